This is an optimization exercise on Yosys and OpenROAD, whose aim is small area and few clock cycles, not a production implementation.
At most, simulation tests tie the RTL to the original design; equivalence was not proved.
Runs are listed by start time; runs that overlapped did not see each other's results, and the first one shown may already differ from the original design.
Not every run is shown, and edits may drop behaviour that the tests do not exercise.
The RTL of runs 6 and 7 was laid out without a check of its function.

$ cat flow/config.mk
export PLATFORM = sky130hd
export DESIGN_NAME = ice_node
export DESIGN_NICKNAME = ice_node
export VERILOG_FILES = /design/flow/design.v
export SDC_FILE = /design/flow/constraint.sdc
export NUM_CORES = 4
export LEC_CHECK = 0
export CAP_MARGIN = 20
export CORE_MARGIN = 2
export CORE_UTILIZATION = 40
export PLACE_DENSITY = 0.6
export SLEW_MARGIN = 20
$ cat flow/run.sh
#!/bin/bash
# synth_recipe.tcl (not shown) runs the flow's synth.tcl, then flattens the netlist and writes it again
# the make line also repeats each setting of config.mk as NAME=value (left out here)
make -C /OpenROAD-flow-scripts/flow DESIGN_CONFIG=/design/flow/config.mk WORK_HOME=/design/flow/orfs CLKGATE_MAP_FILE= SYNTH_SCRIPT=/design/flow/synth_recipe.tcl finish
$ cat flow/design.v
module ice_node (
    input  wire        clk,
    input  wire        rst,
    input  wire        stored_addr_valid,
    input  wire [15:0] stored_addr,
    input  wire        channel_init_ok,
    input  wire        timer_arm_ok,
    input  wire [1:0]  thermal_status,
    input  wire        rx_valid,
    input  wire [7:0]  rx_data,
    output wire        rx_ready,
    input  wire        cmd_valid,
    input  wire [2:0]  cmd_op,
    input  wire [2:0]  cmd_idx,
    input  wire [15:0] cmd_dest,
    input  wire [15:0] cmd_x,
    input  wire [15:0] cmd_y,
    input  wire [15:0] cmd_z,
    output wire        cmd_ready,
    output wire        tx_valid,
    output wire [7:0]  tx_data,
    input  wire        tx_ready,
    output reg         rpt_valid,
    output reg  [7:0]  rpt_code,
    output reg  [31:0] rpt_info,
    output wire        pwm_valid,
    output wire [2:0]  pwm_idx,
    output wire        pwm_ch,
    output wire [7:0]  pwm_level
);
    localparam [7:0]  MAGIC0        = 8'hC5;
    localparam [7:0]  MAGIC1        = 8'h34;
    localparam [7:0]  PROTO_VERSION = 8'h01;
    localparam [7:0]  FW_VERSION    = 8'h12;       
    localparam [15:0] DEFAULT_ADDR  = 16'h0010;
    localparam [15:0] BROADCAST     = 16'hFFFF;
    localparam integer BANK_SIZE    = 6;
    localparam [7:0] T_DEVINFO  = 8'h10;
    localparam [7:0] T_SOLENOID = 8'h11;
    localparam [7:0] T_TEMP     = 8'h12;
    localparam [7:0] T_ACCEL    = 8'h13;
    localparam [7:0] R_BAD_MAGIC    = 8'h01;
    localparam [7:0] R_BAD_CHECKSUM = 8'h02;
    localparam [7:0] R_BAD_VERSION  = 8'h03;
    localparam [7:0] R_MISADDRESSED = 8'h04;
    localparam [7:0] R_UNKNOWN_TYPE = 8'h05;
    localparam [7:0] R_ACT_ID_RANGE = 8'h06;
    localparam [7:0] R_PEER_INFO    = 8'h10;
    localparam [7:0] R_FATAL_CHAN   = 8'hF0;
    localparam [7:0] R_FATAL_TIMER  = 8'hF1;
    localparam [2:0] OP_ENABLE     = 3'd0;
    localparam [2:0] OP_DISABLE    = 3'd1;
    localparam [2:0] OP_ANNOUNCE   = 3'd2;
    localparam [2:0] OP_SEND_TEMP  = 3'd3;
    localparam [2:0] OP_SEND_ACCEL = 3'd4;
    localparam [2:0] OP_TICK       = 3'd5;
    localparam [2:0] PH_BOOT0  = 3'd0;
    localparam [2:0] PH_BOOT1  = 3'd1;
    localparam [2:0] PH_BOOT2  = 3'd2;
    localparam [2:0] PH_BOOT3  = 3'd3;
    localparam [2:0] PH_BOOT4  = 3'd4;
    localparam [2:0] PH_RUN    = 3'd5;
    localparam [2:0] PH_FAILED = 3'd6;
    function [15:0] crc_step;
        input [15:0] crc;
        input [7:0]  b;
        reg   [7:0]  tmp;
        begin
            tmp      = crc[15:8] ^ b;
            tmp      = tmp ^ (tmp >> 4);
            crc_step = (crc << 8) ^ ({8'd0, tmp} << 12) ^ ({8'd0, tmp} << 5) ^ {8'd0, tmp};
        end
    endfunction
    function [15:0] frame_checksum;
        input [127:0] f;
        integer k;
        reg [15:0] c;
        begin
            c = 16'hFFFF;
            for (k = 4; k <= 13; k = k + 1)
                c = crc_step(c, f[8*k +: 8]);
            frame_checksum = c;
        end
    endfunction
    function [127:0] build_frame;
        input [7:0]  ptype;
        input [15:0] dest;
        input [63:0] payload;    
        reg   [127:0] f;
        reg   [15:0]  c;
        begin
            f             = 128'd0;
            f[7:0]        = MAGIC0;
            f[15:8]       = MAGIC1;
            f[23:16]      = dest[7:0];
            f[31:24]      = dest[15:8];
            f[39:32]      = PROTO_VERSION;
            f[47:40]      = ptype;
            f[111:48]     = payload;
            c             = frame_checksum(f);
            f[119:112]    = c[7:0];
            f[127:120]    = c[15:8];
            build_frame   = f;
        end
    endfunction
    reg [2:0]   phase;
    reg [15:0]  node_addr;
    reg [BANK_SIZE-1:0] act_en;
    reg [7:0]   act_hi [0:BANK_SIZE-1];
    reg [7:0]   act_lo [0:BANK_SIZE-1];
    reg [2*BANK_SIZE-1:0] pwm_pend;    
    reg         rx_collect;
    reg [3:0]   rx_count;
    reg [7:0]   rxbuf [0:15];
    reg [15:0]  rx_crc;
    reg         tx_busy;
    reg [3:0]   tx_count;
    reg [127:0] txbuf;
    wire running = (phase == PH_RUN);
    assign rx_ready  = running && (pwm_pend == {2*BANK_SIZE{1'b0}});
    assign cmd_ready = running && !tx_busy;
    wire rx_fire  = rx_valid  && rx_ready;
    wire cmd_fire = cmd_valid && cmd_ready;
    assign tx_valid = tx_busy;
    assign tx_data  = txbuf[8*tx_count +: 8];
    reg [3:0] pend_sel;
    integer   p;
    always @(*) begin
        pend_sel = 4'd0;
        for (p = 2*BANK_SIZE-1; p >= 0; p = p - 1)
            if (pwm_pend[p]) pend_sel = p[3:0];
    end
    assign pwm_valid = (pwm_pend != {2*BANK_SIZE{1'b0}});
    assign pwm_idx   = pend_sel[3:1];
    assign pwm_ch    = pend_sel[0];
    assign pwm_level = pend_sel[0] ? act_lo[pend_sel[3:1]] : act_hi[pend_sel[3:1]];
    wire        last_byte  = rx_fire && rx_collect && (rx_count == 4'd15);
    wire [15:0] csum_rx    = {rx_data, rxbuf[14]};
    wire [15:0] dest       = {rxbuf[3], rxbuf[2]};
    wire [7:0]  ptype      = rxbuf[5];
    wire [7:0]  sol_id     = rxbuf[6];
    wire [15:0] sol_value  = {rxbuf[8], rxbuf[7]};
    wire magic_ok   = (rxbuf[0] == MAGIC0) && (rxbuf[1] == MAGIC1);
    wire csum_ok    = (csum_rx == rx_crc);
    wire version_ok = (rxbuf[4] == PROTO_VERSION);
    wire addr_ok    = (dest == BROADCAST) || (dest == node_addr);
    wire accepted   = magic_ok && csum_ok && version_ok && addr_ok;
    wire is_solenoid = (ptype == T_SOLENOID);
    wire is_halt     = is_solenoid && (sol_id == 8'hFF) && (sol_value == 16'd0);
    wire id_ok       = (sol_id < BANK_SIZE);
    wire do_halt     = last_byte && accepted && is_halt;
    wire do_set      = last_byte && accepted && is_solenoid && !is_halt && id_ok;
    reg [7:0] mot_hi, mot_lo;
    always @(*) begin
        mot_hi = 8'd0;
        mot_lo = 8'd0;
        if (sol_value[15]) begin
            if ((~sol_value + 16'd1) > 16'd255)
                mot_lo = 8'd255;
            else
                mot_lo = (~sol_value[7:0]) + 8'd1;
        end else if (sol_value != 16'd0) begin
            if (sol_value > 16'd255)
                mot_hi = 8'd255;
            else
                mot_hi = sol_value[7:0];
        end
    end
    always @(posedge clk) begin
        if (rst) begin
            phase <= PH_BOOT0;
        end else begin
            case (phase)
                PH_BOOT0: begin
                    node_addr <= stored_addr_valid ? stored_addr : DEFAULT_ADDR;
                    phase     <= PH_BOOT1;
                end
                PH_BOOT1: phase <= PH_BOOT2;
                PH_BOOT2: phase <= channel_init_ok ? PH_BOOT3 : PH_FAILED;
                PH_BOOT3: phase <= timer_arm_ok ? PH_BOOT4 : PH_FAILED;
                PH_BOOT4: phase <= PH_RUN;
                default:  phase <= phase;
            endcase
        end
    end
    always @(posedge clk) begin
        if (rst) begin
            rx_collect <= 1'b0;
            rx_count   <= 4'd0;
        end else if (rx_fire) begin
            if (!rx_collect) begin
                if (rx_data == MAGIC0) begin
                    rxbuf[0]   <= rx_data;
                    rx_count   <= 4'd1;
                    rx_collect <= 1'b1;
                    rx_crc     <= 16'hFFFF;
                end
            end else begin
                rxbuf[rx_count] <= rx_data;
                if (rx_count >= 4'd4 && rx_count <= 4'd13)
                    rx_crc <= crc_step(rx_crc, rx_data);
                if (rx_count == 4'd15) begin
                    rx_count   <= 4'd0;
                    rx_collect <= 1'b0;
                end else begin
                    rx_count <= rx_count + 4'd1;
                end
            end
        end
    end
    always @(posedge clk) begin
        if (rst) begin
            rpt_valid <= 1'b0;
            rpt_code  <= 8'd0;
            rpt_info  <= 32'd0;
        end else begin
            rpt_valid <= 1'b0;
            rpt_code  <= 8'd0;
            rpt_info  <= 32'd0;
            if (phase == PH_BOOT2 && !channel_init_ok) begin
                rpt_valid <= 1'b1;
                rpt_code  <= R_FATAL_CHAN;
            end else if (phase == PH_BOOT3 && !timer_arm_ok) begin
                rpt_valid <= 1'b1;
                rpt_code  <= R_FATAL_TIMER;
            end else if (last_byte) begin
                if (!magic_ok) begin
                    rpt_valid <= 1'b1;
                    rpt_code  <= R_BAD_MAGIC;
                    rpt_info  <= {24'd0, rxbuf[1]};
                end else if (!csum_ok) begin
                    rpt_valid <= 1'b1;
                    rpt_code  <= R_BAD_CHECKSUM;
                    rpt_info  <= {csum_rx, rx_crc};
                end else if (!version_ok) begin
                    rpt_valid <= 1'b1;
                    rpt_code  <= R_BAD_VERSION;
                    rpt_info  <= {24'd0, rxbuf[4]};
                end else if (!addr_ok) begin
                    rpt_valid <= 1'b1;
                    rpt_code  <= R_MISADDRESSED;
                    rpt_info  <= {16'd0, dest};
                end else if (ptype == T_DEVINFO) begin
                    rpt_valid <= 1'b1;
                    rpt_code  <= R_PEER_INFO;
                    rpt_info  <= {rxbuf[7], rxbuf[6], rxbuf[8], rxbuf[9]};
                end else if (!is_solenoid) begin
                    rpt_valid <= 1'b1;
                    rpt_code  <= R_UNKNOWN_TYPE;
                    rpt_info  <= {24'd0, ptype};
                end else if (!is_halt && !id_ok) begin
                    rpt_valid <= 1'b1;
                    rpt_code  <= R_ACT_ID_RANGE;
                    rpt_info  <= {24'd0, sol_id};
                end
            end
        end
    end
    integer i;
    always @(posedge clk) begin
        if (rst) begin
            act_en   <= {BANK_SIZE{1'b0}};
            pwm_pend <= {2*BANK_SIZE{1'b0}};
            for (i = 0; i < BANK_SIZE; i = i + 1) begin
                act_hi[i] <= 8'd0;
                act_lo[i] <= 8'd0;
            end
        end else begin
            if (pwm_valid)
                pwm_pend[pend_sel] <= 1'b0;
            if (phase == PH_BOOT1)
                act_en <= {BANK_SIZE{1'b1}};
            if (do_halt) begin
                for (i = 0; i < BANK_SIZE; i = i + 1) begin
                    if (act_en[i]) begin
                        if (act_hi[i] != 8'd0) begin
                            act_hi[i]       <= 8'd0;
                            pwm_pend[2*i]   <= 1'b1;
                        end
                        if (act_lo[i] != 8'd0) begin
                            act_lo[i]       <= 8'd0;
                            pwm_pend[2*i+1] <= 1'b1;
                        end
                    end
                end
            end else if (do_set) begin
                for (i = 0; i < BANK_SIZE; i = i + 1) begin
                    if (sol_id == i && act_en[i]) begin
                        if (act_hi[i] != mot_hi) begin
                            act_hi[i]       <= mot_hi;
                            pwm_pend[2*i]   <= 1'b1;
                        end
                        if (act_lo[i] != mot_lo) begin
                            act_lo[i]       <= mot_lo;
                            pwm_pend[2*i+1] <= 1'b1;
                        end
                    end
                end
            end
            if (cmd_fire && cmd_op == OP_ENABLE && cmd_idx < BANK_SIZE)
                act_en[cmd_idx] <= 1'b1;
            if (cmd_fire && cmd_op == OP_DISABLE && cmd_idx < BANK_SIZE)
                act_en[cmd_idx] <= 1'b0;
        end
    end
    wire [63:0] announce_payload = {32'd0, 6'd0, thermal_status, FW_VERSION, node_addr[15:8], node_addr[7:0]};
    always @(posedge clk) begin
        if (rst) begin
            tx_busy  <= 1'b0;
            tx_count <= 4'd0;
        end else begin
            if (tx_busy && tx_ready) begin
                tx_count <= tx_count + 4'd1;
                if (tx_count == 4'd15)
                    tx_busy <= 1'b0;
            end
            if (phase == PH_BOOT4) begin
                txbuf    <= build_frame(T_DEVINFO, BROADCAST, announce_payload);
                tx_busy  <= 1'b1;
                tx_count <= 4'd0;
            end else if (cmd_fire) begin
                case (cmd_op)
                    OP_ANNOUNCE, OP_TICK: begin
                        txbuf    <= build_frame(T_DEVINFO, BROADCAST, announce_payload);
                        tx_busy  <= 1'b1;
                        tx_count <= 4'd0;
                    end
                    OP_SEND_TEMP: begin
                        txbuf    <= build_frame(T_TEMP, cmd_dest, {48'd0, cmd_x});
                        tx_busy  <= 1'b1;
                        tx_count <= 4'd0;
                    end
                    OP_SEND_ACCEL: begin
                        txbuf    <= build_frame(T_ACCEL, cmd_dest, {16'd0, cmd_z, cmd_y, cmd_x});
                        tx_busy  <= 1'b1;
                        tx_count <= 4'd0;
                    end
                    default: ;
                endcase
            end
        end
    end
endmodule
$ cat flow/constraint.sdc
create_clock -name core_clock -period 6.5 [get_ports {clk}]
set_input_delay 1.3000 -clock core_clock [delete_from_list [all_inputs] [get_ports {clk}]]
set_output_delay 1.3000 -clock core_clock [all_outputs]
set_load 0.01 [all_outputs]
==> results of run 1 <==
-- sequential cells by signal, summed over array words and instances (netlist names), 6 cells and up --
signal,cells
act_en,6
act_hi,48
act_lo,48
node_addr,16
pwm_pend,12
rpt_info,32
rx_crc,16
rxbuf,88
txbuf,82
-- synth_stat cells, types with 7 or more instances --
cell                       count
sky130_fd_sc_hd__a211oi_1     18
sky130_fd_sc_hd__a21oi_1      69
sky130_fd_sc_hd__a221oi_1     15
sky130_fd_sc_hd__a22o_1       11
sky130_fd_sc_hd__a22oi_1      37
sky130_fd_sc_hd__a311o_1       7
sky130_fd_sc_hd__a311oi_1      7
sky130_fd_sc_hd__a31oi_1      19
sky130_fd_sc_hd__and2_1       47
sky130_fd_sc_hd__buf_1        10
sky130_fd_sc_hd__buf_2        20
sky130_fd_sc_hd__clkbuf_1    110
sky130_fd_sc_hd__dfxtp_1     165
sky130_fd_sc_hd__edfxtp_1    202
sky130_fd_sc_hd__ha_1         13
sky130_fd_sc_hd__inv_1        49
sky130_fd_sc_hd__mux2_2        9
sky130_fd_sc_hd__mux2i_1     123
sky130_fd_sc_hd__mux4_2       17
sky130_fd_sc_hd__nand2_1     165
sky130_fd_sc_hd__nand2b_1     33
sky130_fd_sc_hd__nand3_1      32
sky130_fd_sc_hd__nand4_1      24
sky130_fd_sc_hd__nor2_1      214
sky130_fd_sc_hd__nor2b_1       8
sky130_fd_sc_hd__nor3_1       36
sky130_fd_sc_hd__nor3b_1      14
sky130_fd_sc_hd__nor4_1       37
sky130_fd_sc_hd__nor4b_1       7
sky130_fd_sc_hd__o211ai_1     12
sky130_fd_sc_hd__o21a_1        9
sky130_fd_sc_hd__o21ai_0      58
sky130_fd_sc_hd__o221ai_1     11
sky130_fd_sc_hd__o22ai_1       9
sky130_fd_sc_hd__o31ai_1      16
sky130_fd_sc_hd__o41ai_1       7
sky130_fd_sc_hd__or2_2         7
sky130_fd_sc_hd__or3_1        14
sky130_fd_sc_hd__or4_1        11
sky130_fd_sc_hd__xnor2_1     313
sky130_fd_sc_hd__xnor3_1      45
sky130_fd_sc_hd__xor2_1      100
sky130_fd_sc_hd__xor3_1        7
-- kinds of logic after synthesis --
logic type      after synthesis  share of synthesized area
flops                       367                     0.4094
buf+inv                     196                    0.03406
mux                         149                    0.07495
compound gates              364                     0.1125
fa+ha+maj                    13                   0.007107
xor+xnor                    471                     0.2146
simple gates                683                     0.1473
other cells                   1                  0.0001638
-- stage by stage --
stage	worst slack, ps	instance area [um^2]	hold WS [ps]	std cells
floorplan	834.7	22890	448.0	2244
global placement	861.7	25400	487.1	3081
detailed placement	825.5	25400	485.9	3081
CTS	858.5	26820	500.8	3160
global route	632.8	26850	526.9	3161
finish	797.1	26850	498.6	3161
-- final cells by class --
class / instances / area, um^2
repair buffers: 226 / 2137
fillers: 5266 / 29640
multi-input cells: 1681 / 12780
inverters: 52 / 195.2
clock inverters: 10 / 127.6
clock buffers: 69 / 1295
flip-flops and latches: 367 / 9370
well taps: 756 / 945.9
-- worst max path at each step --
stage,to,slack [ps],cells past startpoint
finish,pwm_level[1],800,10
global route,pwm_level[1],630,10
CTS,pwm_level[1],860,10
detailed placement,txbuf[119]$_DFFE_PP_,830,11
global placement,txbuf[113]$_DFFE_PP_,860,12
floorplan,txbuf[112]$_DFFE_PP_,830,3
-- per-layer routing --
metal	track usage	wire [um]	vias to the layer above
met3	0.03295	4589	131
met4	0.07416	2059	0
met2	0.4153	35510	693
li1	-	-	8312
met5	0	0	-
met1	0.3315	32180	8805
-- worst max-delay path: cells and delay by family (launching register included) --
family,cells,cell delay (ps)
flip-flops,1,340
AO/OA/AOI/OAI,3,400
AND/OR/NAND/NOR,4,1600
buffers and inverters,3,1440
==> impl_metrics.xml, run 1 <==
<?xml version="1.0" encoding="UTF-8"?>
<metrics>
  <group name="status">
    <metric name="outcome" unit="">no timing/DRC/antenna violations</metric>
  </group>
  <group name="global_routing">
    <metric name="grt_pass1_vias" unit="">17740</metric>
    <metric name="maximum_number_of_pins_on_one_net_before_global_route_repair" unit="">69</metric>
    <metric name="groute.usage.overall" unit="">0.2474</metric>
    <metric name="antenna_violations_before_repair" unit="">2</metric>
    <metric name="grt_remaining_overflow" unit="">0</metric>
    <metric name="grt_first_pass_wirelength" unit="mm">112.2</metric>
  </group>
  <group name="clock_tree">
    <metric name="clock-sinks" unit="">367</metric>
    <metric name="cts_hold_repair.buffers" unit="">0</metric>
    <metric name="cts-root-buf" unit="">sky130_fd_sc_hd__clkbuf_16</metric>
    <metric name="worstSkewPairLatency" unit="ps">610</metric>
    <metric name="worst_setup_hold_path_clk_slew" unit="ps">60</metric>
    <metric name="clock_path_buffers" unit="">3</metric>
    <metric name="level_count_of_the_clock_h_tree" unit="">2</metric>
    <metric name="numCtsBuffers" unit="">43</metric>
    <metric name="tritoncts" unit="">done</metric>
    <metric name="postcts_setup_bufs" unit="">0</metric>
    <metric name="postCtsResizedCells" unit="">0</metric>
  </group>
  <group name="placement">
    <metric name="globalplace.congestion" unit="">0.9191</metric>
    <metric name="buffer_ports.inserted" unit="">167</metric>
    <metric name="place_hpwl" unit="mm">55.77</metric>
  </group>
  <group name="final_layout">
    <metric name="commonest_non_fill_non_tap_cell_in_the_layout" unit="">sky130_fd_sc_hd__xnor2_1</metric>
    <metric name="layout.cells.most_common_list" unit="">sky130_fd_sc_hd__xnor2_1, sky130_fd_sc_hd__nor2_1, sky130_fd_sc_hd__edfxtp_1</metric>
    <metric name="final_layout_size_suffix_gt1_frac" unit="">0.07651</metric>
    <metric name="syn2layout_area_growth" unit="%">17.33</metric>
    <metric name="utilization" unit="">0.4753</metric>
    <metric name="antenna_cells_inserted" unit="">0</metric>
    <metric name="fin_nets" unit="">2488</metric>
  </group>
  <group name="worst_setup_path">
    <metric name="worstPathArrival" unit="ps">4400</metric>
    <metric name="setup.worst_path.start" unit="">pwm_pend[3]$_SDFF_PP0_</metric>
    <metric name="rrSetupSlack" unit="ps">1430</metric>
    <metric name="worst_r2r_startpoint" unit="">rxbuf[7][1]$_DFFE_PP_</metric>
    <metric name="critical_path.max_stage_delay" unit="ps">640</metric>
    <metric name="setup.worst_path.end_class" unit="">primary output</metric>
    <metric name="critical_path.slowest_cell" unit="">sky130_fd_sc_hd__inv_1</metric>
    <metric name="critical_setup_path_kind" unit="">reg -&gt; out</metric>
    <metric name="crit_path_start_kind" unit="">flip-flop</metric>
    <metric name="worst_r2r_path_cells" unit="">13</metric>
    <metric name="regToRegEndpoint" unit="">act_lo[0][5]$_SDFFE_PP0P_</metric>
    <metric name="worstPathCellList" unit="">or4_1, nand2b_1, inv_1, nor3_1, buf_4, or2_2, o2111ai_1, o211ai_1, o21ai_0, clkdlybuf4s50_1</metric>
    <metric name="critical_path.max_fanout" unit="">14</metric>
    <metric name="timing.critical_path.required" unit="ps">5200</metric>
  </group>
  <group name="route">
    <metric name="drt.antenna.violating_nets" unit="">0</metric>
    <metric name="drc" unit="">0</metric>
    <metric name="avgViaCountPerCell" unit="">5.676</metric>
    <metric name="dr_total_vias" unit="">17940</metric>
    <metric name="drt_first_iter_violations" unit="">1744</metric>
    <metric name="firstDrtPassIters" unit="">8</metric>
    <metric name="route.detailed.wl_per_inst" unit="um">23.52</metric>
    <metric name="wirelength" unit="mm">74.34</metric>
  </group>
  <group name="die">
    <metric name="io_pins" unit="">169</metric>
    <metric name="die_height" unit="um">243.2</metric>
    <metric name="die_w" unit="um">243.2</metric>
    <metric name="fp.coreArea" unit="mm^2">0.05650</metric>
    <metric name="die_area" unit="mm^2">0.05915</metric>
    <metric name="floorplan.initialDensity" unit="">0.4051</metric>
    <metric name="standard_cell_row_count" unit="">87</metric>
  </group>
  <group name="logic_synthesis">
    <metric name="synth_seq_area_share" unit="">0.4094</metric>
    <metric name="synth_seq_cells" unit="">367</metric>
    <metric name="post_syn_area_per_cell" unit="um^2">10.20</metric>
    <metric name="synth.largest_area_cell" unit="">sky130_fd_sc_hd__edfxtp_1</metric>
    <metric name="synth_flop_cell" unit="">sky130_fd_sc_hd__edfxtp_1</metric>
    <metric name="synth-edff-count" unit="">202</metric>
    <metric name="synth_cell_type_count" unit="">89</metric>
    <metric name="async_flop_share" unit="">0</metric>
    <metric name="synth_cells" unit="">2244</metric>
    <metric name="ys_top_cells_by_area" unit="">sky130_fd_sc_hd__edfxtp_1, sky130_fd_sc_hd__dfxtp_1, sky130_fd_sc_hd__xnor2_1</metric>
    <metric name="syn-cell-area" unit="mm^2">0.02289</metric>
    <metric name="syn-num-nets" unit="">2361</metric>
    <metric name="yosys_warns" unit="">3</metric>
    <metric name="yosys.area.top_type_share" unit="">0.2650</metric>
  </group>
  <group name="timing">
    <metric name="fin_crit" unit="ps">5703</metric>
    <metric name="finalHoldViolCount" unit="">0</metric>
    <metric name="maxClockFrequency" unit="MHz">175.4</metric>
    <metric name="finalSetupViolations" unit="">0</metric>
    <metric name="worst-slew-pin-transition" unit="ps">1198</metric>
    <metric name="finClkSkew" unit="ps">42.47</metric>
    <metric name="fin_crit_sh" unit="">0.8774</metric>
    <metric name="grt_setup_unrepaired" unit="">false</metric>
    <metric name="finalSetupTns" unit="ps">0</metric>
    <metric name="drv_slew" unit="">0</metric>
    <metric name="max-slew-margin-rel" unit="">0.1944</metric>
  </group>
  <group name="min_path">
    <metric name="timing.hold.worst_endpoint" unit="">pwm_pend[2]$_SDFF_PP0_</metric>
    <metric name="hold_path_startpoint" unit="">pwm_pend[2]$_SDFF_PP0_</metric>
    <metric name="timing.hold.worst_path_depth" unit="">2</metric>
    <metric name="timing.hold.worst.class" unit="">reg -&gt; reg</metric>
  </group>
  <group name="flow_run">
    <metric name="cap_violations" unit="">0</metric>
  </group>
</metrics>
Testbench counts, summed over its fixed seeds: cycles 13,453.
Power of run 1 is not shown: the default activity estimate is doubtful for this run.
==> run 2: changes to the inputs <==
==> flow/design.v (replaced) <==
module ice_node (
    input  wire        clk,
    input  wire        rst,
    input  wire        stored_addr_valid,
    input  wire [15:0] stored_addr,
    input  wire        channel_init_ok,
    input  wire        timer_arm_ok,
    input  wire [1:0]  thermal_status,
    input  wire        rx_valid,
    input  wire [7:0]  rx_data,
    output wire        rx_ready,
    input  wire        cmd_valid,
    input  wire [2:0]  cmd_op,
    input  wire [2:0]  cmd_idx,
    input  wire [15:0] cmd_dest,
    input  wire [15:0] cmd_x,
    input  wire [15:0] cmd_y,
    input  wire [15:0] cmd_z,
    output wire        cmd_ready,
    output wire        tx_valid,
    output wire [7:0]  tx_data,
    input  wire        tx_ready,
    output reg         rpt_valid,
    output reg  [7:0]  rpt_code,
    output wire [31:0] rpt_info,
    output wire        pwm_valid,
    output wire [2:0]  pwm_idx,
    output wire        pwm_ch,
    output wire [7:0]  pwm_level
);
    function [15:0] crc_step;
        input [15:0] crc;
        input [7:0]  b;
        reg   [7:0]  tmp;
        begin
            tmp      = crc[15:8] ^ b;
            tmp      = tmp ^ (tmp >> 4);
            crc_step = (crc << 8) ^ ({8'd0, tmp} << 12) ^ ({8'd0, tmp} << 5) ^ {8'd0, tmp};
        end
    endfunction
    localparam [15:0] CRC_AFTER_VER = 16'hF1D1;
    wire        boot_ok   = channel_init_ok & timer_arm_ok;
    wire [15:0] node_addr = stored_addr_valid ? stored_addr : 16'h0010;
    assign rx_ready = boot_ok & ~rst;
    wire   rx_fire  = rx_valid & rx_ready;
    reg    busy;          
    assign cmd_ready = boot_ok & ~rst & ~busy;
    wire   cmd_fire  = cmd_valid & cmd_ready;
    localparam [2:0] V_PEER  = 3'd0;    
    localparam [2:0] V_MAGIC = 3'd1;    
    localparam [2:0] V_OK    = 3'd2;    
    localparam [2:0] V_VER   = 3'd3;    
    localparam [2:0] V_ADDR  = 3'd4;    
    localparam [2:0] V_UNK   = 3'd5;    
    localparam [2:0] V_RANGE = 3'd6;    
    localparam [2:0] V_SOL   = 3'd7;    
    reg [3:0]  cnt;           
    reg [15:0] crc;
    reg [2:0]  v;
    reg        cb;            
    reg [31:0] info;          
    wire take = rx_fire & ((cnt != 4'd0) | (rx_data == 8'hC5));
    wire last = rx_fire & (cnt == 4'd15);
    wire [15:0] dest_rx  = {rx_data, info[7:0]};
    wire        addr_ok  = (dest_rx == 16'hFFFF) || (dest_rx == node_addr);
    wire        cb_now   = cb | (rx_data != crc[15:8]);
    wire        frame_ok = ~cb_now;      
    assign rpt_info = info;
    always @(posedge clk) begin
        if (rst) begin
            cnt <= 4'd0;
        end else if (take) begin
            cnt <= cnt + 4'd1;
        end
    end
    always @(posedge clk) begin
        if (take) begin
            if (cnt[3:2] == 2'b00)
                crc <= 16'hFFFF;
            else if (cnt <= 4'd13)
                crc <= crc_step(crc, rx_data);
        end
    end
    always @(posedge clk) begin
        if (take) begin
            case (cnt)
                4'd1: v <= (rx_data == 8'h34) ? V_OK : V_MAGIC;
                4'd3: if (v == V_OK && !addr_ok) v <= V_ADDR;
                4'd4: if ((v == V_OK || v == V_ADDR) && rx_data != 8'h01) v <= V_VER;
                4'd5: if (v == V_OK) v <= (rx_data == 8'h10) ? V_PEER :
                                          (rx_data == 8'h11) ? V_SOL : V_UNK;
                4'd6: if (v == V_SOL) v <= (rx_data < 8'd6)    ? V_OK :
                                          (rx_data == 8'hFF)   ? V_SOL : V_RANGE;
                4'd7, 4'd8: if (v == V_SOL && rx_data != 8'h00) v <= V_RANGE;
                default: ;
            endcase
        end
    end
    always @(posedge clk) begin
        if (take) begin
            if (cnt == 4'd14) cb <= (rx_data != crc[7:0]);
            if (cnt == 4'd15) cb <= cb_now;
        end
    end
    always @(posedge clk) begin
        if (rst) begin
            info <= 32'd0;
        end else if (take) begin
            case (cnt)
                4'd1: info <= {24'd0, rx_data};
                4'd2: if (v == V_OK) info[7:0]  <= rx_data;
                4'd3: if (v == V_OK) info[15:8] <= rx_data;
                4'd4: if ((v == V_OK || v == V_ADDR) && rx_data != 8'h01)
                          info[15:0] <= {8'd0, rx_data};
                4'd5: if (v == V_OK && rx_data != 8'h10 && rx_data != 8'h11)
                          info[15:0] <= {8'd0, rx_data};
                4'd6: begin
                    if (v == V_PEER) info[23:16] <= rx_data;
                    if (v == V_SOL)  info[15:0]  <= {8'd0, rx_data};
                end
                4'd7: if (v == V_PEER || v == V_OK) info[31:24] <= rx_data;
                4'd8: if (v == V_PEER || v == V_OK) info[15:8]  <= rx_data;
                4'd9: if (v == V_PEER) info[7:0] <= rx_data;
                4'd14: if (v != V_MAGIC && rx_data != crc[7:0])
                          info[23:0] <= {rx_data, crc};
                4'd15: if (v != V_MAGIC && cb_now) begin
                          info[31:24] <= rx_data;
                          if (!cb) info[23:0] <= {crc[7:0], crc};
                      end
                default: ;
            endcase
        end
    end
    always @(posedge clk) begin
        if (rst)
            rpt_valid <= ~boot_ok;
        else
            rpt_valid <= last && (cb_now || (v != V_OK && v != V_SOL));
    end
    always @(*) begin
        if (!boot_ok)
            rpt_code = channel_init_ok ? 8'hF1 : 8'hF0;
        else if (v == V_MAGIC)
            rpt_code = 8'h01;
        else if (cb)
            rpt_code = 8'h02;
        else
            rpt_code = {3'd0, v == V_PEER, 1'b0, v};
    end
    reg [5:0]  act_en;
    reg [5:0]  act_s;
    reg [7:0]  act_m [0:5];
    reg [11:0] pend;          
    wire do_set  = last && frame_ok && (v == V_OK);
    wire do_halt = last && frame_ok && (v == V_SOL);
    wire [2:0]  sid  = info[2:0];
    wire [15:0] sval = {info[15:8], info[31:24]};
    reg [7:0] new_m;
    always @(*) begin
        if (sval[15])
            new_m = (sval[15:8] == 8'hFF && sval[7:0] != 8'd0) ? (8'd0 - sval[7:0]) : 8'd255;
        else
            new_m = (sval[15:8] == 8'd0) ? sval[7:0] : 8'd255;
    end
    wire new_s = sval[15];
    reg [3:0] psel;
    integer p;
    always @(*) begin
        psel = 4'd0;
        for (p = 11; p >= 0; p = p - 1)
            if (pend[p]) psel = p[3:0];
    end
    wire       pend_any = (pend != 12'd0);
    wire [2:0] ridx     = pend_any ? psel[3:1] : sid;
    wire [7:0] rd_m     = act_m[ridx];
    wire       rd_s     = act_s[ridx];
    assign pwm_valid = pend_any;
    assign pwm_idx   = psel[3:1];
    assign pwm_ch    = psel[0];
    assign pwm_level = (psel[0] == rd_s) ? rd_m : 8'd0;
    wire [7:0] old_hi = rd_s  ? 8'd0 : rd_m;
    wire [7:0] old_lo = rd_s  ? rd_m : 8'd0;
    wire [7:0] new_hi = new_s ? 8'd0 : new_m;
    wire [7:0] new_lo = new_s ? new_m : 8'd0;
    integer i;
    always @(posedge clk) begin
        if (rst) begin
            act_en <= 6'h3F;
            pend   <= 12'd0;
            for (i = 0; i < 6; i = i + 1)
                act_m[i] <= 8'd0;
        end else begin
            if (pend_any)
                pend[psel] <= 1'b0;
            if (do_halt) begin
                for (i = 0; i < 6; i = i + 1)
                    if (act_en[i] && act_m[i] != 8'd0) begin
                        act_m[i] <= 8'd0;
                        pend[2*i + act_s[i]] <= 1'b1;
                    end
            end else if (do_set) begin
                for (i = 0; i < 6; i = i + 1)
                    if (sid == i && act_en[i]) begin
                        act_m[i]    <= new_m;
                        act_s[i]    <= new_s;
                        pend[2*i]   <= (old_hi != new_hi);
                        pend[2*i+1] <= (old_lo != new_lo);
                    end
            end
            if (cmd_fire && cmd_op[2:1] == 2'b00 && cmd_idx < 3'd6)
                act_en[cmd_idx] <= ~cmd_op[0];
        end
    end
    reg [3:0]  tc;
    reg [1:0]  ttype;         
    reg [1:0]  th;
    reg [15:0] tcrc;          
    reg [15:0] tx_x, tx_y, tx_z;
    assign tx_valid = busy;
    wire ann   = (ttype == 2'd0);
    wire accel = (ttype == 2'd3);
    reg [7:0] txd;
    always @(*) begin
        case (tc)
            4'd0:  txd = 8'hC5;
            4'd1:  txd = 8'h34;
            4'd2:  txd = tcrc[7:0];
            4'd3:  txd = tcrc[15:8];
            4'd4:  txd = 8'h01;
            4'd5:  txd = {6'b000100, ttype};
            4'd6:  txd = ann ? node_addr[7:0]  : tx_x[7:0];
            4'd7:  txd = ann ? node_addr[15:8] : tx_x[15:8];
            4'd8:  txd = ann ? 8'h12 : accel ? tx_y[7:0]  : 8'd0;
            4'd9:  txd = ann ? {6'd0, th} : accel ? tx_y[15:8] : 8'd0;
            4'd10: txd = accel ? tx_z[7:0]  : 8'd0;
            4'd11: txd = accel ? tx_z[15:8] : 8'd0;
            4'd14: txd = tcrc[7:0];
            4'd15: txd = tcrc[15:8];
            default: txd = 8'd0;
        endcase
    end
    assign tx_data = txd;
    always @(posedge clk) begin
        if (rst) begin
            busy  <= boot_ok;
            tc    <= 4'd0;
            ttype <= 2'd0;
            th    <= thermal_status;
            tcrc  <= 16'hFFFF;
        end else if (busy) begin
            if (tx_ready) begin
                tc <= tc + 4'd1;
                if (tc == 4'd15)
                    busy <= 1'b0;
                if (tc == 4'd4)
                    tcrc <= CRC_AFTER_VER;
                else if (tc >= 4'd5 && tc <= 4'd13)
                    tcrc <= crc_step(tcrc, txd);
            end
        end else if (cmd_fire) begin
            case (cmd_op)
                3'd2, 3'd5: begin
                    busy  <= 1'b1;
                    ttype <= 2'd0;
                    th    <= thermal_status;
                    tcrc  <= 16'hFFFF;
                end
                3'd3, 3'd4: begin
                    busy  <= 1'b1;
                    ttype <= {1'b1, cmd_op[2]};
                    tcrc  <= cmd_dest;
                end
                default: ;
            endcase
        end
    end
    always @(posedge clk) begin
        if (cmd_fire) begin
            tx_x <= cmd_x;
            tx_y <= cmd_y;
            tx_z <= cmd_z;
        end
    end
endmodule
==> impl_metrics.xml, run 2 <==
<?xml version="1.0" encoding="UTF-8"?>
<metrics>
  <group name="global_routing">
    <metric name="grt_remaining_overflow" unit="">0</metric>
    <metric name="grt_first_pass_wirelength" unit="mm">61.80</metric>
    <metric name="antenna_violations_before_repair" unit="">0</metric>
    <metric name="maximum_number_of_pins_on_one_net_before_global_route_repair" unit="">73</metric>
    <metric name="groute.usage.overall" unit="">0.2470</metric>
    <metric name="grt_pass1_vias" unit="">11090</metric>
  </group>
  <group name="timing">
    <metric name="fin_crit_sh" unit="">0.8521</metric>
    <metric name="maxClockFrequency" unit="MHz">180.5</metric>
    <metric name="worst-slew-pin-transition" unit="ps">1129</metric>
    <metric name="fin_crit" unit="ps">5539</metric>
    <metric name="finClkSkew" unit="ps">14.84</metric>
    <metric name="finalSetupTns" unit="ps">0</metric>
    <metric name="grt_setup_unrepaired" unit="">false</metric>
    <metric name="finalHoldViolCount" unit="">0</metric>
    <metric name="drv_slew" unit="">0</metric>
    <metric name="finalSetupViolations" unit="">0</metric>
    <metric name="fin_ws" unit="ps">961.1</metric>
    <metric name="max-slew-margin-rel" unit="">0.2415</metric>
  </group>
  <group name="logic_synthesis">
    <metric name="yosys.area.top_type_share" unit="">0.2085</metric>
    <metric name="syn-num-nets" unit="">1566</metric>
    <metric name="synth-edff-count" unit="">76</metric>
    <metric name="synth_seq_cells" unit="">202</metric>
    <metric name="synth_seq_area_share" unit="">0.3972</metric>
    <metric name="ys_top_cells_by_area" unit="">sky130_fd_sc_hd__dfxtp_1, sky130_fd_sc_hd__edfxtp_1, sky130_fd_sc_hd__nor2_1</metric>
    <metric name="yosys.cell_count.top_type" unit="">sky130_fd_sc_hd__nor2_1</metric>
    <metric name="async_flop_share" unit="">0</metric>
    <metric name="synth_cell_type_count" unit="">87</metric>
    <metric name="netlist_top_cells_count" unit="">sky130_fd_sc_hd__nor2_1, sky130_fd_sc_hd__nand2_1, sky130_fd_sc_hd__dfxtp_1</metric>
    <metric name="yosys_warns" unit="">2</metric>
    <metric name="synth_cells" unit="">1443</metric>
    <metric name="syn-cell-area" unit="mm^2">0.01210</metric>
    <metric name="synth.largest_area_cell" unit="">sky130_fd_sc_hd__dfxtp_1</metric>
    <metric name="post_syn_area_per_cell" unit="um^2">8.383</metric>
    <metric name="synth_flop_cell" unit="">sky130_fd_sc_hd__dfxtp_1</metric>
  </group>
  <group name="flow_run">
    <metric name="cap_violations" unit="">0</metric>
  </group>
  <group name="min_path">
    <metric name="timing.hold.worst.class" unit="">reg -&gt; reg</metric>
  </group>
  <group name="route">
    <metric name="dr_total_vias" unit="">11640</metric>
    <metric name="firstDrtPassIters" unit="">6</metric>
    <metric name="drc" unit="">0</metric>
    <metric name="route.detailed.wl_per_inst" unit="um">20.20</metric>
    <metric name="drt.antenna.violating_nets" unit="">0</metric>
    <metric name="wirelength" unit="mm">39.63</metric>
    <metric name="drt_first_iter_violations" unit="">1125</metric>
    <metric name="avgViaCountPerCell" unit="">5.932</metric>
  </group>
  <group name="clock_tree">
    <metric name="clock_path_buffers" unit="">3</metric>
    <metric name="postCtsResizedCells" unit="">0</metric>
    <metric name="level_count_of_the_clock_h_tree" unit="">1</metric>
    <metric name="tritoncts" unit="">done</metric>
    <metric name="numCtsBuffers" unit="">24</metric>
    <metric name="postcts_setup_bufs" unit="">0</metric>
    <metric name="cts-root-buf" unit="">sky130_fd_sc_hd__clkbuf_16</metric>
    <metric name="clock-sinks" unit="">202</metric>
    <metric name="worstSkewPairLatency" unit="ps">530</metric>
    <metric name="cts_hold_repair.buffers" unit="">0</metric>
    <metric name="worst_setup_hold_path_clk_slew" unit="ps">70</metric>
  </group>
  <group name="placement">
    <metric name="place_hpwl" unit="mm">28.99</metric>
    <metric name="placed_cell_area" unit="mm^2">0.01398</metric>
    <metric name="buffer_ports.inserted" unit="">167</metric>
    <metric name="globalplace.congestion" unit="">0.9520</metric>
    <metric name="pre_cts_setup_slack" unit="ps">1468</metric>
  </group>
  <group name="die">
    <metric name="die_height" unit="um">177.9</metric>
    <metric name="die_w" unit="um">177.9</metric>
    <metric name="fp.coreArea" unit="mm^2">0.02972</metric>
    <metric name="die_area" unit="mm^2">0.03165</metric>
    <metric name="standard_cell_row_count" unit="">63</metric>
    <metric name="floorplan.initialDensity" unit="">0.4071</metric>
    <metric name="io_pins" unit="">169</metric>
  </group>
  <group name="final_layout">
    <metric name="syn2layout_area_growth" unit="%">22.52</metric>
    <metric name="num-fill-cells" unit="">2855</metric>
    <metric name="biggest_regs" unit="">act_m x48, info x32</metric>
    <metric name="seq_area" unit="mm^2">0.004805</metric>
    <metric name="multi_input_gate_area" unit="mm^2">0.006769</metric>
    <metric name="commonest_non_fill_non_tap_cell_in_the_layout" unit="">sky130_fd_sc_hd__nor2_1</metric>
    <metric name="antenna_cells_inserted" unit="">0</metric>
    <metric name="largest_register_ffs" unit="">48</metric>
    <metric name="utilization" unit="">0.4987</metric>
    <metric name="final_layout_size_suffix_gt1_frac" unit="">0.06425</metric>
    <metric name="regMostFlops" unit="">act_m</metric>
    <metric name="postLayoutCellArea" unit="mm^2">0.01482</metric>
    <metric name="layout.cells.most_common_list" unit="">sky130_fd_sc_hd__nor2_1, sky130_fd_sc_hd__clkdlybuf4s50_1, sky130_fd_sc_hd__nand2_1</metric>
    <metric name="fin_nets" unit="">1677</metric>
  </group>
  <group name="worst_setup_path">
    <metric name="timing.critical_path.required" unit="ps">5200</metric>
    <metric name="crit_path_start_kind" unit="">flip-flop</metric>
    <metric name="critical_path.max_fanout" unit="">16</metric>
    <metric name="critical_setup_path_kind" unit="">reg -&gt; out</metric>
    <metric name="setup.worst_path.end_class" unit="">primary output</metric>
    <metric name="worstPathArrival" unit="ps">4240</metric>
  </group>
  <group name="status">
    <metric name="outcome" unit="">no timing/DRC/antenna violations</metric>
  </group>
</metrics>
[run 2: cell types whose count changed after synthesis, sizes merged, moves of 39 or more]
cell,previous run,this run
dfxtp,165,126
edfxtp,202,76
mux2i,123,21
nand3,32,93
nor2,214,172
xnor2,316,55
xnor3,45,1
xor2,101,24
[run 2: kinds of logic after synthesis]
logic type | share of synthesized area
AO/OA/AOI/OAI | 0.2241
XOR/XNOR | 0.05906
adder cells (fa/ha/maj) | 0.01965
buffers and inverters | 0.04499
flip-flops | 0.3972
multiplexers | 0.03041
other | 0.0003100
AND/OR/NAND/NOR | 0.2242
[run 2: layout make-up]
type	instances	share of cell area
clock buffers	33	0.04795
well taps	390	0.03293
multi-input cells	1104	0.4567
clock inverters	11	0.007851
inverters	40	0.01013
flip-flops and latches	202	0.3242
repair buffers	182	0.1202
[run 2: final timing paths]
kind | depth (start not counted) | slack, ps | from | to
max | 9 | 960 | pend[4]$_SDFF_PP0_ | pwm_level[4]
min | 2 | 490 | act_m[1][2]$_SDFFE_PP0P_ | act_m[1][2]$_SDFFE_PP0P_
max reg2reg | 11 | 2250 | pend[4]$_SDFF_PP0_ | pend[6]$_SDFF_PP0_
min reg2reg | 2 | 490 | act_m[1][2]$_SDFFE_PP0P_ | act_m[1][2]$_SDFFE_PP0P_
[run 2: metrics by stage]
step	cells	hold slack, ps
final	1962	485.5
after global routing	1962	508.2
after CTS	1961	486.0
after detailed placement	1917	479.1
after global placement	1917	477.6
after floorplan	1443	457.2
[run 2: metal layers]
layer  part of all wire  track usage  wire length, um
met1               0.45       0.3420            17720
met2               0.45       0.3897            17980
met3              0.068      0.04113             2691
met4              0.031      0.08402             1241
met5                  0            0                0
[run 2: critical path, stage by stage (launching register included)]
cell,delay (ps)
sky130_fd_sc_hd__dfxtp_1,340
sky130_fd_sc_hd__nor4_1,680
sky130_fd_sc_hd__nand4_1,340
sky130_fd_sc_hd__o21ai_2,400
sky130_fd_sc_hd__mux2_2,430
sky130_fd_sc_hd__a221oi_2,230
sky130_fd_sc_hd__buf_4,270
sky130_fd_sc_hd__xnor2_1,370
sky130_fd_sc_hd__nor2_1,130
sky130_fd_sc_hd__clkdlybuf4s50_1,510
Testbench counts for the RTL of run 2, summed over its fixed seeds: cycles 13,116.
Power of run 2 is not shown: the default activity estimate is doubtful for this run.
==> run 3: changes to the inputs <==
--- a/flow/design.v
+++ b/flow/design.v
@@ -150,7 +150,8 @@
     reg [5:0]  act_en;
     reg [5:0]  act_s;
     reg [7:0]  act_m [0:5];
-    reg [11:0] pend;          
+    reg [5:0]  hpend;         
+    reg        ph, pl;        
     wire do_set  = last && frame_ok && (v == V_OK);
     wire do_halt = last && frame_ok && (v == V_SOL);
     wire [2:0]  sid  = info[2:0];
@@ -162,50 +163,58 @@
         else
             new_m = (sval[15:8] == 8'd0) ? sval[7:0] : 8'd255;
     end
-    wire new_s = sval[15];
-    reg [3:0] psel;
+    wire new_s  = sval[15];
+    wire new_nz = (sval != 16'd0);
+    reg [2:0] hsel;
     integer p;
     always @(*) begin
-        psel = 4'd0;
-        for (p = 11; p >= 0; p = p - 1)
-            if (pend[p]) psel = p[3:0];
-    end
-    wire       pend_any = (pend != 12'd0);
-    wire [2:0] ridx     = pend_any ? psel[3:1] : sid;
-    wire [7:0] rd_m     = act_m[ridx];
-    wire       rd_s     = act_s[ridx];
-    assign pwm_valid = pend_any;
-    assign pwm_idx   = psel[3:1];
-    assign pwm_ch    = psel[0];
-    assign pwm_level = (psel[0] == rd_s) ? rd_m : 8'd0;
-    wire [7:0] old_hi = rd_s  ? 8'd0 : rd_m;
-    wire [7:0] old_lo = rd_s  ? rd_m : 8'd0;
-    wire [7:0] new_hi = new_s ? 8'd0 : new_m;
-    wire [7:0] new_lo = new_s ? new_m : 8'd0;
+        hsel = 3'd0;
+        for (p = 5; p >= 0; p = p - 1)
+            if (hpend[p]) hsel = p[2:0];
+    end
+    wire h_any = (hpend != 6'd0);
+    wire [2:0] ridx = h_any ? hsel : sid;
+    wire [7:0] rd_m = act_m[ridx];
+    wire       rd_s = act_s[ridx];
+    assign pwm_valid = h_any | ph | pl;
+    assign pwm_idx   = ridx;
+    assign pwm_ch    = h_any ? rd_s : ~ph;
+    assign pwm_level = (h_any || (pwm_ch != rd_s)) ? 8'd0 : rd_m;
+    wire eq_m   = (rd_m == new_m);
+    wire old_nz = (rd_m != 8'd0);
+    wire hi_ev  = (rd_s == new_s) ? (~rd_s & ~eq_m) : (rd_s ? new_nz : old_nz);
+    wire lo_ev  = (rd_s == new_s) ? ( rd_s & ~eq_m) : (rd_s ? old_nz : new_nz);
+    wire set_en = act_en[sid];
     integer i;
     always @(posedge clk) begin
         if (rst) begin
             act_en <= 6'h3F;
-            pend   <= 12'd0;
+            hpend  <= 6'd0;
+            ph     <= 1'b0;
+            pl     <= 1'b0;
             for (i = 0; i < 6; i = i + 1)
                 act_m[i] <= 8'd0;
         end else begin
-            if (pend_any)
-                pend[psel] <= 1'b0;
+            if (h_any)
+                hpend[hsel] <= 1'b0;
+            if (ph)
+                ph <= 1'b0;
+            else
+                pl <= 1'b0;
             if (do_halt) begin
                 for (i = 0; i < 6; i = i + 1)
-                    if (act_en[i] && act_m[i] != 8'd0) begin
+                    if (act_en[i]) begin
                         act_m[i] <= 8'd0;
-                        pend[2*i + act_s[i]] <= 1'b1;
+                        hpend[i] <= (act_m[i] != 8'd0);
                     end
-            end else if (do_set) begin
+            end else if (do_set && set_en) begin
                 for (i = 0; i < 6; i = i + 1)
-                    if (sid == i && act_en[i]) begin
-                        act_m[i]    <= new_m;
-                        act_s[i]    <= new_s;
-                        pend[2*i]   <= (old_hi != new_hi);
-                        pend[2*i+1] <= (old_lo != new_lo);
+                    if (sid == i) begin
+                        act_m[i] <= new_m;
+                        act_s[i] <= new_s;
                     end
+                ph         <= hi_ev;
+                pl         <= lo_ev;
             end
             if (cmd_fire && cmd_op[2:1] == 2'b00 && cmd_idx < 3'd6)
                 act_en[cmd_idx] <= ~cmd_op[0];
==> impl_metrics.xml, run 3 <==
<?xml version="1.0" encoding="UTF-8"?>
<metrics>
  <group name="placement">
    <metric name="buffer_ports.inserted" unit="">167</metric>
    <metric name="place_hpwl" unit="mm">26.31</metric>
    <metric name="globalplace.congestion" unit="">0.8974</metric>
    <metric name="pre_cts_setup_slack" unit="ps">1385</metric>
    <metric name="placed_cells_incl_taps" unit="">1773</metric>
  </group>
  <group name="timing">
    <metric name="finalSetupTns" unit="ps">0</metric>
    <metric name="finalSetupViolations" unit="">0</metric>
    <metric name="finClkSkew" unit="ps">13.49</metric>
    <metric name="fin_crit" unit="ps">5238</metric>
    <metric name="worst-slew-pin-transition" unit="ps">992.9</metric>
    <metric name="fin_crit_sh" unit="">0.8059</metric>
    <metric name="max-slew-margin-rel" unit="">0.3330</metric>
    <metric name="grt_setup_unrepaired" unit="">false</metric>
    <metric name="finalHoldViolCount" unit="">0</metric>
    <metric name="drv_slew" unit="">0</metric>
    <metric name="fin_ws" unit="ps">1262</metric>
    <metric name="maxClockFrequency" unit="MHz">190.9</metric>
  </group>
  <group name="final_layout">
    <metric name="layout.cells.most_common_list" unit="">sky130_fd_sc_hd__nor2_1, sky130_fd_sc_hd__clkdlybuf4s50_1, sky130_fd_sc_hd__dfxtp_1</metric>
    <metric name="multi_input_gate_area" unit="mm^2">0.006255</metric>
    <metric name="layoutNonFillerInstCount" unit="">1806</metric>
    <metric name="final_layout_size_suffix_gt1_frac" unit="">0.06470</metric>
    <metric name="biggest_regs" unit="">act_m x48, info x32</metric>
    <metric name="num-fill-cells" unit="">2690</metric>
    <metric name="seq_area" unit="mm^2">0.004725</metric>
    <metric name="regMostFlops" unit="">act_m</metric>
    <metric name="fin_nets" unit="">1529</metric>
    <metric name="syn2layout_area_growth" unit="%">21.82</metric>
    <metric name="commonest_non_fill_non_tap_cell_in_the_layout" unit="">sky130_fd_sc_hd__nor2_1</metric>
    <metric name="largest_register_ffs" unit="">48</metric>
    <metric name="antenna_cells_inserted" unit="">0</metric>
  </group>
  <group name="worst_setup_path">
    <metric name="critical_setup_path_kind" unit="">reg -&gt; out</metric>
    <metric name="worstPathArrival" unit="ps">3940</metric>
    <metric name="setup.worst_path.end_class" unit="">primary output</metric>
    <metric name="crit_path_start_kind" unit="">flip-flop</metric>
    <metric name="critical_path.max_fanout" unit="">16</metric>
    <metric name="regToRegEndpoint" unit="">tcrc[5]$_SDFFE_PP1P_</metric>
    <metric name="timing.critical_path.required" unit="ps">5200</metric>
    <metric name="worst_r2r_path_cells" unit="">8</metric>
    <metric name="rrSetupSlack" unit="ps">2860</metric>
    <metric name="worst_r2r_startpoint" unit="">tc[3]$_SDFFE_PP0P_</metric>
  </group>
  <group name="clock_tree">
    <metric name="postcts_setup_bufs" unit="">0</metric>
    <metric name="level_count_of_the_clock_h_tree" unit="">4</metric>
    <metric name="worstSkewPairLatency" unit="ps">470</metric>
    <metric name="cts_hold_repair.buffers" unit="">0</metric>
    <metric name="postCtsResizedCells" unit="">0</metric>
    <metric name="worst_setup_hold_path_clk_slew" unit="ps">80</metric>
    <metric name="cts-root-buf" unit="">sky130_fd_sc_hd__clkbuf_16</metric>
    <metric name="numCtsBuffers" unit="">17</metric>
    <metric name="clock-sinks" unit="">198</metric>
    <metric name="tritoncts" unit="">done</metric>
    <metric name="clock_path_buffers" unit="">2</metric>
  </group>
  <group name="min_path">
    <metric name="hold_path_startpoint" unit="">pl$_SDFF_PP0_</metric>
    <metric name="timing.hold.worst_path_depth" unit="">2</metric>
    <metric name="timing.hold.worst_endpoint" unit="">pl$_SDFF_PP0_</metric>
    <metric name="timing.hold.worst.class" unit="">reg -&gt; reg</metric>
  </group>
  <group name="logic_synthesis">
    <metric name="synth.largest_area_cell" unit="">sky130_fd_sc_hd__dfxtp_1</metric>
    <metric name="yosys_warns" unit="">2</metric>
    <metric name="synth_seq_area_share" unit="">0.4113</metric>
    <metric name="synth_flop_cell" unit="">sky130_fd_sc_hd__dfxtp_1</metric>
    <metric name="netlist_top_cells_count" unit="">sky130_fd_sc_hd__nor2_1, sky130_fd_sc_hd__dfxtp_1, sky130_fd_sc_hd__nand2_1</metric>
    <metric name="synth_cells" unit="">1294</metric>
    <metric name="synth_seq_cells" unit="">198</metric>
    <metric name="post_syn_area_per_cell" unit="um^2">8.877</metric>
    <metric name="syn-cell-area" unit="mm^2">0.01149</metric>
    <metric name="syn-num-nets" unit="">1414</metric>
    <metric name="yosys.area.top_type_share" unit="">0.2126</metric>
    <metric name="async_flop_share" unit="">0</metric>
    <metric name="synth-edff-count" unit="">76</metric>
    <metric name="synth_cell_type_count" unit="">98</metric>
    <metric name="ys_top_cells_by_area" unit="">sky130_fd_sc_hd__dfxtp_1, sky130_fd_sc_hd__edfxtp_1, sky130_fd_sc_hd__nor2_1</metric>
    <metric name="yosys.cell_count.top_type" unit="">sky130_fd_sc_hd__nor2_1</metric>
  </group>
  <group name="global_routing">
    <metric name="grt_pass1_vias" unit="">9972</metric>
    <metric name="groute.usage.overall" unit="">0.2361</metric>
    <metric name="antenna_violations_before_repair" unit="">1</metric>
    <metric name="grt_first_pass_wirelength" unit="mm">56.08</metric>
    <metric name="grt_remaining_overflow" unit="">0</metric>
    <metric name="maximum_number_of_pins_on_one_net_before_global_route_repair" unit="">83</metric>
  </group>
  <group name="die">
    <metric name="die_area" unit="mm^2">0.03009</metric>
    <metric name="fp.coreArea" unit="mm^2">0.02847</metric>
    <metric name="standard_cell_row_count" unit="">62</metric>
    <metric name="floorplan.initialDensity" unit="">0.4035</metric>
    <metric name="io_pins" unit="">169</metric>
    <metric name="die_height" unit="um">173.5</metric>
    <metric name="die_w" unit="um">173.5</metric>
  </group>
  <group name="status">
    <metric name="outcome" unit="">no timing/DRC/antenna violations</metric>
  </group>
  <group name="flow_run">
    <metric name="cap_violations" unit="">0</metric>
  </group>
  <group name="route">
    <metric name="avgViaCountPerCell" unit="">5.819</metric>
    <metric name="drt_first_iter_violations" unit="">1045</metric>
    <metric name="route.detailed.wl_per_inst" unit="um">19.98</metric>
    <metric name="wirelength" unit="mm">36.08</metric>
    <metric name="drc" unit="">0</metric>
    <metric name="drt.antenna.violating_nets" unit="">0</metric>
    <metric name="firstDrtPassIters" unit="">5</metric>
    <metric name="dr_total_vias" unit="">10510</metric>
  </group>
</metrics>
==> run 3: cell types whose count changed in the layout (fill, tap and decap cells not counted), sizes merged, moves of 12 or more <==
cell / delta
nand2: -61
nand3: -41
mux2i: +30
a21oi: -25
clkbuf: -17
mux2: -13
inv: +12
==> run 3: cell families (layout without fill, tap and decap cells) <==
family / count (synthesis) / in the layout / synth area share
AND/OR/NAND/NOR: 501 / 501 / 0.2203
AO/OA/AOI/OAI: 325 / 325 / 0.1949
flip-flops: 198 / 198 / 0.4113
buffers and inverters: 122 / 250 / 0.04422
XOR/XNOR: 77 / 77 / 0.06187
multiplexers: 54 / 54 / 0.04967
adder cells (fa/ha/maj): 16 / 16 / 0.01743
other: 1 / 1 / 0.0003264
==> run 3: area by class of cell <==
class / count / area share
clock inverters: 15 / 0.01314
well taps: 384 / 0.03433
repair buffers: 182 / 0.1279
inverters: 36 / 0.009657
multi-input cells: 974 / 0.4470
flip-flops and latches: 198 / 0.3376
clock buffers: 17 / 0.03040
==> run 3: how the worst max path moves through the flow <==
stage | from | end | cells after the start
2_1_floorplan | channel_init_ok | tcrc[5]$_SDFFE_PP1P_ | 9
3_3_place_gp | stored_addr_valid | tx_data[1] | 7
3_5_place_dp | stored_addr_valid | tx_data[1] | 7
4_1_cts | info[0]$_SDFFE_PP0P_ | pwm_level[0] | 9
5_1_grt | info[0]$_SDFFE_PP0P_ | pwm_level[1] | 9
6_report | info[0]$_SDFFE_PP0P_ | pwm_level[4] | 9
==> run 3: per-stage QoR <==
stage               utilization  hold slack [ps]  cell area [um^2]
finish                   0.4915            499.3             13990
CTS                      0.4910            498.3             13980
global placement         0.4696            480.9             13370
detailed placement       0.4696            488.6             13370
global route             0.4915            534.7             13990
floorplan                     -            455.9             11490
==> run 3: routing by layer <==
layer | part of all wire | track usage
met1 | 0.44 | 0.3211
met2 | 0.46 | 0.3788
met3 | 0.070 | 0.04232
met4 | 0.025 | 0.08051
met5 | 0.00044 | 0
==> run 3: critical path, stage by stage (launching register included) <==
cell and delay (ps):
sky130_fd_sc_hd__dfxtp_1 840, sky130_fd_sc_hd__nor3b_1 410, sky130_fd_sc_hd__and2_4 250, sky130_fd_sc_hd__nor2_4 90
sky130_fd_sc_hd__mux4_2 510, sky130_fd_sc_hd__a22oi_4 310, sky130_fd_sc_hd__xnor2_1 220, sky130_fd_sc_hd__nand2_1 150
sky130_fd_sc_hd__nor2_1 170, sky130_fd_sc_hd__clkdlybuf4s50_1 540
Testbench counts for the RTL of run 3, summed over its fixed seeds: cycles 13,116.
Power of run 3 is not shown: the default activity estimate is doubtful for this run.
==> run 4: changes to the inputs <==
==> flow/flow/run.sh (new file) <==
#!/bin/bash
# Standard layout, with the port buffers made of the smallest buffer cell.
set -euo pipefail
export BUFFER_PORTS_ARGS="-buffer_cell sky130_fd_sc_hd__buf_1"
bash standard.sh > standard.log 2>&1
==> flow/standard.sh (new file) <==
#!/bin/bash
# synth_recipe.tcl (not shown) runs the flow's synth.tcl, then flattens the netlist and writes it again
# the make line also repeats each setting of config.mk as NAME=value (left out here)
make -C /OpenROAD-flow-scripts/flow DESIGN_CONFIG=/design/flow/config.mk WORK_HOME=/design/flow/orfs CLKGATE_MAP_FILE= SYNTH_SCRIPT=/design/flow/synth_recipe.tcl "${@:-finish}"
removed: flow/run.sh
==> impl_metrics.xml, run 4 <==
<?xml version="1.0" encoding="UTF-8"?>
<metrics>
  <group name="logic_synthesis">
    <metric name="synth_cell_type_count" unit="">98</metric>
    <metric name="netlist_top_cells_count" unit="">sky130_fd_sc_hd__nor2_1, sky130_fd_sc_hd__dfxtp_1, sky130_fd_sc_hd__nand2_1</metric>
    <metric name="yosys_warns" unit="">2</metric>
    <metric name="synth_seq_cells" unit="">198</metric>
    <metric name="synth-edff-count" unit="">76</metric>
    <metric name="async_flop_share" unit="">0</metric>
    <metric name="synth_seq_area_share" unit="">0.4113</metric>
    <metric name="syn-num-nets" unit="">1414</metric>
    <metric name="synth_cells" unit="">1294</metric>
    <metric name="syn-cell-area" unit="mm^2">0.01149</metric>
    <metric name="post_syn_area_per_cell" unit="um^2">8.877</metric>
    <metric name="yosys.cell_count.top_type" unit="">sky130_fd_sc_hd__nor2_1</metric>
    <metric name="synth_flop_cell" unit="">sky130_fd_sc_hd__dfxtp_1</metric>
    <metric name="yosys.area.top_type_share" unit="">0.2126</metric>
    <metric name="ys_top_cells_by_area" unit="">sky130_fd_sc_hd__dfxtp_1, sky130_fd_sc_hd__edfxtp_1, sky130_fd_sc_hd__nor2_1</metric>
    <metric name="synth.largest_area_cell" unit="">sky130_fd_sc_hd__dfxtp_1</metric>
  </group>
  <group name="final_layout">
    <metric name="utilization" unit="">0.4513</metric>
    <metric name="antenna_cells_inserted" unit="">0</metric>
    <metric name="syn2layout_area_growth" unit="%">11.85</metric>
    <metric name="fin_nets" unit="">1524</metric>
    <metric name="commonest_non_fill_non_tap_cell_in_the_layout" unit="">sky130_fd_sc_hd__nor2_1</metric>
    <metric name="final_layout_size_suffix_gt1_frac" unit="">0.05999</metric>
    <metric name="regMostFlops" unit="">act_m</metric>
    <metric name="biggest_regs" unit="">act_m x48, info x32</metric>
    <metric name="largest_register_ffs" unit="">48</metric>
    <metric name="layoutNonFillerInstCount" unit="">1801</metric>
    <metric name="num-fill-cells" unit="">2872</metric>
    <metric name="layout.cells.most_common_list" unit="">sky130_fd_sc_hd__nor2_1, sky130_fd_sc_hd__buf_1, sky130_fd_sc_hd__dfxtp_1</metric>
  </group>
  <group name="worst_setup_path">
    <metric name="crit_path_start_kind" unit="">flip-flop</metric>
    <metric name="setup.worst_path.end_class" unit="">primary output</metric>
    <metric name="timing.critical_path.required" unit="ps">5200</metric>
    <metric name="critical_path.slowest_cell" unit="">sky130_fd_sc_hd__a221oi_4</metric>
    <metric name="critical_path.max_fanout" unit="">14</metric>
    <metric name="worstPathCellList" unit="">nand2b_1, a221oi_4, nor2_4, mux4_2, a22oi_4, xnor2_1, nand2_1, nor2_1, buf_1</metric>
    <metric name="critical_setup_path_kind" unit="">reg -&gt; out</metric>
    <metric name="critical_path.max_stage_delay" unit="ps">570</metric>
    <metric name="worstPathArrival" unit="ps">3420</metric>
  </group>
  <group name="timing">
    <metric name="maxClockFrequency" unit="MHz">212.0</metric>
    <metric name="grt_setup_unrepaired" unit="">false</metric>
    <metric name="finalSetupViolations" unit="">0</metric>
    <metric name="fin_crit_sh" unit="">0.7256</metric>
    <metric name="finalSetupTns" unit="ps">0</metric>
    <metric name="worst-slew-pin-transition" unit="ps">1046</metric>
    <metric name="finalHoldViolCount" unit="">0</metric>
    <metric name="fin_crit" unit="ps">4717</metric>
    <metric name="drv_slew" unit="">0</metric>
    <metric name="max-slew-margin-rel" unit="">0.2956</metric>
    <metric name="fin_ws" unit="ps">1783</metric>
    <metric name="finClkSkew" unit="ps">15.89</metric>
  </group>
  <group name="placement">
    <metric name="placed_cells_incl_taps" unit="">1769</metric>
    <metric name="place_hpwl" unit="mm">25.93</metric>
    <metric name="buffer_ports.inserted" unit="">167</metric>
    <metric name="pre_cts_setup_slack" unit="ps">1950</metric>
    <metric name="globalplace.congestion" unit="">0.9089</metric>
  </group>
  <group name="flow_run">
    <metric name="cap_violations" unit="">0</metric>
  </group>
  <group name="die">
    <metric name="die_w" unit="um">173.5</metric>
    <metric name="fp.coreArea" unit="mm^2">0.02847</metric>
    <metric name="standard_cell_row_count" unit="">62</metric>
    <metric name="io_pins" unit="">169</metric>
    <metric name="die_area" unit="mm^2">0.03009</metric>
    <metric name="floorplan.initialDensity" unit="">0.4035</metric>
    <metric name="die_height" unit="um">173.5</metric>
  </group>
  <group name="clock_tree">
    <metric name="postcts_setup_bufs" unit="">0</metric>
    <metric name="level_count_of_the_clock_h_tree" unit="">4</metric>
    <metric name="cts-root-buf" unit="">sky130_fd_sc_hd__clkbuf_16</metric>
    <metric name="postCtsResizedCells" unit="">0</metric>
    <metric name="clock-sinks" unit="">198</metric>
    <metric name="worstSkewPairLatency" unit="ps">440</metric>
    <metric name="cts_hold_repair.buffers" unit="">0</metric>
    <metric name="tritoncts" unit="">done</metric>
    <metric name="clock_path_buffers" unit="">2</metric>
    <metric name="worst_setup_hold_path_clk_slew" unit="ps">70</metric>
    <metric name="numCtsBuffers" unit="">17</metric>
  </group>
  <group name="route">
    <metric name="drt.antenna.violating_nets" unit="">0</metric>
    <metric name="drt_first_iter_violations" unit="">942</metric>
    <metric name="firstDrtPassIters" unit="">5</metric>
    <metric name="wirelength" unit="mm">35.26</metric>
    <metric name="drc" unit="">0</metric>
    <metric name="route.detailed.wl_per_inst" unit="um">19.58</metric>
    <metric name="avgViaCountPerCell" unit="">5.837</metric>
    <metric name="dr_total_vias" unit="">10510</metric>
  </group>
  <group name="global_routing">
    <metric name="grt_first_pass_wirelength" unit="mm">54.74</metric>
    <metric name="maximum_number_of_pins_on_one_net_before_global_route_repair" unit="">61</metric>
    <metric name="grt_remaining_overflow" unit="">0</metric>
    <metric name="groute.usage.overall" unit="">0.2293</metric>
    <metric name="antenna_violations_before_repair" unit="">1</metric>
    <metric name="grt_pass1_vias" unit="">9633</metric>
  </group>
  <group name="min_path">
    <metric name="timing.hold.worst.class" unit="">reg -&gt; reg</metric>
  </group>
  <group name="status">
    <metric name="outcome" unit="">no timing/DRC/antenna violations</metric>
  </group>
</metrics>
run 4: cell types whose count changed in the layout (fill, tap and decap cells not counted), sizes merged:
cell / before / now
clkinvlp: 0 / 2
clkdlybuf4s50: 166 / 0
clkbuf: 17 / 20
buf: 16 / 176
inv: 48 / 44
run 4: cells by family after synthesis:
family | count (synthesis) | synth area share
AO/OA/AOI/OAI | 325 | 0.1949
XOR/XNOR | 77 | 0.06187
adder cells (fa/ha/maj) | 16 | 0.01743
buffers and inverters | 122 | 0.04422
flip-flops | 198 | 0.4113
multiplexers | 54 | 0.04967
other | 1 | 0.0003264
AND/OR/NAND/NOR | 501 | 0.2203
run 4: per-stage QoR:
| stage | area [um^2] | hold slack, ps |
|---|---|---|
| CTS | 12850 | 501.4 |
| detailed placement | 12300 | 491.4 |
| global route | 12850 | 512.3 |
| global placement | 12300 | 481.9 |
| floorplan | 11490 | 455.9 |
| finish | 12850 | 499.1 |
run 4: worst paths after layout:
| kind | slack, ps | to | start | cells past startpoint |
|---|---|---|---|---|
| setup / recovery | 1780 | pwm_level[7] | hpend[5]$_SDFF_PP0_ | 9 |
| hold / removal | 500 | pl$_SDFF_PP0_ | pl$_SDFF_PP0_ | 2 |
| setup reg to reg | 2810 | tcrc[3]$_SDFFE_PP1P_ | tc[0]$_SDFFE_PP0P_ | 11 |
| hold reg to reg | 500 | pl$_SDFF_PP0_ | pl$_SDFF_PP0_ | 2 |
run 4: layout make-up:
cell class                 count  area (um^2)  area share
multi-input combinational    974         6255      0.4868
clock buffer                  19        432.9     0.03369
sequential                   198         4725      0.3677
clock inverter                13        115.1    0.008959
tap                          384        480.5     0.03739
timing repair buffer         177        705.7     0.05492
inverter                      36        135.1     0.01052
run 4: metal layers:
metal / share of wire / wire [um] / vias to the layer above / global-route usage
met1: 0.45 / 15740 / 5000 / 0.3131
met2: 0.45 / 15960 / 440 / 0.3560
met4: 0.035 / 1246 / 2 / 0.09958
met3: 0.065 / 2298 / 85 / 0.04211
li1: - / - / 4986 / -
met5: 0.00037 / 13 / - / 0
run 4: critical path: cells and delay by family, from the launching register on:
family,cells,cell delay [ps]
xor gates and xnor gates,1,220
buffers and inverters,1,160
muxes,1,520
and+or+nand+nor,4,680
AOI/OAI and AO/OA,2,880
DFF,1,500
Power of run 4 is not shown: the default activity estimate is doubtful for this run.
==> run 5: changes to the inputs <==
--- a/flow/design.v
+++ b/flow/design.v
@@ -44,7 +44,9 @@
     assign rx_ready = boot_ok & ~rst;
     wire   rx_fire  = rx_valid & rx_ready;
     reg    busy;          
-    assign cmd_ready = boot_ok & ~rst & ~busy;
+    reg [3:0] cnt;        
+    reg    hm;
+    assign cmd_ready = boot_ok & ~rst & ~busy & ~hm & ~(rx_valid & (cnt == 4'd15));
     wire   cmd_fire  = cmd_valid & cmd_ready;
     localparam [2:0] V_PEER  = 3'd0;    
     localparam [2:0] V_MAGIC = 3'd1;    
@@ -54,7 +56,6 @@
     localparam [2:0] V_UNK   = 3'd5;    
     localparam [2:0] V_RANGE = 3'd6;    
     localparam [2:0] V_SOL   = 3'd7;    
-    reg [3:0]  cnt;           
     reg [15:0] crc;
     reg [2:0]  v;
     reg        cb;            
@@ -150,7 +151,8 @@
     reg [5:0]  act_en;
     reg [5:0]  act_s;
     reg [7:0]  act_m [0:5];
-    reg [5:0]  hpend;         
+    reg [2:0]  hk;            
+    reg        hz;            
     reg        ph, pl;        
     wire do_set  = last && frame_ok && (v == V_OK);
     wire do_halt = last && frame_ok && (v == V_SOL);
@@ -165,64 +167,60 @@
     end
     wire new_s  = sval[15];
     wire new_nz = (sval != 16'd0);
-    reg [2:0] hsel;
-    integer p;
-    always @(*) begin
-        hsel = 3'd0;
-        for (p = 5; p >= 0; p = p - 1)
-            if (hpend[p]) hsel = p[2:0];
-    end
-    wire h_any = (hpend != 6'd0);
-    wire [2:0] ridx = h_any ? hsel : sid;
-    wire [7:0] rd_m = act_m[ridx];
-    wire       rd_s = act_s[ridx];
-    assign pwm_valid = h_any | ph | pl;
+    wire [2:0] ridx  = hm ? hk : sid;
+    wire [7:0] rd_m  = act_m[ridx];
+    wire       rd_s  = act_s[ridx];
+    wire       rd_en = act_en[ridx];
+    wire       old_nz = (rd_m != 8'd0);
+    wire       h_ev   = hm & ~hz & rd_en & old_nz;
+    assign pwm_valid = h_ev | ph | pl;
     assign pwm_idx   = ridx;
-    assign pwm_ch    = h_any ? rd_s : ~ph;
-    assign pwm_level = (h_any || (pwm_ch != rd_s)) ? 8'd0 : rd_m;
+    assign pwm_ch    = hm ? rd_s : ~ph;
+    assign pwm_level = (hm || (pwm_ch != rd_s)) ? 8'd0 : rd_m;
     wire eq_m   = (rd_m == new_m);
-    wire old_nz = (rd_m != 8'd0);
     wire hi_ev  = (rd_s == new_s) ? (~rd_s & ~eq_m) : (rd_s ? new_nz : old_nz);
     wire lo_ev  = (rd_s == new_s) ? ( rd_s & ~eq_m) : (rd_s ? old_nz : new_nz);
-    wire set_en = act_en[sid];
+    wire       wr    = h_ev | hz | (do_set & rd_en);
+    wire [7:0] wdata = hm ? 8'd0 : new_m;
     integer i;
     always @(posedge clk) begin
         if (rst) begin
             act_en <= 6'h3F;
-            hpend  <= 6'd0;
+            hm     <= 1'b1;
+            hk     <= 3'd0;
+            hz     <= 1'b1;
             ph     <= 1'b0;
             pl     <= 1'b0;
-            for (i = 0; i < 6; i = i + 1)
-                act_m[i] <= 8'd0;
         end else begin
-            if (h_any)
-                hpend[hsel] <= 1'b0;
             if (ph)
                 ph <= 1'b0;
             else
                 pl <= 1'b0;
-            if (do_halt) begin
-                for (i = 0; i < 6; i = i + 1)
-                    if (act_en[i]) begin
-                        act_m[i] <= 8'd0;
-                        hpend[i] <= (act_m[i] != 8'd0);
-                    end
-            end else if (do_set && set_en) begin
-                for (i = 0; i < 6; i = i + 1)
-                    if (sid == i) begin
-                        act_m[i] <= new_m;
-                        act_s[i] <= new_s;
-                    end
-                ph         <= hi_ev;
-                pl         <= lo_ev;
+            if (hm) begin
+                hk <= hk + 3'd1;
+                if (hk == 3'd5) begin
+                    hm <= 1'b0;
+                    hz <= 1'b0;
+                end
+            end else if (do_halt) begin
+                hm <= 1'b1;
+                hk <= 3'd0;
             end
+            if (do_set && rd_en) begin
+                ph <= hi_ev;
+                pl <= lo_ev;
+            end
+            for (i = 0; i < 6; i = i + 1)
+                if (wr && ridx == i) begin
+                    act_m[i] <= wdata;
+                    if (!hm) act_s[i] <= new_s;
+                end
             if (cmd_fire && cmd_op[2:1] == 2'b00 && cmd_idx < 3'd6)
                 act_en[cmd_idx] <= ~cmd_op[0];
         end
     end
     reg [3:0]  tc;
     reg [1:0]  ttype;         
-    reg [1:0]  th;
     reg [15:0] tcrc;          
     reg [15:0] tx_x, tx_y, tx_z;
     assign tx_valid = busy;
@@ -240,7 +238,7 @@
             4'd6:  txd = ann ? node_addr[7:0]  : tx_x[7:0];
             4'd7:  txd = ann ? node_addr[15:8] : tx_x[15:8];
             4'd8:  txd = ann ? 8'h12 : accel ? tx_y[7:0]  : 8'd0;
-            4'd9:  txd = ann ? {6'd0, th} : accel ? tx_y[15:8] : 8'd0;
+            4'd9:  txd = ann ? {6'd0, tx_y[9:8]} : accel ? tx_y[15:8] : 8'd0;
             4'd10: txd = accel ? tx_z[7:0]  : 8'd0;
             4'd11: txd = accel ? tx_z[15:8] : 8'd0;
             4'd14: txd = tcrc[7:0];
@@ -254,7 +252,6 @@
             busy  <= boot_ok;
             tc    <= 4'd0;
             ttype <= 2'd0;
-            th    <= thermal_status;
             tcrc  <= 16'hFFFF;
         end else if (busy) begin
             if (tx_ready) begin
@@ -271,8 +268,7 @@
                 3'd2, 3'd5: begin
                     busy  <= 1'b1;
                     ttype <= 2'd0;
-                    th    <= thermal_status;
-                    tcrc  <= 16'hFFFF;
+                            tcrc  <= 16'hFFFF;
                 end
                 3'd3, 3'd4: begin
                     busy  <= 1'b1;
@@ -283,10 +279,11 @@
             endcase
         end
     end
-    always @(posedge clk) begin
-        if (cmd_fire) begin
+    wire ann_op = (cmd_op == 3'd2) || (cmd_op == 3'd5);
+    always @(posedge clk) begin
+        if (rst || cmd_fire) begin
             tx_x <= cmd_x;
-            tx_y <= cmd_y;
+            tx_y <= {cmd_y[15:10], (rst || ann_op) ? thermal_status : cmd_y[9:8], cmd_y[7:0]};
             tx_z <= cmd_z;
         end
     end
==> impl_metrics.xml, run 5 <==
<?xml version="1.0" encoding="UTF-8"?>
<metrics>
  <group name="timing">
    <metric name="max-slew-margin-rel" unit="">0.2848</metric>
    <metric name="finalSetupTns" unit="ps">0</metric>
    <metric name="fin_ws" unit="ps">1356</metric>
    <metric name="finalSetupViolations" unit="">0</metric>
    <metric name="finClkSkew" unit="ps">16.66</metric>
    <metric name="grt_setup_unrepaired" unit="">false</metric>
    <metric name="worst-slew-pin-transition" unit="ps">1069</metric>
    <metric name="fin_crit_sh" unit="">0.7914</metric>
    <metric name="finalHoldViolCount" unit="">0</metric>
    <metric name="maxClockFrequency" unit="MHz">194.4</metric>
    <metric name="drv_slew" unit="">0</metric>
    <metric name="fin_crit" unit="ps">5144</metric>
  </group>
  <group name="placement">
    <metric name="place_hpwl" unit="mm">24.25</metric>
    <metric name="placed_cells_incl_taps" unit="">1652</metric>
    <metric name="globalplace.congestion" unit="">0.9398</metric>
    <metric name="buffer_ports.inserted" unit="">167</metric>
    <metric name="pre_cts_setup_slack" unit="ps">1668</metric>
  </group>
  <group name="final_layout">
    <metric name="biggest_regs" unit="">act_m x48, info x32</metric>
    <metric name="regMostFlops" unit="">act_m</metric>
    <metric name="fin_nets" unit="">1412</metric>
    <metric name="final_layout_size_suffix_gt1_frac" unit="">0.06585</metric>
    <metric name="syn2layout_area_growth" unit="%">12.55</metric>
    <metric name="layout.cells.most_common_list" unit="">sky130_fd_sc_hd__buf_1, sky130_fd_sc_hd__edfxtp_1, sky130_fd_sc_hd__nor2_1</metric>
    <metric name="commonest_non_fill_non_tap_cell_in_the_layout" unit="">sky130_fd_sc_hd__buf_1</metric>
    <metric name="layoutNonFillerInstCount" unit="">1685</metric>
    <metric name="largest_register_ffs" unit="">48</metric>
  </group>
  <group name="worst_setup_path">
    <metric name="rrSetupSlack" unit="ps">2250</metric>
    <metric name="critical_path.max_fanout" unit="">24</metric>
    <metric name="worst_path_dominant_cell_family" unit="">compound AO/OA/AOI/OAI gates</metric>
    <metric name="worstPathArrival" unit="ps">3840</metric>
    <metric name="critical_path.slowest_cell" unit="">sky130_fd_sc_hd__mux2i_4</metric>
    <metric name="critical_path.max_stage_delay" unit="ps">620</metric>
    <metric name="timing.critical_path.required" unit="ps">5200</metric>
    <metric name="worst_r2r_path_cells" unit="">10</metric>
    <metric name="setup.worst_path.end_class" unit="">primary output</metric>
    <metric name="crit_path_start_kind" unit="">flip-flop</metric>
    <metric name="worst_r2r_startpoint" unit="">hm$_SDFF_PP1_</metric>
    <metric name="regToRegEndpoint" unit="">act_m[5][1]$_DFFE_PP_</metric>
    <metric name="worstPathCellList" unit="">buf_4, mux2i_4, inv_2, nor2_1, a21oi_2, o22ai_1, nand4_1, o21ai_1, o21ai_0, buf_1</metric>
    <metric name="critical_setup_path_kind" unit="">reg -&gt; out</metric>
    <metric name="worstPathBufferInverterCount" unit="">3</metric>
  </group>
  <group name="logic_synthesis">
    <metric name="synth-edff-count" unit="">122</metric>
    <metric name="yosys.area.top_type_share" unit="">0.3262</metric>
    <metric name="ys_top_cells_by_area" unit="">sky130_fd_sc_hd__edfxtp_1, sky130_fd_sc_hd__dfxtp_1, sky130_fd_sc_hd__xnor2_1</metric>
    <metric name="synth_flop_cell" unit="">sky130_fd_sc_hd__edfxtp_1</metric>
    <metric name="yosys.cell_count.top_type" unit="">sky130_fd_sc_hd__edfxtp_1</metric>
    <metric name="syn-cell-area" unit="mm^2">0.01123</metric>
    <metric name="post_syn_area_per_cell" unit="um^2">9.431</metric>
    <metric name="syn-num-nets" unit="">1310</metric>
    <metric name="async_flop_share" unit="">0</metric>
    <metric name="netlist_top_cells_count" unit="">sky130_fd_sc_hd__edfxtp_1, sky130_fd_sc_hd__nor2_1, sky130_fd_sc_hd__nand2_1</metric>
    <metric name="yosys_warns" unit="">2</metric>
    <metric name="synth_cells" unit="">1191</metric>
    <metric name="synth.largest_area_cell" unit="">sky130_fd_sc_hd__edfxtp_1</metric>
    <metric name="synth_seq_cells" unit="">195</metric>
    <metric name="synth_cell_type_count" unit="">89</metric>
    <metric name="synth_seq_area_share" unit="">0.4563</metric>
  </group>
  <group name="die">
    <metric name="standard_cell_row_count" unit="">61</metric>
    <metric name="die_height" unit="um">171.6</metric>
    <metric name="io_pins" unit="">169</metric>
    <metric name="floorplan.initialDensity" unit="">0.4054</metric>
    <metric name="die_w" unit="um">171.6</metric>
    <metric name="fp.coreArea" unit="mm^2">0.02771</metric>
    <metric name="die_area" unit="mm^2">0.02944</metric>
  </group>
  <group name="min_path">
    <metric name="timing.hold.worst.class" unit="">reg -&gt; reg</metric>
    <metric name="hold_path_startpoint" unit="">hz$_SDFFE_PP1P_</metric>
    <metric name="timing.hold.worst_endpoint" unit="">hz$_SDFFE_PP1P_</metric>
    <metric name="timing.hold.worst_path_depth" unit="">1</metric>
  </group>
  <group name="global_routing">
    <metric name="grt_remaining_overflow" unit="">0</metric>
    <metric name="gr-usage-met3" unit="">0.03313</metric>
    <metric name="gr-usage-met2" unit="">0.3684</metric>
    <metric name="antenna_violations_before_repair" unit="">3</metric>
    <metric name="maximum_number_of_pins_on_one_net_before_global_route_repair" unit="">49</metric>
    <metric name="grt_first_pass_wirelength" unit="mm">51.59</metric>
    <metric name="busiest_layer" unit="">met2</metric>
    <metric name="global_route.usage.met1" unit="">0.3085</metric>
    <metric name="grt_pass1_vias" unit="">9183</metric>
    <metric name="groute.usage.overall" unit="">0.2267</metric>
  </group>
  <group name="clock_tree">
    <metric name="postcts_setup_bufs" unit="">0</metric>
    <metric name="tritoncts" unit="">done</metric>
    <metric name="worst_setup_hold_path_clk_slew" unit="ps">80</metric>
    <metric name="clock_path_buffers" unit="">2</metric>
    <metric name="clock-sinks" unit="">195</metric>
    <metric name="postCtsResizedCells" unit="">0</metric>
    <metric name="cts-root-buf" unit="">sky130_fd_sc_hd__clkbuf_16</metric>
    <metric name="worstSkewPairLatency" unit="ps">450</metric>
    <metric name="cts_hold_repair.buffers" unit="">0</metric>
    <metric name="level_count_of_the_clock_h_tree" unit="">4</metric>
    <metric name="numCtsBuffers" unit="">17</metric>
  </group>
  <group name="route">
    <metric name="drt.antenna.violating_nets" unit="">0</metric>
    <metric name="drc" unit="">0</metric>
    <metric name="firstDrtPassIters" unit="">5</metric>
    <metric name="drt_first_iter_violations" unit="">796</metric>
    <metric name="avgViaCountPerCell" unit="">5.766</metric>
    <metric name="route.detailed.wl_per_inst" unit="um">19.53</metric>
    <metric name="wirelength" unit="mm">32.90</metric>
    <metric name="dr_total_vias" unit="">9715</metric>
  </group>
  <group name="flow_run">
    <metric name="cap_violations" unit="">0</metric>
  </group>
  <group name="status">
    <metric name="outcome" unit="">no timing/DRC/antenna violations</metric>
  </group>
</metrics>
[run 5: changes by cell type in the layout (fill, tap and decap cells not counted), sizes merged, moves of 14 or more]
cell,previous run,this run
nand3b,7,21
mux2i,51,26
dfxtp,122,73
xor2,26,7
edfxtp,76,122
xnor2,49,67
nor2,174,120
nor4,24,9
[run 5: through the flow]
stage	hold WS (ps)	instance area (um^2)	utilization
floorplan	444.4	11230	-
global placement	464.4	12000	0.4331
global route	506.3	12640	0.4563
finish	483.3	12640	0.4563
detailed placement	469.5	12000	0.4331
CTS	488.8	12630	0.4560
[run 5: cell type report]
class / count / area (um^2)
Clock buffer: 17 / 425.4
Timing Repair Buffer: 178 / 710.7
Inverter: 25 / 93.84
Sequential cell: 195 / 5125
Tap cell: 378 / 473.0
Clock inverter: 15 / 209.0
Antenna cell: 1 / 2.502
Fill cell: 2712 / 15060
Multi-Input combinational cell: 876 / 5603
[run 5: routing by layer]
metal,part of all wire,vias to the layer above
met5,0.00033,-
met4,0.025,2
met3,0.056,50
met2,0.48,342
met1,0.44,4709
li1,-,4612
[run 5: worst max path at each step]
stage | depth (start not counted) | startpoint | end
after floorplan | 9 | rx_data[4] | act_m[5][0]$_DFFE_PP_
after global placement | 9 | rx_data[0] | act_m[5][3]$_DFFE_PP_
after detailed placement | 9 | rx_data[7] | act_m[5][1]$_DFFE_PP_
after CTS | 10 | hm$_SDFF_PP1_ | pwm_valid
after global routing | 10 | hm$_SDFF_PP1_ | pwm_valid
final | 10 | hm$_SDFF_PP1_ | pwm_valid
[run 5: cell families after synthesis]
kind of cell	Yosys count	synth area share
AND/OR/NAND/NOR	431	0.1944
AO/OA/AOI/OAI	328	0.1977
flip-flops	195	0.4563
buffers and inverters	120	0.04556
XOR/XNOR	75	0.06249
multiplexers	26	0.02651
adder cells (fa/ha/maj)	15	0.01671
other	1	0.0003339
Testbench counts for the RTL of run 5, summed over its fixed seeds: cycles 13,119.
Power of run 5 is not shown: the default activity estimate is doubtful for this run.
==> run 6: changes to the inputs <==
--- a/flow/design.v
+++ b/flow/design.v
@@ -110,14 +110,14 @@
             case (cnt)
                 4'd1: info <= {24'd0, rx_data};
                 4'd2: if (v == V_OK) info[7:0]  <= rx_data;
-                4'd3: if (v == V_OK) info[15:8] <= rx_data;
+                4'd3: if (v == V_OK && !addr_ok) info[15:8] <= rx_data;
                 4'd4: if ((v == V_OK || v == V_ADDR) && rx_data != 8'h01)
                           info[15:0] <= {8'd0, rx_data};
                 4'd5: if (v == V_OK && rx_data != 8'h10 && rx_data != 8'h11)
-                          info[15:0] <= {8'd0, rx_data};
+                          info[7:0] <= rx_data;
                 4'd6: begin
                     if (v == V_PEER) info[23:16] <= rx_data;
-                    if (v == V_SOL)  info[15:0]  <= {8'd0, rx_data};
+                    if (v == V_SOL)  info[7:0]   <= rx_data;
                 end
                 4'd7: if (v == V_PEER || v == V_OK) info[31:24] <= rx_data;
                 4'd8: if (v == V_PEER || v == V_OK) info[15:8]  <= rx_data;
--- a/flow/config.mk
+++ b/flow/config.mk
@@ -8,5 +8,8 @@
 export CAP_MARGIN = 20
 export CORE_MARGIN = 2
 export CORE_UTILIZATION = 40
+export CTS_BUF_LIST = sky130_fd_sc_hd__clkbuf_8
+export CTS_CLUSTER_DIAMETER = 60
+export CTS_CLUSTER_SIZE = 10
 export PLACE_DENSITY = 0.6
 export SLEW_MARGIN = 20
==> impl_metrics.xml, run 6 <==
<?xml version="1.0" encoding="UTF-8"?>
<metrics>
  <group name="global_routing">
    <metric name="grt_remaining_overflow" unit="">0</metric>
    <metric name="maximum_number_of_pins_on_one_net_before_global_route_repair" unit="">82</metric>
    <metric name="groute.usage.overall" unit="">0.2303</metric>
    <metric name="grt_pass1_vias" unit="">8869</metric>
    <metric name="antenna_violations_before_repair" unit="">0</metric>
    <metric name="grt_first_pass_wirelength" unit="mm">51.20</metric>
  </group>
  <group name="min_path">
    <metric name="timing.hold.worst.class" unit="">reg -&gt; reg</metric>
    <metric name="timing.hold.worst_endpoint" unit="">act_en[4]$_SDFFE_PP1P_</metric>
    <metric name="hold_path_startpoint" unit="">act_en[4]$_SDFFE_PP1P_</metric>
    <metric name="timing.hold.worst_path_depth" unit="">2</metric>
  </group>
  <group name="timing">
    <metric name="fin_crit_sh" unit="">0.8411</metric>
    <metric name="finalHoldViolCount" unit="">0</metric>
    <metric name="finalSetupViolations" unit="">0</metric>
    <metric name="max-slew-margin-rel" unit="">0.2988</metric>
    <metric name="maxClockFrequency" unit="MHz">182.9</metric>
    <metric name="fin_crit" unit="ps">5467</metric>
    <metric name="worst-slew-pin-transition" unit="ps">1025</metric>
    <metric name="finClkSkew" unit="ps">14.10</metric>
    <metric name="drv_slew" unit="">0</metric>
    <metric name="finalSetupTns" unit="ps">0</metric>
    <metric name="grt_setup_unrepaired" unit="">false</metric>
  </group>
  <group name="die">
    <metric name="die_w" unit="um">169.7</metric>
    <metric name="die_area" unit="mm^2">0.02879</metric>
    <metric name="standard_cell_row_count" unit="">60</metric>
    <metric name="floorplan.initialDensity" unit="">0.4074</metric>
    <metric name="die_height" unit="um">169.7</metric>
    <metric name="fp.coreArea" unit="mm^2">0.02695</metric>
    <metric name="io_pins" unit="">169</metric>
  </group>
  <group name="logic_synthesis">
    <metric name="netlist_top_cells_count" unit="">sky130_fd_sc_hd__edfxtp_1, sky130_fd_sc_hd__nand2_1, sky130_fd_sc_hd__nor2_1</metric>
    <metric name="post_syn_area_per_cell" unit="um^2">9.400</metric>
    <metric name="synth_seq_cells" unit="">195</metric>
    <metric name="synth-edff-count" unit="">122</metric>
    <metric name="yosys_warns" unit="">2</metric>
    <metric name="synth_flop_cell" unit="">sky130_fd_sc_hd__edfxtp_1</metric>
    <metric name="syn-cell-area" unit="mm^2">0.01098</metric>
    <metric name="post_synth_and_or_nand_nor_area_fraction" unit="">0.1993</metric>
    <metric name="synth-xor-area-share" unit="">0.06006</metric>
    <metric name="muxShareOfSynthArea" unit="">0.02063</metric>
    <metric name="synth_seq_area_share" unit="">0.4668</metric>
    <metric name="synth_comb_area_leader" unit="">simple AND/OR/NAND/NOR gates</metric>
    <metric name="synth_compound_area_frac" unit="">0.1920</metric>
    <metric name="synth_cell_type_count" unit="">85</metric>
    <metric name="post_synth_fa_ha_maj_area_fraction" unit="">0.01709</metric>
    <metric name="synth.largest_area_cell" unit="">sky130_fd_sc_hd__edfxtp_1</metric>
    <metric name="syn-num-nets" unit="">1287</metric>
    <metric name="yosys.area.top_type_share" unit="">0.3337</metric>
    <metric name="synth_cells" unit="">1168</metric>
    <metric name="async_flop_share" unit="">0</metric>
    <metric name="ys_top_cells_by_area" unit="">sky130_fd_sc_hd__edfxtp_1, sky130_fd_sc_hd__dfxtp_1, sky130_fd_sc_hd__nand2_1</metric>
  </group>
  <group name="final_layout">
    <metric name="fin_nets" unit="">1398</metric>
    <metric name="antenna_cells_inserted" unit="">0</metric>
    <metric name="layout.cells.most_common_list" unit="">sky130_fd_sc_hd__buf_1, sky130_fd_sc_hd__nand2_1, sky130_fd_sc_hd__edfxtp_1</metric>
    <metric name="commonest_non_fill_non_tap_cell_in_the_layout" unit="">sky130_fd_sc_hd__buf_1</metric>
    <metric name="biggest_regs" unit="">act_m x48, info x32</metric>
    <metric name="final_layout_size_suffix_gt1_frac" unit="">0.05573</metric>
    <metric name="largest_register_ffs" unit="">48</metric>
    <metric name="syn2layout_area_growth" unit="%">11.04</metric>
    <metric name="regMostFlops" unit="">act_m</metric>
    <metric name="num-fill-cells" unit="">2614</metric>
  </group>
  <group name="clock_tree">
    <metric name="clock_path_buffers" unit="">2</metric>
    <metric name="worst_setup_hold_path_clk_slew" unit="ps">110</metric>
    <metric name="cts-root-buf" unit="">sky130_fd_sc_hd__clkbuf_8</metric>
    <metric name="postcts_setup_bufs" unit="">0</metric>
    <metric name="numCtsBuffers" unit="">17</metric>
    <metric name="level_count_of_the_clock_h_tree" unit="">4</metric>
    <metric name="worstSkewPairLatency" unit="ps">480</metric>
    <metric name="cts_hold_repair.buffers" unit="">0</metric>
    <metric name="tritoncts" unit="">done</metric>
    <metric name="clock-sinks" unit="">195</metric>
    <metric name="postCtsResizedCells" unit="">0</metric>
  </group>
  <group name="placement">
    <metric name="globalplace.congestion" unit="">0.8964</metric>
    <metric name="place_hpwl" unit="mm">24.69</metric>
    <metric name="buffer_ports.inserted" unit="">167</metric>
  </group>
  <group name="worst_setup_path">
    <metric name="critical_setup_path_kind" unit="">reg -&gt; out</metric>
    <metric name="setup.worst_path.end_class" unit="">primary output</metric>
    <metric name="worst_r2r_path_cells" unit="">9</metric>
    <metric name="regToRegEndpoint" unit="">act_m[5][4]$_DFFE_PP_</metric>
    <metric name="setup.worst_path.start" unit="">hm$_SDFF_PP1_</metric>
    <metric name="timing.critical_path.required" unit="ps">5200</metric>
    <metric name="crit_path_start_kind" unit="">flip-flop</metric>
    <metric name="rrSetupSlack" unit="ps">2150</metric>
    <metric name="worst_r2r_startpoint" unit="">hm$_SDFF_PP1_</metric>
    <metric name="critical_path.max_fanout" unit="">24</metric>
    <metric name="worstPathArrival" unit="ps">4170</metric>
  </group>
  <group name="route">
    <metric name="drt.antenna.violating_nets" unit="">0</metric>
    <metric name="wirelength" unit="mm">33.71</metric>
    <metric name="drt_first_iter_violations" unit="">898</metric>
    <metric name="firstDrtPassIters" unit="">5</metric>
    <metric name="drc" unit="">0</metric>
    <metric name="route.detailed.wl_per_inst" unit="um">20.64</metric>
    <metric name="avgViaCountPerCell" unit="">5.811</metric>
    <metric name="dr_total_vias" unit="">9489</metric>
  </group>
  <group name="status">
    <metric name="outcome" unit="">no timing/DRC/antenna violations</metric>
  </group>
  <group name="flow_run">
    <metric name="cap_violations" unit="">0</metric>
  </group>
</metrics>
## run 6: cell count changes in the layout (fill, tap and decap cells not counted), moves of 12 or more
| cell | previous run | this run |
|---|---|---|
| sky130_fd_sc_hd__nand3_1 | 48 | 31 |
| sky130_fd_sc_hd__o21ai_0 | 57 | 45 |
| sky130_fd_sc_hd__nand2_1 | 94 | 122 |
| sky130_fd_sc_hd__clkbuf_8 | 0 | 17 |
| sky130_fd_sc_hd__xor2_1 | 7 | 46 |
| sky130_fd_sc_hd__xnor2_1 | 63 | 24 |
| sky130_fd_sc_hd__clkbuf_16 | 17 | 0 |
## run 6: worst max path at each step
stage / end / slack, ps
detailed placement: act_m[1][6]$_DFFE_PP_ / 1470
finish: pwm_valid / 1030
global placement: act_m[5][6]$_DFFE_PP_ / 1580
floorplan: act_m[3][0]$_DFFE_PP_ / 2660
CTS: pwm_valid / 1080
global route: pwm_valid / 750
## run 6: kinds of logic after synthesis
group                    after synthesis
other                                  1
adder cells (fa/ha/maj)               15
buffers and inverters                114
AO/OA/AOI/OAI                        313
multiplexers                          21
flip-flops                           195
AND/OR/NAND/NOR                      437
XOR/XNOR                              72
## run 6: area by class of cell
| cell class | instances | area [um^2] | share of cell area |
|---|---|---|---|
| inverters | 26 | 97.59 | 0.008005 |
| clock inverters | 15 | 177.7 | 0.01457 |
| repair buffers | 180 | 725.7 | 0.05952 |
| well taps | 341 | 426.7 | 0.03500 |
| multi-input cells | 859 | 5405 | 0.4433 |
| flip-flops and latches | 195 | 5125 | 0.4204 |
| clock buffers | 17 | 234.0 | 0.01919 |
## run 6: layer usage
layer  routed length [um]  global-route usage  vias to the layer above
li1                     -                   -                     4529
met1                15280              0.3262                     4590
met2                15830              0.3654                      334
met3                 2140             0.04244                       36
met4                  459             0.05574                        0
met5                    0                   0                        -
## run 6: critical path: stages, from the launching register on
cell                      delay, ps
sky130_fd_sc_hd__dfxtp_1        950
sky130_fd_sc_hd__mux2i_4        740
sky130_fd_sc_hd__inv_2          340
sky130_fd_sc_hd__nor3_1         360
sky130_fd_sc_hd__nor2_1         190
sky130_fd_sc_hd__o22ai_1        410
sky130_fd_sc_hd__nand4_1        170
sky130_fd_sc_hd__o21ai_1        220
sky130_fd_sc_hd__o21ai_0        140
sky130_fd_sc_hd__buf_1          160
## run 6: per-stage QoR
step / hold slack (ps) / cells / cell area, um^2 / util / setup slack (ps)
2_1_floorplan: 444.4 / 1168 / 10980 / - / 2664
4_1_cts: 494.3 / 1633 / 12170 / 0.4514 / 1075
3_3_place_gp: 471.9 / 1601 / 11760 / 0.4362 / 1578
5_1_grt: 523.5 / 1633 / 12190 / 0.4524 / 752.8
3_5_place_dp: 467.3 / 1601 / 11760 / 0.4362 / 1471
6_report: 488.8 / 1633 / 12190 / 0.4524 / 1033
Power of run 6 is not shown: the default activity estimate is doubtful for this run.
==> run 7: changes to the inputs <==
--- a/flow/config.mk
+++ b/flow/config.mk
@@ -8,8 +8,6 @@
 export CAP_MARGIN = 20
 export CORE_MARGIN = 2
 export CORE_UTILIZATION = 40
-export CTS_BUF_LIST = sky130_fd_sc_hd__clkbuf_8
-export CTS_CLUSTER_DIAMETER = 60
-export CTS_CLUSTER_SIZE = 10
+export CTS_BUF_LIST = sky130_fd_sc_hd__clkbuf_8 sky130_fd_sc_hd__clkbuf_16
 export PLACE_DENSITY = 0.6
 export SLEW_MARGIN = 20
==> impl_metrics.xml, run 7 <==
<?xml version="1.0" encoding="UTF-8"?>
<metrics>
  <group name="global_routing">
    <metric name="grt_remaining_overflow" unit="">0</metric>
    <metric name="maximum_number_of_pins_on_one_net_before_global_route_repair" unit="">82</metric>
    <metric name="antenna_violations_before_repair" unit="">0</metric>
    <metric name="groute.usage.overall" unit="">0.2310</metric>
    <metric name="grt_first_pass_wirelength" unit="mm">51.36</metric>
    <metric name="grt_pass1_vias" unit="">8876</metric>
  </group>
  <group name="worst_setup_path">
    <metric name="critical_path.slowest_cell" unit="">sky130_fd_sc_hd__dfxtp_1</metric>
    <metric name="worst_path_dominant_cell_family" unit="">flip-flops</metric>
    <metric name="critical_path.max_fanout" unit="">24</metric>
    <metric name="worstPathCellList" unit="">mux2i_4, inv_2, nor3_1, nor2_1, o22ai_1, nand4_1, o21ai_1, o21ai_0, buf_1</metric>
    <metric name="worstPathBufferInverterCount" unit="">2</metric>
    <metric name="critical_path.max_stage_delay" unit="ps">920</metric>
    <metric name="worstPathArrival" unit="ps">4130</metric>
    <metric name="critical_setup_path_kind" unit="">reg -&gt; out</metric>
    <metric name="timing.critical_path.required" unit="ps">5200</metric>
    <metric name="setup.worst_path.end_class" unit="">primary output</metric>
    <metric name="crit_path_start_kind" unit="">flip-flop</metric>
  </group>
  <group name="clock_tree">
    <metric name="worstSkewPairLatency" unit="ps">440</metric>
    <metric name="postcts_setup_bufs" unit="">0</metric>
    <metric name="cts_hold_repair.buffers" unit="">0</metric>
    <metric name="level_count_of_the_clock_h_tree" unit="">4</metric>
    <metric name="cts-root-buf" unit="">sky130_fd_sc_hd__clkbuf_16</metric>
    <metric name="clock-sinks" unit="">195</metric>
    <metric name="clock_path_buffers" unit="">2</metric>
    <metric name="tritoncts" unit="">done</metric>
    <metric name="postCtsResizedCells" unit="">0</metric>
    <metric name="worst_setup_hold_path_clk_slew" unit="ps">80</metric>
    <metric name="numCtsBuffers" unit="">17</metric>
  </group>
  <group name="timing">
    <metric name="maxClockFrequency" unit="MHz">184.2</metric>
    <metric name="worst-slew-pin-transition" unit="ps">1023</metric>
    <metric name="finalHoldViolCount" unit="">0</metric>
    <metric name="grt_setup_unrepaired" unit="">false</metric>
    <metric name="fin_crit" unit="ps">5429</metric>
    <metric name="finalSetupViolations" unit="">0</metric>
    <metric name="fin_crit_sh" unit="">0.8352</metric>
    <metric name="finClkSkew" unit="ps">10.47</metric>
    <metric name="fin_ws" unit="ps">1071</metric>
    <metric name="drv_slew" unit="">0</metric>
    <metric name="max-slew-margin-rel" unit="">0.3001</metric>
    <metric name="finalSetupTns" unit="ps">0</metric>
  </group>
  <group name="logic_synthesis">
    <metric name="synth_seq_area_share" unit="">0.4668</metric>
    <metric name="ys_top_cells_by_area" unit="">sky130_fd_sc_hd__edfxtp_1, sky130_fd_sc_hd__dfxtp_1, sky130_fd_sc_hd__nand2_1</metric>
    <metric name="syn-cell-area" unit="mm^2">0.01098</metric>
    <metric name="yosys.area.top_type_share" unit="">0.3337</metric>
    <metric name="netlist_top_cells_count" unit="">sky130_fd_sc_hd__edfxtp_1, sky130_fd_sc_hd__nand2_1, sky130_fd_sc_hd__nor2_1</metric>
    <metric name="syn-num-nets" unit="">1287</metric>
    <metric name="async_flop_share" unit="">0</metric>
    <metric name="synth_seq_cells" unit="">195</metric>
    <metric name="yosys_warns" unit="">2</metric>
    <metric name="synth_flop_cell" unit="">sky130_fd_sc_hd__edfxtp_1</metric>
    <metric name="synth.largest_area_cell" unit="">sky130_fd_sc_hd__edfxtp_1</metric>
    <metric name="synth_cells" unit="">1168</metric>
    <metric name="synth-edff-count" unit="">122</metric>
    <metric name="synth_cell_type_count" unit="">85</metric>
    <metric name="post_syn_area_per_cell" unit="um^2">9.400</metric>
  </group>
  <group name="final_layout">
    <metric name="biggest_regs" unit="">act_m x48, info x32</metric>
    <metric name="syn2layout_area_growth" unit="%">12.79</metric>
    <metric name="fin_nets" unit="">1398</metric>
    <metric name="final_layout_size_suffix_gt1_frac" unit="">0.05573</metric>
    <metric name="regMostFlops" unit="">act_m</metric>
    <metric name="layout.cells.most_common_list" unit="">sky130_fd_sc_hd__buf_1, sky130_fd_sc_hd__nand2_1, sky130_fd_sc_hd__edfxtp_1</metric>
    <metric name="commonest_non_fill_non_tap_cell_in_the_layout" unit="">sky130_fd_sc_hd__buf_1</metric>
    <metric name="antenna_cells_inserted" unit="">0</metric>
    <metric name="largest_register_ffs" unit="">48</metric>
  </group>
  <group name="route">
    <metric name="avgViaCountPerCell" unit="">5.857</metric>
    <metric name="route.detailed.wl_per_inst" unit="um">20.66</metric>
    <metric name="drc" unit="">0</metric>
    <metric name="wirelength" unit="mm">33.73</metric>
    <metric name="drt.antenna.violating_nets" unit="">0</metric>
    <metric name="dr_total_vias" unit="">9565</metric>
    <metric name="drt_first_iter_violations" unit="">960</metric>
    <metric name="firstDrtPassIters" unit="">5</metric>
  </group>
  <group name="die">
    <metric name="io_pins" unit="">169</metric>
    <metric name="standard_cell_row_count" unit="">60</metric>
    <metric name="floorplan.initialDensity" unit="">0.4074</metric>
    <metric name="die_w" unit="um">169.7</metric>
    <metric name="die_area" unit="mm^2">0.02879</metric>
    <metric name="die_height" unit="um">169.7</metric>
    <metric name="fp.coreArea" unit="mm^2">0.02695</metric>
  </group>
  <group name="min_path">
    <metric name="timing.hold.worst.class" unit="">reg -&gt; reg</metric>
  </group>
  <group name="placement">
    <metric name="pre_cts_setup_slack" unit="ps">1471</metric>
    <metric name="buffer_ports.inserted" unit="">167</metric>
    <metric name="place_hpwl" unit="mm">24.69</metric>
    <metric name="globalplace.congestion" unit="">0.8964</metric>
  </group>
  <group name="status">
    <metric name="outcome" unit="">no timing/DRC/antenna violations</metric>
  </group>
  <group name="flow_run">
    <metric name="cap_violations" unit="">0</metric>
  </group>
</metrics>
run 7: cell types whose count changed in the layout (fill, tap and decap cells not counted):
cell,previous run,this run
sky130_fd_sc_hd__clkbuf_8,17,0
sky130_fd_sc_hd__clkbuf_16,0,17
run 7: final cells by class:
cell class                 count  area (um^2)
inverter                      26        97.59
sequential                   195         5125
multi-input combinational    859         5405
fill                        2597        14570
timing repair buffer         180        725.7
clock buffer                  17        425.4
clock inverter                15        177.7
tap                          341        426.7
run 7: metal layers:
metal,GRT usage,share of wire,up-vias
li1,-,-,4535
met1,0.3293,0.46,4670
met2,0.3675,0.47,327
met3,0.04104,0.058,33
met4,0.05091,0.012,0
met5,0,0,-
run 7: kinds of logic (layout without fill, tap and decap cells):
family	Yosys count	after routing	synth area share
AO/OA/AOI/OAI	313	313	0.1920
XOR/XNOR	72	72	0.06006
adder cells (fa/ha/maj)	15	15	0.01709
buffers and inverters	114	238	0.04376
flip-flops	195	195	0.4668
multiplexers	21	21	0.02063
other	1	1	0.0003416
AND/OR/NAND/NOR	437	437	0.1993
run 7: worst paths after layout:
| check | start | to | slack (ps) | cells past startpoint |
|---|---|---|---|---|
| max | hm$_SDFF_PP1_ | pwm_valid | 1070 | 9 |
| min | act_en[4]$_SDFFE_PP1P_ | act_en[4]$_SDFFE_PP1P_ | 480 | 2 |
| max reg2reg | hm$_SDFF_PP1_ | act_m[5][1]$_DFFE_PP_ | 2140 | 9 |
| min reg2reg | act_en[4]$_SDFFE_PP1P_ | act_en[4]$_SDFFE_PP1P_ | 480 | 2 |
run 7: per-stage QoR:
| step | cells | utilization | cell area (um^2) | hold slack, ps |
|---|---|---|---|---|
| final | 1633 | 0.4595 | 12380 | 483.4 |
| after global placement | 1601 | 0.4362 | 11760 | 471.9 |
| after floorplan | 1168 | - | 10980 | 444.4 |
| after CTS | 1633 | 0.4585 | 12360 | 487.9 |
| after detailed placement | 1601 | 0.4362 | 11760 | 467.3 |
| after global routing | 1633 | 0.4595 | 12380 | 516.3 |
run 7: worst reg2reg max path, cell delays in order (launching register included):
cell	delay [ps]
sky130_fd_sc_hd__dfxtp_1	920
sky130_fd_sc_hd__mux2i_4	760
sky130_fd_sc_hd__inv_2	350
sky130_fd_sc_hd__nor2_1	300
sky130_fd_sc_hd__a32o_1	200
sky130_fd_sc_hd__o22ai_1	140
sky130_fd_sc_hd__nand4_1	180
sky130_fd_sc_hd__o21ai_1	100
sky130_fd_sc_hd__a21oi_1	400
sky130_fd_sc_hd__nor3b_2	650
Power of run 7 is not shown: the default activity estimate is doubtful for this run.
==> run 8: changes to the inputs <==
--- a/flow/design.v
+++ b/flow/design.v
@@ -45,8 +45,8 @@
     wire   rx_fire  = rx_valid & rx_ready;
     reg    busy;          
     reg [3:0] cnt;        
-    reg    hm;
-    assign cmd_ready = boot_ok & ~rst & ~busy & ~hm & ~(rx_valid & (cnt == 4'd15));
+    reg    hq, hm;        
+    assign cmd_ready = boot_ok & ~rst & ~busy & ~hq & ~hm & ~(rx_valid & (cnt == 4'd15));
     wire   cmd_fire  = cmd_valid & cmd_ready;
     localparam [2:0] V_PEER  = 3'd0;    
     localparam [2:0] V_MAGIC = 3'd1;    
@@ -149,11 +149,15 @@
             rpt_code = {3'd0, v == V_PEER, 1'b0, v};
     end
     reg [5:0]  act_en;
-    reg [5:0]  act_s;
-    reg [7:0]  act_m [0:5];
-    reg [2:0]  hk;            
+    reg [7:0]  rm [0:5];      
+    reg [5:0]  rs;            
+    reg [2:0]  ap;            
     reg        hz;            
+    reg        sq;            
     reg        ph, pl;        
+    reg [2:0]  p_id;          
+    reg [7:0]  p_m;
+    reg        p_s;
     wire do_set  = last && frame_ok && (v == V_OK);
     wire do_halt = last && frame_ok && (v == V_SOL);
     wire [2:0]  sid  = info[2:0];
@@ -165,60 +169,80 @@
         else
             new_m = (sval[15:8] == 8'd0) ? sval[7:0] : 8'd255;
     end
-    wire new_s  = sval[15];
-    wire new_nz = (sval != 16'd0);
-    wire [2:0] ridx  = hm ? hk : sid;
-    wire [7:0] rd_m  = act_m[ridx];
-    wire       rd_s  = act_s[ridx];
-    wire       rd_en = act_en[ridx];
-    wire       old_nz = (rd_m != 8'd0);
-    wire       h_ev   = hm & ~hz & rd_en & old_nz;
+    wire       at_end = (ap == 3'd5);
+    wire [7:0] h_m    = rm[0];
+    wire       h_s    = rs[0];
+    wire       h_nz   = (h_m != 8'd0);
+    wire       h_ev   = hm & act_en[ap] & h_nz;
+    wire       s_hit  = sq & (ap == p_id);
+    wire p_nz  = (p_m != 8'd0);
+    wire eq_m  = (h_m == p_m);
+    wire hi_ev = (h_s == p_s) ? (~h_s & ~eq_m) : (h_s ? p_nz : h_nz);
+    wire lo_ev = (h_s == p_s) ? ( h_s & ~eq_m) : (h_s ? h_nz : p_nz);
     assign pwm_valid = h_ev | ph | pl;
-    assign pwm_idx   = ridx;
-    assign pwm_ch    = hm ? rd_s : ~ph;
-    assign pwm_level = (hm || (pwm_ch != rd_s)) ? 8'd0 : rd_m;
-    wire eq_m   = (rd_m == new_m);
-    wire hi_ev  = (rd_s == new_s) ? (~rd_s & ~eq_m) : (rd_s ? new_nz : old_nz);
-    wire lo_ev  = (rd_s == new_s) ? ( rd_s & ~eq_m) : (rd_s ? old_nz : new_nz);
-    wire       wr    = h_ev | hz | (do_set & rd_en);
-    wire [7:0] wdata = hm ? 8'd0 : new_m;
+    assign pwm_idx   = hm ? ap : p_id;
+    assign pwm_ch    = hm ? h_s : ~ph;
+    assign pwm_level = (hm || (pwm_ch != p_s)) ? 8'd0 : p_m;
+    reg [7:0] t_m;
+    reg       t_s;
+    always @(*) begin
+        t_m = h_m;
+        t_s = h_s;
+        if (hz || h_ev)
+            t_m = 8'd0;
+        else if (s_hit) begin
+            t_m = p_m;
+            t_s = p_s;
+        end
+    end
     integer i;
     always @(posedge clk) begin
+        for (i = 0; i < 5; i = i + 1)
+            rm[i] <= rm[i+1];
+        rm[5] <= t_m;
+        rs    <= {t_s, rs[5:1]};
+    end
+    always @(posedge clk) begin
         if (rst) begin
             act_en <= 6'h3F;
-            hm     <= 1'b1;
-            hk     <= 3'd0;
+            ap     <= 3'd0;
             hz     <= 1'b1;
+            hq     <= 1'b0;
+            hm     <= 1'b0;
+            sq     <= 1'b0;
             ph     <= 1'b0;
             pl     <= 1'b0;
         end else begin
+            ap <= at_end ? 3'd0 : ap + 3'd1;
+            if (at_end) begin
+                hz <= 1'b0;
+                hm <= hq;
+                hq <= 1'b0;
+            end
             if (ph)
                 ph <= 1'b0;
             else
                 pl <= 1'b0;
-            if (hm) begin
-                hk <= hk + 3'd1;
-                if (hk == 3'd5) begin
-                    hm <= 1'b0;
-                    hz <= 1'b0;
-                end
-            end else if (do_halt) begin
-                hm <= 1'b1;
-                hk <= 3'd0;
-            end
-            if (do_set && rd_en) begin
+            if (s_hit) begin
+                sq <= 1'b0;
                 ph <= hi_ev;
                 pl <= lo_ev;
             end
-            for (i = 0; i < 6; i = i + 1)
-                if (wr && ridx == i) begin
-                    act_m[i] <= wdata;
-                    if (!hm) act_s[i] <= new_s;
-                end
+            if (do_halt)
+                hq <= 1'b1;
+            if (do_set && act_en[sid])
+                sq <= 1'b1;
             if (cmd_fire && cmd_op[2:1] == 2'b00 && cmd_idx < 3'd6)
                 act_en[cmd_idx] <= ~cmd_op[0];
         end
     end
+    always @(posedge clk) begin
+        if (do_set) begin
+            p_id <= sid;
+            p_m  <= new_m;
+            p_s  <= sval[15];
+        end
+    end
     reg [3:0]  tc;
     reg [1:0]  ttype;         
     reg [15:0] tcrc;          
==> impl_metrics.xml, run 8 <==
<?xml version="1.0" encoding="UTF-8"?>
<metrics>
  <group name="final_layout">
    <metric name="multi_input_gate_area" unit="mm^2">0.005281</metric>
    <metric name="regMostFlops" unit="">rm</metric>
    <metric name="commonest_non_fill_non_tap_cell_in_the_layout" unit="">sky130_fd_sc_hd__buf_1</metric>
    <metric name="antenna_cells_inserted" unit="">0</metric>
    <metric name="largest_register_ffs" unit="">48</metric>
    <metric name="num-fill-cells" unit="">2625</metric>
    <metric name="syn2layout_area_growth" unit="%">13.91</metric>
    <metric name="seq_area" unit="mm^2">0.004985</metric>
    <metric name="final_layout_size_suffix_gt1_frac" unit="">0.07008</metric>
    <metric name="layout.cells.most_common_list" unit="">sky130_fd_sc_hd__buf_1, sky130_fd_sc_hd__dfxtp_1, sky130_fd_sc_hd__nand2_1</metric>
    <metric name="biggest_regs" unit="">rm x48, info x32</metric>
    <metric name="fin_nets" unit="">1372</metric>
  </group>
  <group name="worst_setup_path">
    <metric name="critical_path.max_stage_delay" unit="ps">570</metric>
    <metric name="worstPathBufferInverterCount" unit="">2</metric>
    <metric name="setup.worst_path.end_class" unit="">primary output</metric>
    <metric name="regToRegEndpoint" unit="">tcrc[7]$_SDFFE_PP1P_</metric>
    <metric name="timing.critical_path.required" unit="ps">5200</metric>
    <metric name="crit_path_start_kind" unit="">flip-flop</metric>
    <metric name="critical_setup_path_kind" unit="">reg -&gt; out</metric>
    <metric name="worstPathCellList" unit="">inv_1, ha_1, a22oi_1, a21oi_1, a2111o_1, or2_2, buf_1</metric>
    <metric name="rrSetupSlack" unit="ps">2980</metric>
    <metric name="critical_path.slowest_cell" unit="">sky130_fd_sc_hd__ha_1</metric>
    <metric name="worstPathArrival" unit="ps">2990</metric>
    <metric name="worst_r2r_path_cells" unit="">9</metric>
    <metric name="critical_path.max_fanout" unit="">23</metric>
    <metric name="worst_path_dominant_cell_family" unit="">compound AO/OA/AOI/OAI gates</metric>
    <metric name="worst_r2r_startpoint" unit="">tc[0]$_SDFFE_PP0P_</metric>
  </group>
  <group name="logic_synthesis">
    <metric name="synth_flop_cell" unit="">sky130_fd_sc_hd__dfxtp_1</metric>
    <metric name="synth_seq_cells" unit="">209</metric>
    <metric name="synth.largest_area_cell" unit="">sky130_fd_sc_hd__dfxtp_1</metric>
    <metric name="synth_seq_area_share" unit="">0.4629</metric>
    <metric name="ys_top_cells_by_area" unit="">sky130_fd_sc_hd__dfxtp_1, sky130_fd_sc_hd__edfxtp_1, sky130_fd_sc_hd__nand2_1</metric>
    <metric name="async_flop_share" unit="">0</metric>
    <metric name="syn-cell-area" unit="mm^2">0.01077</metric>
    <metric name="yosys_warns" unit="">2</metric>
    <metric name="post_syn_area_per_cell" unit="um^2">9.505</metric>
    <metric name="yosys.cell_count.top_type" unit="">sky130_fd_sc_hd__dfxtp_1</metric>
    <metric name="synth_cells" unit="">1133</metric>
    <metric name="yosys.area.top_type_share" unit="">0.2398</metric>
    <metric name="synth_cell_type_count" unit="">88</metric>
    <metric name="syn-num-nets" unit="">1253</metric>
    <metric name="synth-edff-count" unit="">80</metric>
    <metric name="netlist_top_cells_count" unit="">sky130_fd_sc_hd__dfxtp_1, sky130_fd_sc_hd__nand2_1, sky130_fd_sc_hd__nor2_1</metric>
  </group>
  <group name="route">
    <metric name="drt.antenna.violating_nets" unit="">0</metric>
    <metric name="firstDrtPassIters" unit="">6</metric>
    <metric name="wirelength" unit="mm">30.91</metric>
    <metric name="route.detailed.wl_per_inst" unit="um">19.18</metric>
    <metric name="drc" unit="">0</metric>
    <metric name="dr_total_vias" unit="">9210</metric>
    <metric name="avgViaCountPerCell" unit="">5.717</metric>
    <metric name="drt_first_iter_violations" unit="">710</metric>
  </group>
  <group name="clock_tree">
    <metric name="tritoncts" unit="">done</metric>
    <metric name="postCtsResizedCells" unit="">0</metric>
    <metric name="postcts_setup_bufs" unit="">0</metric>
    <metric name="cts-root-buf" unit="">sky130_fd_sc_hd__clkbuf_16</metric>
    <metric name="clock-sinks" unit="">209</metric>
    <metric name="worst_setup_hold_path_clk_slew" unit="ps">60</metric>
    <metric name="numCtsBuffers" unit="">24</metric>
    <metric name="cts_hold_repair.buffers" unit="">0</metric>
    <metric name="worstSkewPairLatency" unit="ps">520</metric>
    <metric name="level_count_of_the_clock_h_tree" unit="">1</metric>
    <metric name="clock_path_buffers" unit="">3</metric>
  </group>
  <group name="global_routing">
    <metric name="grt_pass1_vias" unit="">8399</metric>
    <metric name="grt_first_pass_wirelength" unit="mm">47.40</metric>
    <metric name="groute.usage.overall" unit="">0.2103</metric>
    <metric name="grt_remaining_overflow" unit="">0</metric>
    <metric name="maximum_number_of_pins_on_one_net_before_global_route_repair" unit="">73</metric>
    <metric name="antenna_violations_before_repair" unit="">0</metric>
  </group>
  <group name="min_path">
    <metric name="timing.hold.worst_endpoint" unit="">rm[0][6]$_DFF_P_</metric>
    <metric name="timing.hold.worst.class" unit="">reg -&gt; reg</metric>
    <metric name="hold_path_startpoint" unit="">rm[1][6]$_DFF_P_</metric>
    <metric name="timing.hold.worst_path_depth" unit="">0</metric>
  </group>
  <group name="timing">
    <metric name="finalSetupTns" unit="ps">0</metric>
    <metric name="max-slew-margin-rel" unit="">0.3182</metric>
    <metric name="worst-slew-pin-transition" unit="ps">1023</metric>
    <metric name="finalSetupViolations" unit="">0</metric>
    <metric name="fin_crit_sh" unit="">0.6605</metric>
    <metric name="drv_slew" unit="">0</metric>
    <metric name="grt_setup_unrepaired" unit="">false</metric>
    <metric name="finalHoldViolCount" unit="">0</metric>
    <metric name="fin_crit" unit="ps">4294</metric>
    <metric name="finClkSkew" unit="ps">10.74</metric>
    <metric name="maxClockFrequency" unit="MHz">232.9</metric>
  </group>
  <group name="placement">
    <metric name="place_hpwl" unit="mm">22.15</metric>
    <metric name="globalplace.congestion" unit="">0.8538</metric>
    <metric name="buffer_ports.inserted" unit="">167</metric>
  </group>
  <group name="die">
    <metric name="die_area" unit="mm^2">0.02825</metric>
    <metric name="standard_cell_row_count" unit="">60</metric>
    <metric name="io_pins" unit="">169</metric>
    <metric name="die_height" unit="um">168.1</metric>
    <metric name="floorplan.initialDensity" unit="">0.4029</metric>
    <metric name="die_w" unit="um">168.1</metric>
    <metric name="fp.coreArea" unit="mm^2">0.02673</metric>
  </group>
  <group name="status">
    <metric name="outcome" unit="">no timing/DRC/antenna violations</metric>
  </group>
  <group name="flow_run">
    <metric name="cap_violations" unit="">0</metric>
  </group>
</metrics>
run 8: final cells by class:
type,count,share of cell area
Clock buffer,27,0.05233
Multi-Input combinational cell,806,0.4305
Sequential cell,209,0.4064
Timing Repair Buffer,171,0.05375
Inverter,40,0.01224
Tap cell,341,0.03478
Clock inverter,17,0.009996
run 8: logic make-up after synthesis:
family / synth area share
xor+xnor: 0.05786
other cells: 0.0003482
flops: 0.4629
simple gates: 0.1880
compound gates: 0.1909
buf+inv: 0.04775
fa+ha+maj: 0.01859
mux: 0.03369
run 8: worst max-delay path by stage:
stage | from | end | cells past startpoint | slack (ps)
floorplan | stored_addr_valid | tx_data[4] | 5 | 2850
global placement | stored_addr_valid | tx_data[4] | 6 | 1950
detailed placement | stored_addr_valid | tx_data[4] | 6 | 1870
CTS | stored_addr_valid | tx_data[4] | 6 | 1880
global route | tc[1]$_SDFFE_PP0P_ | tx_data[0] | 7 | 2020
finish | tc[0]$_SDFFE_PP0P_ | tx_data[6] | 7 | 2210
run 8: routing by layer:
layer,vias to the layer above,share of wire,global-route usage
met1,4404,0.48,0.3163
met3,49,0.063,0.02985
met5,-,0,0
li1,4405,-,-
met2,352,0.44,0.3158
met4,0,0.021,0.05697
run 8: through the flow:
stage | hold WS [ps] | cells | setup WS, ps | cell area [um^2] | util
final | 324.5 | 1611 | 2206 | 12270 | 0.4590
after global routing | 331.0 | 1611 | 2018 | 12270 | 0.4590
after CTS | 323.3 | 1611 | 1884 | 12260 | 0.4586
after detailed placement | 312.1 | 1567 | 1873 | 11490 | 0.4300
after global placement | 310.1 | 1567 | 1948 | 11490 | 0.4300
after floorplan | 309.6 | 1133 | 2852 | 10770 | -
Testbench counts for the RTL of run 8, summed over its fixed seeds: cycles 13,129.
Power of run 8 is not shown: the default activity estimate is doubtful for this run.
==> run 9: changes to the inputs <==
==> flow/flow/run.sh (replaced) <==
#!/bin/bash
# Standard layout, with the port buffers made of the smallest buffer cell
# and a clock tree of clkbuf_8 leaves under a clkbuf_16 root.
set -euo pipefail
export BUFFER_PORTS_ARGS="-buffer_cell sky130_fd_sc_hd__buf_1"
export CTS_ARGS="-sink_clustering_enable -repair_clock_nets -buf_list sky130_fd_sc_hd__clkbuf_8 -root_buf sky130_fd_sc_hd__clkbuf_16"
bash standard.sh > standard.log 2>&1
--- a/flow/config.mk
+++ b/flow/config.mk
@@ -8,6 +8,5 @@
 export CAP_MARGIN = 20
 export CORE_MARGIN = 2
 export CORE_UTILIZATION = 40
-export CTS_BUF_LIST = sky130_fd_sc_hd__clkbuf_8 sky130_fd_sc_hd__clkbuf_16
 export PLACE_DENSITY = 0.6
 export SLEW_MARGIN = 20
==> impl_metrics.xml, run 9 <==
<?xml version="1.0" encoding="UTF-8"?>
<metrics>
  <group name="clock_tree">
    <metric name="worstSkewPairLatency" unit="ps">490</metric>
    <metric name="numCtsBuffers" unit="">38</metric>
    <metric name="cts_hold_repair.buffers" unit="">0</metric>
    <metric name="clock-sinks" unit="">209</metric>
    <metric name="cts-root-buf" unit="">sky130_fd_sc_hd__clkbuf_16</metric>
    <metric name="postcts_setup_bufs" unit="">0</metric>
    <metric name="postCtsResizedCells" unit="">0</metric>
    <metric name="worst_setup_hold_path_clk_slew" unit="ps">60</metric>
    <metric name="tritoncts" unit="">done</metric>
    <metric name="clock_path_buffers" unit="">3</metric>
    <metric name="level_count_of_the_clock_h_tree" unit="">2</metric>
  </group>
  <group name="timing">
    <metric name="finalHoldViolCount" unit="">0</metric>
    <metric name="drv_slew" unit="">0</metric>
    <metric name="fin_ws" unit="ps">2276</metric>
    <metric name="maxClockFrequency" unit="MHz">236.7</metric>
    <metric name="finalSetupTns" unit="ps">0</metric>
    <metric name="fin_crit_sh" unit="">0.6498</metric>
    <metric name="max-slew-margin-rel" unit="">0.3533</metric>
    <metric name="finalSetupViolations" unit="">0</metric>
    <metric name="worst-slew-pin-transition" unit="ps">970.0</metric>
    <metric name="grt_setup_unrepaired" unit="">false</metric>
    <metric name="finClkSkew" unit="ps">15.96</metric>
    <metric name="fin_crit" unit="ps">4224</metric>
    <metric name="worst_hold_slack" unit="ps">324.5</metric>
  </group>
  <group name="logic_synthesis">
    <metric name="yosys_warns" unit="">2</metric>
    <metric name="synth_flop_cell" unit="">sky130_fd_sc_hd__dfxtp_1</metric>
    <metric name="syn-num-nets" unit="">1253</metric>
    <metric name="synth_seq_cells" unit="">209</metric>
    <metric name="synth_cells" unit="">1133</metric>
    <metric name="post_syn_area_per_cell" unit="um^2">9.505</metric>
    <metric name="synth_cell_type_count" unit="">88</metric>
    <metric name="ys_top_cells_by_area" unit="">sky130_fd_sc_hd__dfxtp_1, sky130_fd_sc_hd__edfxtp_1, sky130_fd_sc_hd__nand2_1</metric>
    <metric name="synth.largest_area_cell" unit="">sky130_fd_sc_hd__dfxtp_1</metric>
    <metric name="yosys.cell_count.top_type" unit="">sky130_fd_sc_hd__dfxtp_1</metric>
    <metric name="syn-cell-area" unit="mm^2">0.01077</metric>
    <metric name="async_flop_share" unit="">0</metric>
    <metric name="netlist_top_cells_count" unit="">sky130_fd_sc_hd__dfxtp_1, sky130_fd_sc_hd__nand2_1, sky130_fd_sc_hd__nor2_1</metric>
    <metric name="yosys.area.top_type_share" unit="">0.2398</metric>
    <metric name="synth_seq_area_share" unit="">0.4629</metric>
    <metric name="synth-edff-count" unit="">80</metric>
  </group>
  <group name="final_layout">
    <metric name="largest_register_ffs" unit="">48</metric>
    <metric name="commonest_non_fill_non_tap_cell_in_the_layout" unit="">sky130_fd_sc_hd__buf_1</metric>
    <metric name="num-fill-cells" unit="">2604</metric>
    <metric name="syn2layout_area_growth" unit="%">14.91</metric>
    <metric name="postLayoutCellArea" unit="mm^2">0.01237</metric>
    <metric name="regMostFlops" unit="">rm</metric>
    <metric name="antenna_cells_inserted" unit="">0</metric>
    <metric name="biggest_regs" unit="">rm x48, info x32</metric>
    <metric name="final_layout_size_suffix_gt1_frac" unit="">0.08185</metric>
    <metric name="fin_nets" unit="">1386</metric>
    <metric name="layout.cells.most_common_list" unit="">sky130_fd_sc_hd__buf_1, sky130_fd_sc_hd__dfxtp_1, sky130_fd_sc_hd__nand2_1</metric>
  </group>
  <group name="die">
    <metric name="fp.coreArea" unit="mm^2">0.02673</metric>
    <metric name="die_height" unit="um">168.1</metric>
    <metric name="die_area" unit="mm^2">0.02825</metric>
    <metric name="floorplan.initialDensity" unit="">0.4029</metric>
    <metric name="die_w" unit="um">168.1</metric>
    <metric name="standard_cell_row_count" unit="">60</metric>
    <metric name="io_pins" unit="">169</metric>
  </group>
  <group name="route">
    <metric name="firstDrtPassIters" unit="">6</metric>
    <metric name="drt.antenna.violating_nets" unit="">0</metric>
    <metric name="drt_first_iter_violations" unit="">700</metric>
    <metric name="drc" unit="">0</metric>
    <metric name="avgViaCountPerCell" unit="">5.653</metric>
    <metric name="wirelength" unit="mm">31.32</metric>
    <metric name="route.detailed.wl_per_inst" unit="um">19.14</metric>
    <metric name="dr_total_vias" unit="">9249</metric>
  </group>
  <group name="global_routing">
    <metric name="antenna_violations_before_repair" unit="">0</metric>
    <metric name="grt_remaining_overflow" unit="">0</metric>
    <metric name="groute.usage.overall" unit="">0.2141</metric>
    <metric name="grt_pass1_vias" unit="">8540</metric>
    <metric name="maximum_number_of_pins_on_one_net_before_global_route_repair" unit="">73</metric>
    <metric name="grt_first_pass_wirelength" unit="mm">48.05</metric>
  </group>
  <group name="placement">
    <metric name="pre_cts_setup_slack" unit="ps">1873</metric>
    <metric name="globalplace.congestion" unit="">0.8538</metric>
    <metric name="place_hpwl" unit="mm">22.15</metric>
    <metric name="placed_cell_area" unit="mm^2">0.01149</metric>
    <metric name="buffer_ports.inserted" unit="">167</metric>
  </group>
  <group name="worst_setup_path">
    <metric name="critical_path.max_fanout" unit="">30</metric>
    <metric name="worstPathArrival" unit="ps">2920</metric>
    <metric name="timing.critical_path.required" unit="ps">5200</metric>
    <metric name="crit_path_start_kind" unit="">input port</metric>
    <metric name="worst_r2r_path_cells" unit="">9</metric>
    <metric name="regToRegEndpoint" unit="">tcrc[7]$_SDFFE_PP1P_</metric>
    <metric name="setup.worst_path.start" unit="">stored_addr_valid</metric>
    <metric name="rrSetupSlack" unit="ps">3000</metric>
    <metric name="setup.worst_path.end_class" unit="">primary output</metric>
    <metric name="worst_r2r_startpoint" unit="">tc[0]$_SDFFE_PP0P_</metric>
    <metric name="critical_setup_path_kind" unit="">in -&gt; out</metric>
  </group>
  <group name="min_path">
    <metric name="hold_path_startpoint" unit="">rm[1][5]$_DFF_P_</metric>
    <metric name="timing.hold.worst_path_depth" unit="">0</metric>
    <metric name="timing.hold.worst_endpoint" unit="">rm[0][5]$_DFF_P_</metric>
    <metric name="timing.hold.worst.class" unit="">reg -&gt; reg</metric>
  </group>
  <group name="flow_run">
    <metric name="cap_violations" unit="">0</metric>
  </group>
  <group name="status">
    <metric name="outcome" unit="">no timing/DRC/antenna violations</metric>
  </group>
</metrics>
run 9: worst max path at each step:
stage	endpoint	slack, ps	cells past startpoint
2_1_floorplan	tx_data[4]	2850	5
3_3_place_gp	tx_data[4]	1950	6
3_5_place_dp	tx_data[4]	1870	6
4_1_cts	tx_data[4]	1880	6
5_1_grt	tx_data[0]	2040	7
6_report	tx_data[4]	2280	6
run 9: cell families (layout without fill, tap and decap cells):
family	after synthesis	count (layout)	share of synthesized area
adders and majority gates	16	16	0.01859
other	1	1	0.0003482
buffers and inverters	118	280	0.04775
xor gates and xnor gates	68	68	0.05786
AOI/OAI and AO/OA	289	289	0.1909
muxes	33	33	0.03369
and+or+nand+nor	399	399	0.1880
DFF	209	209	0.4629
run 9: area by class of cell:
type / instances / area, um^2 / area share
multi-input cells: 806 / 5281 / 0.4268
repair buffers: 171 / 659.4 / 0.05329
clock inverters: 26 / 224.0 / 0.01810
well taps: 341 / 426.7 / 0.03448
inverters: 40 / 150.1 / 0.01213
flip-flops and latches: 209 / 4985 / 0.4028
clock buffers: 43 / 648.1 / 0.05238
run 9: critical path, cell delays in order:
cell and delay, ps:
sky130_fd_sc_hd__clkbuf_2 420, sky130_fd_sc_hd__or4bb_1 520, sky130_fd_sc_hd__a21oi_1 270, sky130_fd_sc_hd__a2111oi_4 100, sky130_fd_sc_hd__nand3_1 140, sky130_fd_sc_hd__buf_1 160
run 9: metal layers:
| layer | track usage | part of all wire | routed length (um) | vias up |
|---|---|---|---|---|
| met2 | 0.3158 | 0.43 | 13570 | 329 |
| met3 | 0.04114 | 0.065 | 2046 | 64 |
| met1 | 0.3169 | 0.48 | 14970 | 4413 |
| met4 | 0.06559 | 0.023 | 735 | 0 |
| met5 | 0 | 0 | 0 | - |
| li1 | - | - | - | 4443 |
run 9: stage by stage:
| stage | utilization | instances |
|---|---|---|
| final | 0.4630 | 1636 |
| after global routing | 0.4630 | 1636 |
| after CTS | 0.4626 | 1636 |
| after detailed placement | 0.4300 | 1567 |
| after global placement | 0.4300 | 1567 |
| after floorplan | - | 1133 |
Power of run 9 is not shown: the default activity estimate is doubtful for this run.

==> what the ideal ports hide <==
The results above use ideal ports. As a check the final layouts listed here were re-extracted and re-timed, cells and wires unchanged.
Step 1, drivers: a clkbuf_16 drives clk and a buf_2 each remaining input, both assumed.
Step 2 also shifts input and output timing later by t, the mid clock arrival at the registers, as if the neighbouring blocks saw the same clock.
Three values: ideal ports, drivers, drivers and shift; two values: the first two.
run	t (ns)	setup WS [ns]	worst setup path after step 2
run 1	0.645	0.797 / 0.737 / 0.792	input to register
run 2	0.570	0.961 / 0.910 / 1.322	input to register
run 3	0.509	1.262 / 1.212 / 1.318	input to output
run 4	0.483	1.783 / 1.735 / 1.858	input to register
run 5	0.491	1.356 / 1.305 / 1.584	input to register
run 6	0.522	1.033 / 0.986 / 1.507	register to output
run 7	0.483	1.071 / 1.022 / 1.505	register to output
run 8	0.565	2.206 / 2.157 / 2.219	input to output
run 9	0.530	2.276 / 2.229 / 2.235	input to output
After both steps every run listed still meets setup and hold. For run 9, which loses most, drivers alone change the setup slack by -0.047 ns; drivers and shift together by -0.041 ns.
